Source: an optimization exercise on an open RTL-to-GDS flow (aim: small area, a short achievable clock period and few clock cycles). Production flows keep margins and buffers that such runs may drop.
Function was checked by simulation only, so behaviour that the tests miss may differ from the original.
Runs are listed by start time; runs that overlapped did not see each other's results, and the first one shown may already differ from the original design.
Some runs may be left out. An edit can pass the tests and still lose a function that they never use.
Power and IR drop assume default switching activity.

==> design/flow/design.v <==
module fp_round (
    input  wire               sign,
    input  wire signed [10:0] exp_in,
    input  wire        [26:0] mx,
    output reg         [31:0] f
);
    reg [10:0] sh;
    reg [53:0] wide;
    reg [26:0] mxs;
    reg [9:0]  eb;
    reg [23:0] m;
    reg        inc;
    reg [33:0] sum;
    always @* begin
        if (exp_in <= 0) begin
            sh = 11'd1 - exp_in;
            if (sh > 11'd31) sh = 11'd31;
            wide = {mx, 27'b0} >> sh;
            mxs  = {wide[53:28], wide[27] | (|wide[26:0])};
            eb   = 10'd0;
        end else begin
            sh   = 11'd0;
            wide = 54'b0;
            mxs  = mx;
            eb   = exp_in[9:0] - 10'd1;
        end
        m   = mxs[26:3];
        inc = mxs[2] & (mxs[1] | mxs[0] | m[0]);
        sum = ({24'b0, eb} << 23) + {10'b0, m} + {33'b0, inc};
        if (mx == 27'b0)
            f = {sign, 31'b0};
        else if (sum >= 34'h07F800000)
            f = {sign, 8'hFF, 23'b0};
        else
            f = {sign, sum[30:0]};
    end
endmodule
module fp_add (
    input  wire [31:0] a,
    input  wire [31:0] b,
    output reg  [31:0] y
);
    wire        a_inf = (a[30:23] == 8'hFF);
    wire        b_inf = (b[30:23] == 8'hFF);
    wire        swap  = (a[30:0] < b[30:0]);
    wire [31:0] l     = swap ? b : a;
    wire [31:0] s     = swap ? a : b;
    wire [7:0]  el = (l[30:23] == 8'd0) ? 8'd1 : l[30:23];
    wire [7:0]  es = (s[30:23] == 8'd0) ? 8'd1 : s[30:23];
    wire [23:0] ml = {(l[30:23] != 8'd0), l[22:0]};
    wire [23:0] ms = {(s[30:23] != 8'd0), s[22:0]};
    wire [7:0]  d    = el - es;
    wire [5:0]  dcap = (d > 8'd31) ? 6'd31 : d[5:0];
    wire [58:0] s_sh = {ms, 3'b000, 32'b0} >> dcap;
    wire [26:0] ms_x = {s_sh[58:33], s_sh[32] | (|s_sh[31:0])};
    wire [26:0] ml_x = {ml, 3'b000};
    wire        eff_sub = l[31] ^ s[31];
    wire [27:0] sum  = eff_sub ? ({1'b0, ml_x} - {1'b0, ms_x})
                               : ({1'b0, ml_x} + {1'b0, ms_x});
    reg  [4:0]         lz;
    reg  [26:0]        mx;
    reg  signed [10:0] e;
    reg                rsign;
    wire [31:0]        rounded;
    integer            i;
    always @* begin
        lz = 5'd0;
        for (i = 0; i <= 26; i = i + 1)
            if (sum[i]) lz = 5'd26 - i[4:0];
        if (sum[27]) begin
            mx = {sum[27:2], sum[1] | sum[0]};
            e  = $signed({3'b0, el}) + 11'sd1;
        end else begin
            mx = sum[26:0] << lz;
            e  = $signed({3'b0, el}) - $signed({6'b0, lz});
        end
        rsign = (sum == 28'b0) ? (l[31] & s[31]) : l[31];
    end
    fp_round u_round (.sign(rsign), .exp_in(e), .mx(mx), .f(rounded));
    always @* begin
        if ((a_inf && a[22:0] != 0) || (b_inf && b[22:0] != 0) ||
            (a_inf && b_inf && (a[31] != b[31])))
            y = 32'h7FC00000;
        else if (a_inf)
            y = a;
        else if (b_inf)
            y = b;
        else
            y = rounded;
    end
endmodule
module fp_mul (
    input  wire [31:0] a,
    input  wire [31:0] b,
    output reg  [31:0] y
);
    wire        sign = a[31] ^ b[31];
    wire [7:0]  ea = (a[30:23] == 8'd0) ? 8'd1 : a[30:23];
    wire [7:0]  eb = (b[30:23] == 8'd0) ? 8'd1 : b[30:23];
    wire [23:0] ma = {(a[30:23] != 8'd0), a[22:0]};
    wire [23:0] mb = {(b[30:23] != 8'd0), b[22:0]};
    wire [47:0] p  = ma * mb;
    reg  [5:0]         lead;
    reg  [47:0]        pn;
    reg  [26:0]        mx;
    reg  signed [10:0] e;
    wire [31:0]        rounded;
    integer            i;
    always @* begin
        lead = 6'd0;
        for (i = 0; i < 48; i = i + 1)
            if (p[i]) lead = i[5:0];
        pn = p << (6'd47 - lead);
        mx = {pn[47:22], |pn[21:0]};
        e  = $signed({5'b0, lead}) + $signed({3'b0, ea}) + $signed({3'b0, eb}) - 11'sd173;
    end
    fp_round u_round (.sign(sign), .exp_in(e), .mx(mx), .f(rounded));
    always @* begin
        if (p == 48'b0)
            y = {sign, 31'b0};
        else
            y = rounded;
    end
endmodule
module fp_unpack_norm (
    input  wire [31:0]        a,
    output reg  [23:0]        m,
    output reg  signed [10:0] e
);
    wire [23:0] raw = {(a[30:23] != 8'd0), a[22:0]};
    wire [7:0]  ee  = (a[30:23] == 8'd0) ? 8'd1 : a[30:23];
    reg  [4:0]  lz;
    integer     i;
    always @* begin
        lz = 5'd0;
        for (i = 0; i < 24; i = i + 1)
            if (raw[i]) lz = 5'd23 - i[4:0];
        m = raw << lz;
        e = $signed({3'b0, ee}) - $signed({6'b0, lz});
    end
endmodule
module fp_from_u16 (
    input  wire [15:0] u,
    output reg  [31:0] f
);
    reg [3:0]  lead;
    reg [23:0] m;
    integer    i;
    always @* begin
        lead = 4'd0;
        for (i = 0; i < 16; i = i + 1)
            if (u[i]) lead = i[3:0];
        m = {8'b0, u} << (5'd23 - {1'b0, lead});
        if (u == 16'd0)
            f = 32'b0;
        else
            f = {1'b0, 8'd127 + {4'b0, lead}, m[22:0]};
    end
endmodule
module quantizer (
    input  wire        clk,
    input  wire        rst,
    input  wire        start,
    input  wire        op,
    input  wire [31:0] a,
    input  wire [31:0] qmin,
    input  wire [31:0] qmax,
    input  wire [7:0]  bits,
    output wire        ready,
    output reg         done,
    output reg  [2:0]  status,
    output reg  [31:0] result
);
    localparam [2:0] ST_OK         = 3'd0;
    localparam [2:0] ST_ERR_RANGE  = 3'd3;
    localparam [2:0] ST_ERR_DOMAIN = 3'd4;
    localparam [2:0] S_IDLE = 3'd0;
    localparam [2:0] S_PRE  = 3'd1;
    localparam [2:0] S_MUL  = 3'd2;
    localparam [2:0] S_NORM = 3'd3;
    localparam [2:0] S_DIV  = 3'd4;
    localparam [2:0] S_POST = 3'd5;
    localparam [2:0] S_ADD  = 3'd6;
    reg  [2:0]  state;
    reg         op_r;
    reg  [31:0] a_r, min_r, max_r;
    reg  [7:0]  bits_r;
    reg  [31:0] mul_a, mul_b;       
    reg  [31:0] den_r;              
    reg  [31:0] num_r;              
    reg  [16:0] smax_r;             
    reg  [31:0] q_r;                
    reg  [24:0] rem;
    reg  [23:0] dm;
    reg  [26:0] quo;
    reg  [4:0]  cnt;
    reg  signed [10:0] qexp;
    reg         qsign, qzero, qinf;
    assign ready = (state == S_IDLE);
    wire [16:0] smax     = (17'd1 << bits_r[4:0]) - 17'd1;
    wire        bits_bad = (bits_r < 8'd1) || (bits_r > 8'd16);
    wire        u_bad    = (a_r > {15'b0, smax});
    wire        min_fin  = (min_r[30:23] != 8'hFF);
    wire        max_fin  = (max_r[30:23] != 8'hFF);
    wire        x_nan    = (a_r[30:23] == 8'hFF) && (a_r[22:0] != 23'b0);
    function automatic f_lt;    
        input [31:0] x, y;
        begin
            if (x[30:0] == 31'b0 && y[30:0] == 31'b0)
                f_lt = 1'b0;
            else if (x[31] != y[31])
                f_lt = x[31];
            else if (!x[31])
                f_lt = (x[30:0] < y[30:0]);
            else
                f_lt = (x[30:0] > y[30:0]);
        end
    endfunction
    wire        range_bad = !min_fin || !max_fin || !f_lt(min_r, max_r);
    wire [31:0] xc = f_lt(a_r, min_r) ? min_r :
                     f_lt(max_r, a_r) ? max_r : a_r;
    wire [31:0] s_f, u_f;
    fp_from_u16 u_sf (.u(smax[15:0]), .f(s_f));
    fp_from_u16 u_uf (.u(a_r[15:0]), .f(u_f));
    wire [31:0] d_range;
    fp_add u_add_range (.a(max_r), .b({~min_r[31], min_r[30:0]}), .y(d_range));
    wire        d_inf = (d_range[30:23] == 8'hFF);
    wire [31:0] add2_a = (state == S_ADD) ? q_r : xc;
    wire [31:0] add2_b = (state == S_ADD) ? min_r : {~min_r[31], min_r[30:0]};
    wire [31:0] add2_y;
    fp_add u_add2 (.a(add2_a), .b(add2_b), .y(add2_y));
    wire [31:0] prod;
    fp_mul u_mul (.a(mul_a), .b(mul_b), .y(prod));
    wire [23:0]        num_m, den_m;
    wire signed [10:0] num_e, den_e;
    fp_unpack_norm u_nn (.a(num_r), .m(num_m), .e(num_e));
    fp_unpack_norm u_dn (.a(den_r), .m(den_m), .e(den_e));
    wire [26:0]        q_mx  = quo[26] ? {quo[26:1], quo[0] | (rem != 25'b0)}
                                       : {quo[25:0], (rem != 25'b0)};
    wire signed [10:0] q_e   = quo[26] ? qexp : (qexp - 11'sd1);
    wire [31:0]        q_rnd;
    fp_round u_qround (.sign(qsign), .exp_in(q_e), .mx(q_mx), .f(q_rnd));
    wire [31:0]        q_f = qinf  ? {qsign, 8'hFF, 23'b0} :
                             qzero ? {qsign, 31'b0} : q_rnd;
    reg  [16:0] q_int;
    always @* begin
        if (q_f[30:23] == 8'hFF || q_f[30:23] > 8'd143)
            q_int = smax_r;
        else if (q_f[30:23] < 8'd127)
            q_int = 17'd0;
        else
            q_int = {1'b1, q_f[22:7]} >> (8'd143 - q_f[30:23]);
        if (q_int > smax_r)
            q_int = smax_r;
    end
    always @(posedge clk) begin
        if (rst) begin
            state  <= S_IDLE;
            done   <= 1'b0;
            status <= ST_OK;
            result <= 32'b0;
        end else begin
            done <= 1'b0;
            case (state)
            S_IDLE: begin
                if (start) begin
                    op_r   <= op;
                    a_r    <= a;
                    min_r  <= qmin;
                    max_r  <= qmax;
                    bits_r <= bits;
                    state  <= S_PRE;
                end
            end
            S_PRE: begin
                smax_r <= smax;
                if (bits_bad || (op_r && u_bad)) begin
                    done   <= 1'b1;
                    status <= ST_ERR_RANGE;
                    result <= 32'b0;
                    state  <= S_IDLE;
                end else if (range_bad || (!op_r && x_nan) || d_inf) begin
                    done   <= 1'b1;
                    status <= ST_ERR_DOMAIN;
                    result <= 32'b0;
                    state  <= S_IDLE;
                end else begin
                    if (op_r) begin
                        mul_a <= u_f;
                        mul_b <= d_range;
                        den_r <= s_f;
                    end else begin
                        mul_a <= add2_y;
                        mul_b <= s_f;
                        den_r <= d_range;
                    end
                    state <= S_MUL;
                end
            end
            S_MUL: begin
                num_r <= prod;
                state <= S_NORM;
            end
            S_NORM: begin
                qsign <= num_r[31];
                qzero <= (num_r[30:0] == 31'b0);
                qinf  <= (num_r[30:23] == 8'hFF);
                rem   <= {1'b0, num_m};
                dm    <= den_m;
                qexp  <= num_e - den_e + 11'sd127;
                quo   <= 27'b0;
                cnt   <= 5'd26;
                state <= S_DIV;
            end
            S_DIV: begin
                if (rem >= {1'b0, dm}) begin
                    quo <= {quo[25:0], 1'b1};
                    rem <= (rem - {1'b0, dm}) << 1;
                end else begin
                    quo <= {quo[25:0], 1'b0};
                    rem <= rem << 1;
                end
                cnt <= cnt - 5'd1;
                if (cnt == 5'd0)
                    state <= S_POST;
            end
            S_POST: begin
                if (op_r) begin
                    q_r   <= q_f;
                    state <= S_ADD;
                end else begin
                    done   <= 1'b1;
                    status <= ST_OK;
                    result <= {15'b0, q_int};
                    state  <= S_IDLE;
                end
            end
            S_ADD: begin
                done   <= 1'b1;
                status <= ST_OK;
                result <= add2_y;
                state  <= S_IDLE;
            end
            default: state <= S_IDLE;
            endcase
        end
    end
endmodule
==> design/flow/run.sh <==
#!/bin/bash
# synth_recipe.tcl (not shown) runs the flow's synth.tcl, then flattens the netlist and writes it again
# the make line also repeats each setting of config.mk as NAME=value (left out here)
make -C /OpenROAD-flow-scripts/flow DESIGN_CONFIG=/design/flow/config.mk WORK_HOME=/design/flow/orfs CLKGATE_MAP_FILE= SYNTH_SCRIPT=/design/flow/synth_recipe.tcl finish
==> design/flow/config.mk <==
export PLATFORM = sky130hd
export DESIGN_NAME = quantizer
export DESIGN_NICKNAME = quantizer
export VERILOG_FILES = /design/flow/design.v
export SDC_FILE = /design/flow/constraint.sdc
export NUM_CORES = 4
export LEC_CHECK = 0
export CAP_MARGIN = 20
export CORE_MARGIN = 2
export CORE_UTILIZATION = 40
export SLEW_MARGIN = 20
==> design/flow/constraint.sdc <==
create_clock -name core_clock -period 27.0 [get_ports {clk}]
set_input_delay 5.4000 -clock core_clock [delete_from_list [all_inputs] [get_ports {clk}]]
set_output_delay 5.4000 -clock core_clock [all_outputs]
set_load 0.01 [all_outputs]
==> metrics.yaml, run 1 <==
status: "no timing/DRC/antenna violations"
setup_violations: 0
grt_pass1_vias: 91430
antenna_found_initial: 20
relSlewSlack: 0.170
hpwl_um: 336000
yosys_warnings: 6
dieArea_sq_um: 221000
hp-class: "reg2reg"
areaGrowthSynthToFinish_pct: 10.8
fp.dieH_um: 470
io_pins: 145
num_vias: 95879
fill_cells: 21938
cp.required_ns: 27.58
setup-tns-final_ns: 0
setup.worst_path.end_class: "flop"
p_leak_nw: 40.1
startpoint: "a_r[15]"
synth_cells: 11497
finalHoldViolations: 0
track_usage: 0.366
clockRootBuffer: "clkbuf_16"
ys_ff_latch: 414
startpoint_type: "flop"
fp.dieW_um: 470
route.detailed.drc: 0
drive_gt1_frac: 0.0942
clock_tree.buffer_depth: 3
ant_nets: 0
rows: 171
cts_tree: "done"
path_clk_slew_ns: 0.06
drt-vias-per-instance: 6.59
clock_latency_ns: 0.71
irDropWorstVdd_uv: 60.5
synth.distinct_cells: 136
synth_top_area_frac: 0.130
cap_violations: 0
overflow: 0
port_buffers: 144
yosysSeqAreaShare: 0.139
rsz0062_at_grt: "false"
grt_pass1_wl_um: 619000
worst-slew-pin-transition_ns: 1.23
synthArstFlopShare: 0
gp_congestion: 1.06
core_sq_um: 217000
wirelength_um: 421000
cp_data_arrival_time_ns: 26.17
worst_path_most_repeated_cell: "a21oi_1"
cts.sinks: 414
synth_ff_type: "edfxtp_1"
fin_nets: 12810
timing.fmax_ghz: 0.0391
r2r-start: "a_r[15]"
cp_slowest_cell: "and2_1"
grt_start_max_net_pins: 79
synth_most_common_cell: "nand2_1"
ys_top_cells_by_count: "1177 x nand2_1, 954 x nor2_1, 923 x inv_1"
synth_edf_count: 376
start_util: 0.401
cts_buffers: 51
syn_avg_cell_area_sq_um: 7.56
maxSlewViolCount: 0
powerDensity_nw_per_um2: 64.2
h-tree-depth: 2
drt-wirelength-per-cell_um: 29.0
criticalPathCategory: "reg2reg"
yosys-top-cells-area: "edfxtp_1 13%, fa_1 11%, ha_1 8.1%"
syn_area_sq_um: 86900
dr.pass1.iters: 7
drt_iter0_drc: 12538
min_from: "num_r[31]"
crit_fanout: 24
fin_util: 0.445
final.min_clock_period_ns: 25.59
slowest_delay_ns: 0.69
finalCritPeriodShare: 0.948
synth_largest_area_cell: "edfxtp_1"
worst_clock_skew_ns: 0.0496
## area by class of cell
type                    count  area (sq um)  area share
diodes                      9          22.5    0.000234
clock buffers              59          1330      0.0138
clock inverters            37           475     0.00494
inverters                 945          3550      0.0368
multi-input cells        9441         68900       0.715
flip-flops and latches    414         12100       0.125
well taps                2854          3570      0.0371
repair buffers            790          6420      0.0666
## state kept, by name, indices dropped and copies added (netlist names), 2 cells and up
| register | flops |
|---|---|
| a_r | 32 |
| max_r | 32 |
| min_r | 32 |
| mul_a | 32 |
| mul_b | 32 |
| num_r | 32 |
| q_r | 32 |
| result | 32 |
| den_r | 31 |
| quo | 27 |
| rem | 25 |
| dm | 24 |
| smax_r | 17 |
| qexp | 11 |
| bits_r | 8 |
| cnt | 5 |
| state | 3 |
| status | 2 |
## layer usage
layer,GRT usage,share of wire,vias up
met1,0.482,0.41,46893
met2,0.586,0.45,5523
met3,0.0527,0.085,1050
met4,0.180,0.058,6
li1,-,-,42407
met5,0,0.00011,-
## placed cells by master, fill, tap and decap left out, drive strengths merged, types with 168 or more instances in the layout
cell / Yosys / routed
nor3: 386 / 386
mux2i: 361 / 361
a211oi: 185 / 185
edfxtp: 376 / 376
nand4: 168 / 168
nor2: 960 / 960
ha: 565 / 565
nand3: 361 / 361
a21oi: 724 / 724
xnor2: 207 / 207
inv: 936 / 943
o22ai: 171 / 171
and2: 392 / 392
buf: 131 / 647
o21ai: 609 / 609
a21o: 189 / 189
nor4: 173 / 173
nand2: 1178 / 1178
fa: 494 / 494
## worst max-delay path, delay by kind of cell (launching register included)
kind,cells,cell delay (ns)
flops,1,0.61
compound gates,38,9.76
xor+xnor,2,0.63
fa+ha+maj,8,2.43
simple gates,35,9.47
buf+inv,8,1.42
mux,3,1.11
## through the flow
step	setup slack [ns]	hold WS (ns)	std cells	power, W	instance area (sq um)
after floorplan	3.58	0.400	11497	0.00349	86900
after global placement	1.70	0.407	14436	0.00525	94400
after detailed placement	1.45	0.406	14436	0.00520	94400
after CTS	1.35	0.442	14532	0.00600	96200
after global routing	0.0225	0.458	14546	0.00642	96300
final	1.41	0.451	14549	0.00618	96300
## repair_timing
| action | CTS | global route |
|---|---|---|
| setup buffers | 0 | 7 |
| gates resized for setup | 0 | 11 |
| setup endpoints to repair | 0 | 55 |
| hold endpoints to repair | 0 | 0 |
| hold buffers | 0 | 0 |
## power breakdown
| part | switching [W] | total, W | internal (W) |
|---|---|---|---|
| sequential | 0.0000189 | 0.000743 | 0.000724 |
| clock | 0.000336 | 0.000772 | 0.000436 |
| combinational | 0.00320 | 0.00467 | 0.00147 |
| total | 0.00356 | 0.00618 | 0.00263 |
## kinds of logic after synthesis
kind of cell,count (synthesis),synth area share
AO/OA/AOI/OAI,3294,0.261
XOR/XNOR,317,0.0321
adder cells (fa/ha/maj),1060,0.195
buffers and inverters,1642,0.0727
flip-flops,414,0.139
multiplexers,465,0.0560
AND/OR/NAND/NOR,4305,0.244
## final timing paths
check / endpoint / slack [ns] / cells after the start
worst min-delay path: qsign / 0.45 / 0
worst max-delay path: result[2] / 1.41 / 94
worst min register to register: qsign / 0.45 / 0
worst max register to register: result[2] / 1.41 / 94
Testbench counts, summed over its fixed seeds: cycles 260,075.
==> run 2, diff against run 1 <==
==> design/flow/design.v (replaced) <==
module fp_unpack (
    input  wire [31:0] f,
    output wire [9:0]  e,
    output wire [23:0] m
);
    wire nz = (f[30:23] != 8'd0);
    assign e = nz ? {2'b00, f[30:23]} : 10'd1;
    assign m = {nz, f[22:0]};
endmodule
module fp_addn (
    input  wire        sa,
    input  wire [9:0]  ea,
    input  wire [23:0] ma,
    input  wire        sb,
    input  wire [9:0]  eb,
    input  wire [23:0] mb,
    output wire        s,
    output reg  [9:0]  e,
    output reg  [23:0] m,
    output wire        z
);
    wire        a_ge = ({~ea[9], ea[8:0], ma} >= {~eb[9], eb[8:0], mb});
    wire [9:0]  eL   = a_ge ? ea : eb;
    wire [9:0]  eS   = a_ge ? eb : ea;
    wire [23:0] mL   = a_ge ? ma : mb;
    wire [23:0] mS   = a_ge ? mb : ma;
    assign s = a_ge ? sa : sb;
    wire        sub  = sa ^ sb;
    wire [9:0]  dexp = eL - eS;
    wire [4:0]  sh   = (dexp[9:5] != 5'd0) ? 5'd31 : dexp[4:0];
    reg [26:0] al;
    reg        st;
    always @* begin
        al = {mS, 3'b000};
        st = 1'b0;
        if (sh[4]) begin st = st | (|al[15:0]); al = {16'b0, al[26:16]}; end
        if (sh[3]) begin st = st | (|al[7:0]);  al = {8'b0,  al[26:8]};  end
        if (sh[2]) begin st = st | (|al[3:0]);  al = {4'b0,  al[26:4]};  end
        if (sh[1]) begin st = st | (|al[1:0]);  al = {2'b0,  al[26:2]};  end
        if (sh[0]) begin st = st | al[0];       al = {1'b0,  al[26:1]};  end
    end
    wire [26:0] als = {al[26:1], al[0] | st};
    wire [27:0] sum = sub ? ({1'b0, mL, 3'b000} - {1'b0, als})
                          : ({1'b0, mL, 3'b000} + {1'b0, als});
    assign z = (sum == 28'd0);
    reg [26:0] nx;
    reg [4:0]  lz;
    reg [9:0]  en;
    always @* begin
        if (sum[27]) begin
            nx = {sum[27:2], sum[1] | sum[0]};
            lz = 5'd0;
            en = eL + 10'd1;
        end else begin
            nx = sum[26:0];
            lz = 5'd0;
            if (nx[26:11] == 16'd0) begin nx = {nx[10:0], 16'b0}; lz = lz + 5'd16; end
            if (nx[26:19] == 8'd0)  begin nx = {nx[18:0], 8'b0};  lz = lz + 5'd8;  end
            if (nx[26:23] == 4'd0)  begin nx = {nx[22:0], 4'b0};  lz = lz + 5'd4;  end
            if (nx[26:25] == 2'd0)  begin nx = {nx[24:0], 2'b0};  lz = lz + 5'd2;  end
            if (nx[26] == 1'b0)     begin nx = {nx[25:0], 1'b0};  lz = lz + 5'd1;  end
            en = eL - {5'd0, lz};
        end
    end
    wire        inc = nx[2] & (nx[1] | nx[0] | nx[3]);
    wire [24:0] mr  = {1'b0, nx[26:3]} + {24'd0, inc};
    always @* begin
        if (mr[24]) begin
            m = 24'h800000;
            e = en + 10'd1;
        end else begin
            m = mr[23:0];
            e = en;
        end
    end
endmodule
module fp_rnd (
    input  wire [25:0] v,
    input  wire [9:0]  ei,
    output reg  [23:0] m,
    output reg  [9:0]  e
);
    wire        inc = v[1] & (v[0] | v[2]);
    wire [24:0] mr  = {1'b0, v[25:2]} + {24'd0, inc};
    always @* begin
        if (mr[24]) begin
            m = 24'h800000;
            e = ei + 10'd1;
        end else begin
            m = mr[23:0];
            e = ei;
        end
    end
endmodule
module srt_row (
    input  wire [27:0] ws,
    input  wire [27:0] wc,
    input  wire [23:0] dm,
    output wire [27:0] ws_o,
    output wire [27:0] wc_o,
    output wire        qp,
    output wire        qn
);
    wire [3:0]  y  = ws[26:23] + wc[26:23];
    assign qp = ~y[3];
    assign qn = y[3] & ~(&y[2:0]);
    wire [27:0] ts = {ws[26:0], 1'b0};
    wire [27:0] tc = {wc[26:0], qp};
    wire [27:0] d2 = {3'b000, dm, 1'b0};
    wire [27:0] ad = qp ? ~d2 : (qn ? d2 : 28'd0);
    wire [27:0] cy = (ts & tc) | (ts & ad) | (tc & ad);
    assign ws_o = ts ^ tc ^ ad;
    assign wc_o = {cy[26:0], 1'b0};
endmodule
module mul_row (
    input  wire [23:0] s,
    input  wire [23:0] c,
    input  wire [23:0] dm,
    input  wire        b,
    output wire [23:0] s_o,
    output wire [23:0] c_o,
    output wire        o
);
    wire [23:0] ad = dm & {24{b}};
    wire [23:0] x  = s ^ c ^ ad;
    assign c_o = (s & c) | (s & ad) | (c & ad);
    assign s_o = {1'b0, x[23:1]};
    assign o   = x[0];
endmodule
module quantizer (
    input  wire        clk,
    input  wire        rst,
    input  wire        start,
    input  wire        op,
    input  wire [31:0] a,
    input  wire [31:0] qmin,
    input  wire [31:0] qmax,
    input  wire [7:0]  bits,
    output wire        ready,
    output reg         done,
    output reg  [2:0]  status,
    output wire [31:0] result
);
    localparam [2:0] ST_OK         = 3'd0;
    localparam [2:0] ST_ERR_RANGE  = 3'd3;
    localparam [2:0] ST_ERR_DOMAIN = 3'd4;
    localparam [3:0] S_IDLE = 4'd0;
    localparam [3:0] S_C1   = 4'd1;    
    localparam [3:0] S_C2   = 4'd2;    
    localparam [3:0] S_C3   = 4'd3;    
    localparam [3:0] S_MUL  = 4'd4;    
    localparam [3:0] S_DIV  = 4'd5;    
    localparam [3:0] S_FIN  = 4'd6;    
    localparam [3:0] S_SHR  = 4'd7;    
    localparam [3:0] S_ADD  = 4'd8;    
    localparam [3:0] S_PACK = 4'd9;    
    localparam integer KD = 7;         
    localparam integer ND = 4;         
    reg  [3:0]  state;
    reg         op_r;
    reg  [4:0]  bb;
    reg         bbad;
    reg  [31:0] A, MN, MX;
    reg  [9:0]  fe;
    reg  [23:0] fm;
    reg  [9:0]  de;
    reg  [23:0] dm;
    reg  [27:0] WS, WC;
    reg  [1:0]  cnt;
    reg         g1, g0, stk;
    reg  [4:0]  tt;
    reg         ysg;
    assign ready  = (state == S_IDLE);
    assign result = MN;
    reg [15:0] mask;      
    reg [23:0] smant;     
    integer    i;
    always @* begin
        for (i = 0; i < 16; i = i + 1)
            mask[i] = (i < bb);
        for (i = 0; i < 24; i = i + 1)
            smant[i] = (i > 23 - bb);
    end
    function automatic f_lt;    
        input [31:0] x, y;
        begin
            if (x[30:0] == 31'b0 && y[30:0] == 31'b0)
                f_lt = 1'b0;
            else if (x[31] != y[31])
                f_lt = x[31];
            else if (!x[31])
                f_lt = (x[30:0] < y[30:0]);
            else
                f_lt = (x[30:0] > y[30:0]);
        end
    endfunction
    wire min_fin   = (MN[30:23] != 8'hFF);
    wire max_fin   = (MX[30:23] != 8'hFF);
    wire x_nan     = (A[30:23] == 8'hFF) && (A[22:0] != 23'b0);
    wire u_bad     = (A[31:16] != 16'd0) || ((A[15:0] & ~mask) != 16'd0);
    wire range_bad = !min_fin || !max_fin || !f_lt(MN, MX);
    wire x_le_min  = !f_lt(MN, A);
    wire x_ge_max  = !f_lt(A, MX);
    wire [9:0]  mx_e, mn_e, a_e;
    wire [23:0] mx_m, mn_m, a_m;
    fp_unpack u_upx (.f(MX), .e(mx_e), .m(mx_m));
    fp_unpack u_upn (.f(MN), .e(mn_e), .m(mn_m));
    fp_unpack u_upa (.f(A),  .e(a_e),  .m(a_m));
    reg         ad_sa, ad_sb;
    reg  [9:0]  ad_ea, ad_eb;
    reg  [23:0] ad_ma, ad_mb;
    always @* begin
        case (state)
        S_C1:    begin ad_sa = MX[31]; ad_ea = mx_e; ad_ma = mx_m; end
        S_C2:    begin ad_sa = A[31];  ad_ea = a_e;  ad_ma = a_m;  end
        S_C3:    begin ad_sa = 1'b0;   ad_ea = fe + {5'd0, bb}; ad_ma = fm; end
        default: begin ad_sa = 1'b0;   ad_ea = fe;   ad_ma = fm;   end
        endcase
        if (state == S_C3) begin
            ad_sb = 1'b1; ad_eb = fe; ad_mb = fm;
        end else begin
            ad_sb = MN[31] ^ (state != S_ADD); ad_eb = mn_e; ad_mb = mn_m;
        end
    end
    wire        ad_s, ad_z;
    wire [9:0]  ad_e;
    wire [23:0] ad_m;
    fp_addn u_add (.sa(ad_sa), .ea(ad_ea), .ma(ad_ma), .sb(ad_sb), .eb(ad_eb), .mb(ad_mb),
                   .s(ad_s), .e(ad_e), .m(ad_m), .z(ad_z));
    wire ad_ovf = !ad_e[9] && (ad_e[8:0] >= 9'd255);    
    wire ad_sub = ad_e[9] || (ad_e == 10'd0);           
    wire [23:0] ms1, mc1, ms2, mc2, ms3, mc3, ms4, mc4;
    wire        mo1, mo2, mo3, mo4;
    mul_row u_m1 (.s(WS[23:0]), .c(WC[23:0]), .dm(dm), .b(A[0]), .s_o(ms1), .c_o(mc1), .o(mo1));
    mul_row u_m2 (.s(ms1), .c(mc1), .dm(dm), .b(A[1]), .s_o(ms2), .c_o(mc2), .o(mo2));
    mul_row u_m3 (.s(ms2), .c(mc2), .dm(dm), .b(A[2]), .s_o(ms3), .c_o(mc3), .o(mo3));
    mul_row u_m4 (.s(ms3), .c(mc3), .dm(dm), .b(A[3]), .s_o(ms4), .c_o(mc4), .o(mo4));
    wire        mul_last = (A[18:4] == 15'd0);
    wire [23:0] ph   = ms4 + mc4;
    wire        pstk = stk | g1 | g0 | mo1 | mo2;
    wire [25:0] pv   = ph[23] ? {ph, mo4, mo3 | pstk} : {ph[22:0], mo4, mo3, pstk};
    wire [9:0]  pe   = de + {5'd0, tt} - {9'd0, ~ph[23]};
    wire [23:0] pr_m;
    wire [9:0]  pr_e;
    fp_rnd u_prnd (.v(pv), .ei(pe), .m(pr_m), .e(pr_e));
    wire        p_ovf = !pr_e[9] && (pr_e[8:0] >= 9'd255);
    reg [4:0] ulead;
    always @* begin
        ulead = 5'd0;
        for (i = 0; i < 16; i = i + 1)
            if (A[i]) ulead = i[4:0] + 5'd1;
    end
    wire [1:0] upad = 2'd0 - ulead[1:0];
    wire [27:0] rs [0:KD];
    wire [27:0] rc [0:KD];
    wire [KD-1:0] qp, qn;
    assign rs[0] = WS;
    assign rc[0] = WC;
    genvar gi;
    generate
        for (gi = 0; gi < KD; gi = gi + 1) begin : g_srt
            srt_row u_row (.ws(rs[gi]), .wc(rc[gi]), .dm(dm), .ws_o(rs[gi+1]), .wc_o(rc[gi+1]),
                           .qp(qp[KD-1-gi]), .qn(qn[KD-1-gi]));
        end
    endgenerate
    wire [27:0] rw   = WS + WC;
    wire        rneg = rw[27];
    wire [27:0] d2   = {3'b000, dm, 1'b0};
    wire [27:0] zt   = (rw ^ d2) ^ {rw[26:0] | d2[26:0], 1'b0};
    wire        rsti = (rw != 28'd0) && (zt != 28'd0);
    wire [27:0] zq   = A[27:0] + ~MX[27:0] + {27'd0, ~rneg};
    wire [25:0] zv   = zq[27] ? {zq[27:4], zq[3], (|zq[2:0]) | rsti}
                              : {zq[26:3], zq[2], (|zq[1:0]) | rsti};
    wire [9:0]  ze   = fe - de + 10'd127 - {9'd0, ~zq[27]};
    wire        z_sub = ze[9] || (ze == 10'd0);
    wire [25:0] qv = (state == S_FIN) ? zv : WS[25:0];
    wire [9:0]  qe = (state == S_FIN) ? ze : fe;
    wire [23:0] qr_m;
    wire [9:0]  qr_e;
    fp_rnd u_qrnd (.v(qv), .ei(qe), .m(qr_m), .e(qr_e));
    wire [9:0]  tsh  = 10'd142 - qr_e;
    wire [15:0] tq   = qr_m[23:8] >> tsh[3:0];
    reg  [15:0] code;
    always @* begin
        if (!qr_e[9] && qr_e >= 10'd143)
            code = mask;
        else if (qr_e[9] || qr_e < 10'd127)
            code = 16'd0;
        else if ((tq & ~mask) != 16'd0)
            code = mask;
        else
            code = tq;
    end
    always @(posedge clk) begin
        if (rst) begin
            state <= S_IDLE;
            done  <= 1'b0;
        end else begin
            done <= 1'b0;
            case (state)
            S_IDLE: begin
                op_r <= op;
                A    <= a;
                MN   <= qmin;
                MX   <= qmax;
                bb   <= bits[4:0];
                bbad <= (bits == 8'd0) || (bits > 8'd16);
                if (start)
                    state <= S_C1;
            end
            S_C1: begin
                de <= ad_e;
                dm <= ad_m;
                if (bbad || (op_r && u_bad)) begin
                    done   <= 1'b1;
                    status <= ST_ERR_RANGE;
                    MN     <= 32'd0;
                    state  <= S_IDLE;
                end else if (range_bad || (!op_r && x_nan) || ad_ovf) begin
                    done   <= 1'b1;
                    status <= ST_ERR_DOMAIN;
                    MN     <= 32'd0;
                    state  <= S_IDLE;
                end else if (!op_r) begin
                    status <= ST_OK;
                    fe     <= ad_e;
                    fm     <= ad_m;
                    if (x_le_min) begin
                        done  <= 1'b1;
                        MN    <= 32'd0;
                        state <= S_IDLE;
                    end else if (x_ge_max) begin
                        state <= S_C3;
                    end else begin
                        state <= S_C2;
                    end
                end else begin
                    status <= ST_OK;
                    if (A[15:0] == 16'd0) begin
                        fe    <= 10'd1;
                        fm    <= 24'd0;
                        state <= S_ADD;
                    end else begin
                        A     <= A << upad;
                        tt    <= ulead;
                        WS    <= 28'd0;
                        WC    <= 28'd0;
                        g1    <= 1'b0;
                        g0    <= 1'b0;
                        stk   <= 1'b0;
                        state <= S_MUL;
                    end
                end
            end
            S_C2: begin
                fe    <= ad_e;
                fm    <= ad_m;
                state <= S_C3;
            end
            S_C3: begin
                if (ad_ovf) begin
                    done  <= 1'b1;
                    MN    <= {16'd0, mask};
                    state <= S_IDLE;
                end else begin
                    fe    <= ad_e;
                    WS    <= {4'd0, ad_m};
                    WC    <= 28'd0;
                    cnt   <= 2'd0;
                    state <= S_DIV;
                end
            end
            S_MUL: begin
                A   <= A >> 4;
                WS  <= {4'd0, ms4};
                WC  <= {4'd0, mc4};
                g1  <= mo4;
                g0  <= mo3;
                stk <= pstk;
                if (mul_last) begin
                    if (p_ovf) begin
                        done  <= 1'b1;
                        MN    <= 32'h7F800000;
                        state <= S_IDLE;
                    end else begin
                        fe    <= pr_e;
                        WS    <= {4'd0, pr_m};
                        WC    <= 28'd0;
                        dm    <= smant;
                        de    <= 10'd126 + {5'd0, bb};
                        cnt   <= 2'd0;
                        state <= S_DIV;
                    end
                end
            end
            S_DIV: begin
                WS  <= rs[KD];
                WC  <= rc[KD];
                A   <= {A[31-KD:0], qp};
                MX  <= {MX[31-KD:0], qn};
                cnt <= cnt + 2'd1;
                if (cnt == ND - 1)
                    state <= S_FIN;
            end
            S_FIN: begin
                if (!op_r) begin
                    done  <= 1'b1;
                    MN    <= {16'd0, code};
                    state <= S_IDLE;
                end else if (z_sub) begin
                    WS    <= {2'd0, zv};
                    fe    <= ze;
                    state <= S_SHR;
                end else begin
                    fe    <= qr_e;
                    fm    <= qr_m;
                    state <= S_ADD;
                end
            end
            S_SHR: begin
                if (fe == 10'd1) begin
                    fm    <= qr_m;
                    state <= S_ADD;
                end else begin
                    WS    <= {3'd0, WS[25:2], WS[1] | WS[0]};
                    fe    <= fe + 10'd1;
                end
            end
            S_ADD: begin
                if (ad_z) begin
                    done  <= 1'b1;
                    MN    <= 32'd0;
                    state <= S_IDLE;
                end else if (ad_ovf) begin
                    done  <= 1'b1;
                    MN    <= {ad_s, 8'hFF, 23'd0};
                    state <= S_IDLE;
                end else if (!ad_sub) begin
                    done  <= 1'b1;
                    MN    <= {ad_s, ad_e[7:0], ad_m[22:0]};
                    state <= S_IDLE;
                end else begin
                    fe    <= ad_e;
                    fm    <= ad_m;
                    ysg   <= ad_s;
                    state <= S_PACK;
                end
            end
            S_PACK: begin
                if (fe == 10'd1) begin
                    done  <= 1'b1;
                    MN    <= {ysg, 8'd0, fm[22:0]};
                    state <= S_IDLE;
                end else begin
                    fm    <= fm >> 1;
                    fe    <= fe + 10'd1;
                end
            end
            default: state <= S_IDLE;
            endcase
        end
    end
endmodule
==> run 2 against run 1 <==
Register-to-register slack better by 5.6 ns. Sequential share of layout area grew 2.1 points. Non-clock buffer count decreased by 502. Flip-flop and latch count decreased by 169. Highest routed layer unchanged. Final cell count shrank 49%. Via count down 50%. Setup slack improved by 5.6 ns. Critical path depth fell by 24. Still clean.
==> metrics.yaml, run 2 <==
cp_slowest_cell: "nor4_2"
slowest_delay_ns: 0.87
drt_iter0_drc: 6906
grt_pass1_wl_um: 324000
reg_top3: "A x32, MN x32, MX x32"
fp.dieW_um: 341
num_vias: 48377
clock_latency_ns: 0.59
worst_clock_skew_ns: 0.0330
areaGrowthSynthToFinish_pct: 10.1
dieArea_sq_um: 117000
status: "no timing/DRC/antenna violations"
synth_ff_type: "edfxtp_1"
maxSlewViolCount: 0
synth_cells: 5874
final_area_sq_um: 50100
track_usage: 0.376
synth.distinct_cells: 117
cap_violations: 0
core_sq_um: 113000
finalHoldViolations: 0
ys_ff_latch: 245
final.min_clock_period_ns: 19.98
ctsHoldBuffers: 0
ys_top_cells_by_count: "659 x nand2_1, 541 x inv_1, 531 x nor2_1"
path_clk_slew_ns: 0.06
synth_top_area_frac: 0.158
drive_gt1_frac: 0.0642
fin_nets: 6609
setup_slack_ns: 7.02
setup_violations: 0
criticalPathCategory: "reg2reg"
grt_pass1_vias: 45994
fill_cells: 11490
gp_congestion: 1.04
crit_fanout: 64
cts_resized: 0
io_pins: 145
dr.pass1.iters: 6
overflow: 0
hpwl_um: 179000
synth_most_common_cell: "nand2_1"
path_delay_family: "compound AO/OA/AOI/OAI gates"
timing.fmax_ghz: 0.0501
start_util: 0.404
cp.required_ns: 27.25
ant_nets: 0
finalCritPeriodShare: 0.740
layout_commonest_cell: "nand2_1"
setup.worst_path.end_class: "flop"
yosysSeqAreaShare: 0.161
clockRootBuffer: "clkbuf_16"
path_buf_inv: 12
hp-class: "reg2reg"
cp_data_arrival_time_ns: 20.23
clock_tree.buffer_depth: 3
route.detailed.drc: 0
placed_area_sq_um: 48900
cts_tree: "done"
cts_buffers: 35
synth_edf_count: 240
startpoint_type: "flop"
port_buffers: 144
fin_util: 0.445
preCtsSetupSlack_ns: 7.27
setup-tns-final_ns: 0
cts.sinks: 245
worst-slew-pin-transition_ns: 1.23
final_cell_mix: "657 x nand2_1, 541 x inv_1, 524 x nor2_1"
rows: 123
syn_avg_cell_area_sq_um: 7.75
syn_area_sq_um: 45500
synth_largest_area_cell: "edfxtp_1"
yosys-top-cells-area: "edfxtp_1 16%, fa_1 12%, ha_1 9.8%"
relSlewSlack: 0.165
rsz0062_at_grt: "false"
worst_path_most_repeated_cell: "a21oi_1"
synthArstFlopShare: 0
post-cts-setup-buffers: 0
drt-vias-per-instance: 6.54
yosys_warnings: 3
antenna_found_initial: 8
grt_start_max_net_pins: 65
fp.dieH_um: 341
drt-wirelength-per-cell_um: 30.5
wirelength_um: 226000
h-tree-depth: 2
## run 2: changes by cell type in the layout (fill, tap and decap cells not counted), moves of 132 or more
| cell | delta |
|---|---|
| fa_1 | -224 |
| ha_1 | -206 |
| inv_1 | -382 |
| o22ai_1 | -132 |
| nand2_1 | -519 |
| buf_4 | -492 |
| and2_1 | -336 |
| a21oi_1 | -235 |
| mux2i_1 | -216 |
| o21ai_0 | -142 |
| nand3_1 | -244 |
| nor3_1 | -270 |
| edfxtp_1 | -136 |
| nor2_1 | -423 |
## run 2: routing by layer
layer | global-route usage | wire [um] | up-vias
met5 | 0 | 74 | -
met3 | 0.0905 | 25600 | 638
met4 | 0.202 | 14900 | 10
met1 | 0.487 | 87700 | 23508
met2 | 0.577 | 97300 | 3115
li1 | - | - | 21106
## run 2: per-stage QoR
stage | hold WS [ns] | std cells
floorplan | 0.478 | 5874
global placement | 0.555 | 7337
detailed placement | 0.559 | 7337
CTS | 0.567 | 7399
global route | 0.604 | 7399
finish | 0.567 | 7402
## run 2: logic make-up after synthesis
family / Yosys count / share of synthesized area
DFF: 245 / 0.161
AOI/OAI and AO/OA: 1754 / 0.252
buffers and inverters: 885 / 0.0743
and+or+nand+nor: 1899 / 0.195
xor gates and xnor gates: 268 / 0.0517
adders and majority gates: 627 / 0.217
muxes: 196 / 0.0490
## run 2: final timing paths
kind              startpoint      to  slack [ns]  cells past startpoint
setup / recovery    state[3]   fm[7]        7.02                     70
hold / removal        cnt[0]  cnt[0]        0.57                      1
setup reg to reg    state[3]   fm[7]        7.02                     70
hold reg to reg       cnt[0]  cnt[0]        0.57                      1
## run 2: area by class of cell
cell class | count | area [sq um] | share of cell area
multi-input combinational | 4744 | 35100 | 0.701
sequential | 245 | 7310 | 0.146
clock buffer | 39 | 912 | 0.0182
tap | 1500 | 1880 | 0.0375
clock inverter | 23 | 224 | 0.00447
antenna | 3 | 7.51 | 0.000150
inverter | 560 | 2100 | 0.0420
timing repair buffer | 288 | 2520 | 0.0504
## run 2: worst reg2reg max path: cells and delay by family (launching register included)
kind                       cells  cell delay (ns)
adders and majority gates      6             2.00
DFF                            1             0.39
AOI/OAI and AO/OA             29             7.71
buffers and inverters         12             3.15
xor gates and xnor gates       1             0.20
muxes                          3             0.52
and+or+nand+nor               19             5.66
Testbench counts for the RTL of run 2, summed over its fixed seeds: cycles 73,799.
Power of run 2 is left out: the tool's default activity adds up to more than one toggle a clock period on the data nets, which glitch-free logic cannot reach.
==> run 3, diff against run 2 <==
==> design/flow/design.v (replaced) <==
module fp_unpack (
    input  wire [31:0] f,
    output wire [9:0]  e,
    output wire [23:0] m
);
    wire nz = (f[30:23] != 8'd0);
    assign e = nz ? {2'b00, f[30:23]} : 10'd1;
    assign m = {nz, f[22:0]};
endmodule
module fp_addn (
    input  wire        sa,
    input  wire [9:0]  ea,
    input  wire [23:0] ma,
    input  wire        sb,
    input  wire [9:0]  eb,
    input  wire [23:0] mb,
    input  wire        fsh_en,
    input  wire [4:0]  fsh,
    input  wire [9:0]  ebias,
    output wire        s,
    output reg  [9:0]  e,
    output reg  [23:0] m,
    output wire        z
);
    wire        a_ge = fsh_en | ({~ea[9], ea[8:0], ma} >= {~eb[9], eb[8:0], mb});
    wire [9:0]  eL   = (a_ge ? ea : eb) + ebias;
    wire [23:0] mL   = a_ge ? ma : mb;
    wire [23:0] mS   = a_ge ? mb : ma;
    assign s = a_ge ? sa : sb;
    wire        sub  = sa ^ sb;
    wire [9:0]  dab  = ea - eb;
    wire [9:0]  dba  = eb - ea;
    wire [9:0]  dexp = a_ge ? dab : dba;
    wire [4:0]  sh   = fsh_en ? fsh : (dexp[9:5] != 5'd0) ? 5'd31 : dexp[4:0];
    reg [26:0] al;
    reg        st;
    always @* begin
        al = {mS, 3'b000};
        st = 1'b0;
        if (sh[4]) begin st = st | (|al[15:0]); al = {16'b0, al[26:16]}; end
        if (sh[3]) begin st = st | (|al[7:0]);  al = {8'b0,  al[26:8]};  end
        if (sh[2]) begin st = st | (|al[3:0]);  al = {4'b0,  al[26:4]};  end
        if (sh[1]) begin st = st | (|al[1:0]);  al = {2'b0,  al[26:2]};  end
        if (sh[0]) begin st = st | al[0];       al = {1'b0,  al[26:1]};  end
    end
    wire [26:0] als = {al[26:1], al[0] | st};
    wire [27:0] sum = {1'b0, mL, 3'b000} + ({1'b0, als} ^ {28{sub}}) + {27'd0, sub};
    assign z = (sum == 28'd0);
    reg [26:0] nx;
    reg [4:0]  lz;
    reg [9:0]  en;
    always @* begin
        if (sum[27]) begin
            nx = {sum[27:2], sum[1] | sum[0]};
            lz = 5'd0;
            en = eL + 10'd1;
        end else begin
            nx = sum[26:0];
            lz = 5'd0;
            if (nx[26:11] == 16'd0) begin nx = {nx[10:0], 16'b0}; lz = lz + 5'd16; end
            if (nx[26:19] == 8'd0)  begin nx = {nx[18:0], 8'b0};  lz = lz + 5'd8;  end
            if (nx[26:23] == 4'd0)  begin nx = {nx[22:0], 4'b0};  lz = lz + 5'd4;  end
            if (nx[26:25] == 2'd0)  begin nx = {nx[24:0], 2'b0};  lz = lz + 5'd2;  end
            if (nx[26] == 1'b0)     begin nx = {nx[25:0], 1'b0};  lz = lz + 5'd1;  end
            en = eL - {5'd0, lz};
        end
    end
    wire        inc = nx[2] & (nx[1] | nx[0] | nx[3]);
    wire [24:0] mr  = {1'b0, nx[26:3]} + {24'd0, inc};
    always @* begin
        if (mr[24]) begin
            m = 24'h800000;
            e = en + 10'd1;
        end else begin
            m = mr[23:0];
            e = en;
        end
    end
endmodule
module fp_rnd (
    input  wire [25:0] v,
    input  wire [9:0]  ei,
    output reg  [23:0] m,
    output reg  [9:0]  e
);
    wire        inc = v[1] & (v[0] | v[2]);
    wire [24:0] mr  = {1'b0, v[25:2]} + {24'd0, inc};
    always @* begin
        if (mr[24]) begin
            m = 24'h800000;
            e = ei + 10'd1;
        end else begin
            m = mr[23:0];
            e = ei;
        end
    end
endmodule
module srt_row (
    input  wire [27:0] ws,
    input  wire [27:0] wc,
    input  wire [23:0] dm,
    output wire [27:0] ws_o,
    output wire [27:0] wc_o,
    output wire        qp,
    output wire        qn
);
    wire [3:0]  y  = ws[26:23] + wc[26:23];
    assign qp = ~y[3];
    assign qn = y[3] & ~(&y[2:0]);
    wire [27:0] ts = {ws[26:0], 1'b0};
    wire [27:0] tc = {wc[26:0], qp};
    wire [27:0] d2 = {3'b000, dm, 1'b0};
    wire [27:0] ad = qp ? ~d2 : (qn ? d2 : 28'd0);
    wire [27:0] cy = (ts & tc) | (ts & ad) | (tc & ad);
    assign ws_o = ts ^ tc ^ ad;
    assign wc_o = {cy[26:0], 1'b0};
endmodule
module mul_row (
    input  wire [23:0] s,
    input  wire [23:0] c,
    input  wire [23:0] dm,
    input  wire        b,
    output wire [23:0] s_o,
    output wire [23:0] c_o,
    output wire        o
);
    wire [23:0] ad = dm & {24{b}};
    wire [23:0] x  = s ^ c ^ ad;
    assign c_o = (s & c) | (s & ad) | (c & ad);
    assign s_o = {1'b0, x[23:1]};
    assign o   = x[0];
endmodule
module srt4_row (
    input  wire [28:0] ws,
    input  wire [28:0] wc,
    input  wire [23:0] dm,
    output wire [28:0] ws_o,
    output wire [28:0] wc_o,
    output wire [1:0]  qp,      
    output wire [1:0]  qn       
);
    wire signed [6:0] y = ws[26:20] + wc[26:20];
    reg  signed [6:0] m2, m1, m0, mm1;
    always @* begin
        case (dm[22:20])
        3'd0: begin m2 = 7'sd12; m1 = 7'sd3; m0 = -7'sd5;  mm1 = -7'sd13; end
        3'd1: begin m2 = 7'sd14; m1 = 7'sd4; m0 = -7'sd6;  mm1 = -7'sd15; end
        3'd2: begin m2 = 7'sd15; m1 = 7'sd4; m0 = -7'sd6;  mm1 = -7'sd16; end
        3'd3: begin m2 = 7'sd16; m1 = 7'sd4; m0 = -7'sd7;  mm1 = -7'sd18; end
        3'd4: begin m2 = 7'sd18; m1 = 7'sd5; m0 = -7'sd8;  mm1 = -7'sd20; end
        3'd5: begin m2 = 7'sd19; m1 = 7'sd5; m0 = -7'sd8;  mm1 = -7'sd21; end
        3'd6: begin m2 = 7'sd20; m1 = 7'sd5; m0 = -7'sd9;  mm1 = -7'sd23; end
        default: begin m2 = 7'sd22; m1 = 7'sd6; m0 = -7'sd10; mm1 = -7'sd25; end
        endcase
    end
    wire g2  = (y >= m2);
    wire g1  = (y >= m1);
    wire g0  = (y >= m0);
    wire gm1 = (y >= mm1);
    assign qp = {g2, g1 & ~g2};
    assign qn = {~gm1, gm1 & ~g0};
    wire pos = g1;
    wire two = g2 | ~gm1;
    wire nz  = g1 | ~g0;
    wire [28:0] ts = {ws[26:0], 2'b00};
    wire [28:0] tc = {wc[26:0], 1'b0, pos};
    wire [28:0] mul = two ? {2'b00, dm, 3'b000} : {3'b000, dm, 2'b00};
    wire [28:0] ad  = (mul ^ {29{pos}}) & {29{nz}};
    wire [28:0] cy  = (ts & tc) | (ts & ad) | (tc & ad);
    assign ws_o = ts ^ tc ^ ad;
    assign wc_o = {cy[27:0], 1'b0};
endmodule
module quantizer (
    input  wire        clk,
    input  wire        rst,
    input  wire        start,
    input  wire        op,
    input  wire [31:0] a,
    input  wire [31:0] qmin,
    input  wire [31:0] qmax,
    input  wire [7:0]  bits,
    output wire        ready,
    output reg         done,
    output reg  [2:0]  status,
    output wire [31:0] result
);
    localparam [2:0] ST_OK         = 3'd0;
    localparam [2:0] ST_ERR_RANGE  = 3'd3;
    localparam [2:0] ST_ERR_DOMAIN = 3'd4;
    localparam integer KD = 4;         
    localparam integer ND = 4;         
    reg s_idle;    
    reg s_c1;      
    reg s_c2;      
    reg s_c3;      
    reg s_mul;     
    reg s_div;     
    reg s_fin;     
    reg s_shr;     
    reg s_add;     
    reg s_pack;    
    reg         op_r;
    reg  [4:0]  bb;
    reg         bbad;
    reg  [31:0] A, MN, MX;
    reg  [9:0]  fe;
    reg  [9:0]  de;
    reg  [23:0] dm;
    reg  [28:0] WS, WC;
    reg  [1:0]  cnt;
    reg         g1, g0, stk;
    reg         ysg;
    wire [23:0] fm = WS[23:0];
    assign ready  = s_idle;
    assign result = MN;
    wire [15:0] mask = ~(16'hFFFF << bb);      
    reg  [23:0] smant;                         
    integer     i;
    always @* begin
        for (i = 0; i < 16; i = i + 1)
            smant[23 - i] = mask[i];
        smant[7:0] = 8'd0;
    end
    function automatic f_lt;    
        input [31:0] x, y;
        reg lt, eq;
        begin
            lt = (x[30:0] < y[30:0]);
            eq = (x[30:0] == y[30:0]);
            if (x[30:0] == 31'b0 && y[30:0] == 31'b0)
                f_lt = 1'b0;
            else if (x[31] != y[31])
                f_lt = x[31];
            else if (!x[31])
                f_lt = lt;
            else
                f_lt = !lt && !eq;
        end
    endfunction
    wire min_fin   = (MN[30:23] != 8'hFF);
    wire max_fin   = (MX[30:23] != 8'hFF);
    wire x_nan     = (A[30:23] == 8'hFF) && (A[22:0] != 23'b0);
    wire u_bad     = (A[31:16] != 16'd0) || ((A[15:0] & ~mask) != 16'd0);
    wire u_zero    = (A[15:0] == 16'd0);
    wire x_le_min  = !f_lt(MN, A);
    wire x_ge_max  = !f_lt(A, MX);
    wire [9:0]  mx_e, mn_e, a_e;
    wire [23:0] mx_m, mn_m, a_m;
    fp_unpack u_upx (.f(MX), .e(mx_e), .m(mx_m));
    fp_unpack u_upn (.f(MN), .e(mn_e), .m(mn_m));
    fp_unpack u_upa (.f(A),  .e(a_e),  .m(a_m));
    wire        s_f   = s_c3 | s_add;
    wire        ad_sa = (s_c1 & MX[31]) | (s_c2 & A[31]);
    wire [9:0]  ad_ea = ({10{s_c1}} & mx_e) | ({10{s_c2}} & a_e) | ({10{s_f}} & fe);
    wire [23:0] ad_ma = ({24{s_c1}} & mx_m) | ({24{s_c2}} & a_m) | ({24{s_f}} & fm);
    wire        ad_sb = s_c3 | (MN[31] ^ ~s_add);
    wire [9:0]  ad_eb = s_c3 ? fe : mn_e;
    wire [23:0] ad_mb = s_c3 ? fm : mn_m;
    wire        ad_s, ad_z;
    wire [9:0]  ad_e;
    wire [23:0] ad_m;
    fp_addn u_add (.sa(ad_sa), .ea(ad_ea), .ma(ad_ma), .sb(ad_sb), .eb(ad_eb), .mb(ad_mb),
                   .fsh_en(s_c3), .fsh(bb), .ebias({5'd0, bb & {5{s_c3}}}),
                   .s(ad_s), .e(ad_e), .m(ad_m), .z(ad_z));
    wire ad_ovf = !ad_e[9] && (ad_e[8:0] >= 9'd255);    
    wire ad_sub = ad_e[9] || (ad_e == 10'd0);           
    wire range_bad = !min_fin || !max_fin || ad_s || ad_z;
    wire [23:0] ms1, mc1, ms2, mc2, ms3, mc3, ms4, mc4;
    wire        mo1, mo2, mo3, mo4;
    mul_row u_m1 (.s(WS[23:0]), .c(WC[23:0]), .dm(dm), .b(A[0]), .s_o(ms1), .c_o(mc1), .o(mo1));
    mul_row u_m2 (.s(ms1), .c(mc1), .dm(dm), .b(A[1]), .s_o(ms2), .c_o(mc2), .o(mo2));
    mul_row u_m3 (.s(ms2), .c(mc2), .dm(dm), .b(A[2]), .s_o(ms3), .c_o(mc3), .o(mo3));
    mul_row u_m4 (.s(ms3), .c(mc3), .dm(dm), .b(A[3]), .s_o(ms4), .c_o(mc4), .o(mo4));
    wire        mul_last = (A[18:4] == 15'd0);
    wire [23:0] ph   = ms4 + mc4;
    wire        pstk = stk | g1 | g0 | mo1 | mo2;
    wire [25:0] pv   = ph[23] ? {ph, mo4, mo3 | pstk} : {ph[22:0], mo4, mo3, pstk};
    wire [9:0]  pe   = de + fe - {9'd0, ~ph[23]};
    reg [4:0] ulead;
    always @* begin
        casez (A[15:0])
        16'b1???????????????: ulead = 5'd16;
        16'b01??????????????: ulead = 5'd15;
        16'b001?????????????: ulead = 5'd14;
        16'b0001????????????: ulead = 5'd13;
        16'b00001???????????: ulead = 5'd12;
        16'b000001??????????: ulead = 5'd11;
        16'b0000001?????????: ulead = 5'd10;
        16'b00000001????????: ulead = 5'd9;
        16'b000000001???????: ulead = 5'd8;
        16'b0000000001??????: ulead = 5'd7;
        16'b00000000001?????: ulead = 5'd6;
        16'b000000000001????: ulead = 5'd5;
        16'b0000000000001???: ulead = 5'd4;
        16'b00000000000001??: ulead = 5'd3;
        16'b000000000000001?: ulead = 5'd2;
        16'b0000000000000001: ulead = 5'd1;
        default:              ulead = 5'd0;
        endcase
    end
    wire [1:0] upad = 2'd0 - ulead[1:0];
    wire [28:0] rs [0:KD];
    wire [28:0] rc [0:KD];
    wire [2*KD-1:0] qp, qn;
    assign rs[0] = WS;
    assign rc[0] = WC;
    genvar gi;
    generate
        for (gi = 0; gi < KD; gi = gi + 1) begin : g_srt
            srt4_row u_row (.ws(rs[gi]), .wc(rc[gi]), .dm(dm), .ws_o(rs[gi+1]), .wc_o(rc[gi+1]),
                            .qp(qp[2*(KD-1-gi)+:2]), .qn(qn[2*(KD-1-gi)+:2]));
        end
    endgenerate
    wire [28:0] rw   = WS + WC;
    wire        rneg = rw[28];
    wire [28:0] zt0  = (WS ^ WC) ^ {WS[27:0] | WC[27:0], 1'b0};        
    wire        rsti = (zt0 != 29'd0);
    wire [30:0] zq   = A[30:0] + ~MX[30:0] + {30'd0, ~rneg};
    wire [25:0] zv   = zq[30] ? {zq[30:7], zq[6], (|zq[5:0]) | rsti}
                              : {zq[29:6], zq[5], (|zq[4:0]) | rsti};
    wire [9:0]  ze   = fe - de + 10'd127 - {9'd0, ~zq[30]};
    wire        z_sub = ze[9] || (ze == 10'd0);
    wire [25:0] rn_v = ({26{s_mul}} & pv) | ({26{s_fin}} & zv) | ({26{s_shr}} & WS[25:0]);
    wire [9:0]  rn_e = ({10{s_mul}} & pe) | ({10{s_fin}} & ze) | ({10{s_shr}} & fe);
    wire [23:0] rn_m;
    wire [9:0]  rn_eo;
    fp_rnd u_rnd (.v(rn_v), .ei(rn_e), .m(rn_m), .e(rn_eo));
    wire        p_ovf = !rn_eo[9] && (rn_eo[8:0] >= 9'd255);
    wire [9:0]  tsh  = 10'd142 - rn_eo;
    wire [15:0] tq   = rn_m[23:8] >> tsh[3:0];
    reg  [15:0] code;
    always @* begin
        if (!rn_eo[9] && rn_eo >= 10'd143)
            code = mask;
        else if (rn_eo[9] || rn_eo < 10'd127)
            code = 16'd0;
        else if ((tq & ~mask) != 16'd0)
            code = mask;
        else
            code = tq;
    end
    wire c1_rerr  = bbad | (op_r & u_bad);
    wire c1_derr  = range_bad | (!op_r & x_nan) | ad_ovf;
    wire c1_err   = c1_rerr | c1_derr;
    wire c1_ezero = !c1_err & !op_r & x_le_min;
    wire c1_emax  = !c1_err & !op_r & !x_le_min & x_ge_max;
    wire c1_emid  = !c1_err & !op_r & !x_le_min & !x_ge_max;
    wire c1_du0   = !c1_err & op_r & u_zero;
    wire c1_dmul  = !c1_err & op_r & !u_zero;
    wire div_end  = (cnt == ND - 1);
    wire fe_one   = (fe == 10'd1);
    wire fin_now  = (s_c1 & (c1_err | c1_ezero)) | (s_c3 & ad_ovf) | (s_mul & mul_last & p_ovf)
                  | (s_fin & !op_r) | (s_add & (ad_z | ad_ovf | !ad_sub)) | (s_pack & fe_one);
    wire [31:0] res = ({32{s_c3}} & {16'd0, mask})
                    | ({32{s_mul}} & 32'h7F800000)
                    | ({32{s_fin}} & {16'd0, code})
                    | ({32{s_add & !ad_z}} & {ad_s, ad_e[7:0] | {8{ad_ovf}}, ad_m[22:0] & {23{!ad_ovf}}})
                    | ({32{s_pack}} & {ysg, 8'd0, WS[22:0]});
    wire w_ad  = (s_c1 & !op_r) | s_c2 | s_c3 | s_add;
    wire w_ms  = s_mul & !mul_last;
    wire w_rn  = (s_mul & mul_last) | (s_fin & !z_sub) | (s_shr & fe_one);
    wire w_zv  = s_fin & z_sub;
    wire w_shr = s_shr & !fe_one;
    wire [28:0] ws_n = ({29{w_ad}}  & {5'd0, ad_m})
                     | ({29{w_ms}}  & {5'd0, ms4})
                     | ({29{w_rn}}  & {5'd0, rn_m})
                     | ({29{s_div}} & rs[KD])
                     | ({29{w_zv}}  & {3'd0, zv})
                     | ({29{w_shr}} & {4'd0, WS[25:2], WS[1] | WS[0]})
                     | ({29{s_pack}} & {6'd0, WS[23:1]});
    wire [28:0] wc_n = ({29{w_ms}} & {5'd0, mc4}) | ({29{s_div}} & rc[KD]);
    wire f_ad  = s_c1 | s_c2 | s_c3 | s_add;
    wire f_rn  = (s_mul & mul_last) | (s_fin & !z_sub);
    wire f_inc = s_shr | s_pack;
    wire [9:0] fe_n = ({10{f_ad & !op_r}} | {10{s_c2 | s_c3 | s_add}}) & ad_e
                    | ({10{s_c1 & op_r}} & {5'd0, ulead | {4'd0, u_zero}})
                    | ({10{f_rn}} & rn_eo)
                    | ({10{s_fin & z_sub}} & ze)
                    | ({10{f_inc}} & (fe + 10'd1));
    wire fe_en = f_ad | (s_mul & mul_last) | s_fin | ((s_shr | s_pack) & !fe_one);
    always @(posedge clk) begin
        if (rst) begin
            s_idle <= 1'b1;
            s_c1   <= 1'b0;
            s_c2   <= 1'b0;
            s_c3   <= 1'b0;
            s_mul  <= 1'b0;
            s_div  <= 1'b0;
            s_fin  <= 1'b0;
            s_shr  <= 1'b0;
            s_add  <= 1'b0;
            s_pack <= 1'b0;
            done   <= 1'b0;
        end else begin
            s_idle <= (s_idle & !start) | fin_now;
            s_c1   <= s_idle & start;
            s_c2   <= s_c1 & c1_emid;
            s_c3   <= (s_c1 & c1_emax) | s_c2;
            s_mul  <= (s_c1 & c1_dmul) | (s_mul & !mul_last);
            s_div  <= (s_c3 & !ad_ovf) | (s_mul & mul_last & !p_ovf) | (s_div & !div_end);
            s_fin  <= s_div & div_end;
            s_shr  <= (s_fin & op_r & z_sub) | (s_shr & !fe_one);
            s_add  <= (s_c1 & c1_du0) | (s_fin & op_r & !z_sub) | (s_shr & fe_one);
            s_pack <= (s_add & !ad_z & !ad_ovf & ad_sub) | (s_pack & !fe_one);
            done   <= fin_now;
        end
    end
    always @(posedge clk) begin
        if (s_idle) begin
            op_r <= op;
            bb   <= bits[4:0];
            bbad <= (bits == 8'd0) || (bits > 8'd16);
        end
        if (s_c1)
            status <= c1_rerr ? ST_ERR_RANGE : c1_derr ? ST_ERR_DOMAIN : ST_OK;
        if (s_idle | (s_c1 & c1_dmul) | s_mul | s_div)
            A <= ({32{s_idle}} & a)
               | ({32{s_c1}}   & (A << upad))
               | ({32{s_mul}}  & (A >> 4))
               | ({32{s_div}}  & {A[31-2*KD:0], qp});
        if (s_idle | s_div)
            MX <= s_idle ? qmax : {MX[31-2*KD:0], qn};
        if (s_idle | fin_now)
            MN <= s_idle ? qmin : res;
        if (s_c1 | (s_mul & mul_last)) begin
            de <= s_c1 ? ad_e : 10'd126 + {5'd0, bb};
            dm <= s_c1 ? ad_m : smant;
        end
        if (fe_en)
            fe <= fe_n;
        if (s_add)
            ysg <= ad_s;
        WS  <= ws_n;
        WC  <= wc_n;
        g1  <= s_mul & mo4;
        g0  <= s_mul & mo3;
        stk <= s_mul & pstk;
        cnt <= s_div ? cnt + 2'd1 : 2'd0;
    end
endmodule
==> run 3 against run 2 <==
Flip-flop and latch count is 21 lower. Routed wire length is 10% lower. Via count fell by 11%.
==> metrics.yaml, run 3 <==
status: "no timing/DRC/antenna violations"
cap_violations: 0
worst_path_most_repeated_cell: "a21oi_1"
startpoint_type: "flop"
antenna_found_initial: 16
worst-path-stages: 54
setup_violations: 0
r2r_slack_ns: 8.73
yosys_warnings: 4
core_sq_um: 103000
timing.fmax_ghz: 0.0547
worst_clock_skew_ns: 0.0333
cp_data_arrival_time_ns: 18.46
worst-slew-pin-transition_ns: 1.28
synth_top_area_frac: 0.113
synth_cells: 5123
num_vias: 43222
cts_resized: 0
synth_most_common_cell: "inv_1"
cts_buffers: 34
grt_pass1_vias: 41049
rsz0062_at_grt: "false"
port_buffers: 144
post-cts-setup-buffers: 0
fp.dieW_um: 327
layout_commonest_cell: "inv_1"
drt_iter0_drc: 6250
cts.sinks: 224
track_usage: 0.366
maxSlewViolCount: 0
areaGrowthSynthToFinish_pct: 9.98
synth_largest_area_cell: "ha_1"
dieArea_sq_um: 107000
ys_top_cells_by_count: "499 x inv_1, 419 x nand2_1, 376 x ha_1"
rows: 118
wirelength_um: 202000
fin_nets: 5783
whs_endpoint: "cnt[0]"
crit_fanout: 66
cts_tree: "done"
cp_slowest_cell: "a222oi_1"
r2r-end: "MN[22]"
syn_area_sq_um: 41600
slowest_delay_ns: 1.20
ctsHoldBuffers: 0
final.min_clock_period_ns: 18.27
hpwl_um: 160000
finalHoldViolations: 0
grt_pass1_wl_um: 288000
fill_cells: 10355
synth.distinct_cells: 122
path_delay_family: "compound AO/OA/AOI/OAI gates"
path_buf_inv: 3
route.detailed.drc: 0
clockRootBuffer: "clkbuf_16"
gp_congestion: 1.05
io_pins: 145
final_cell_mix: "498 x inv_1, 419 x nand2_1, 376 x ha_1"
synth_edf_count: 150
r2r-start: "s_add"
synthArstFlopShare: 0
clock_tree.buffer_depth: 3
path_clk_slew_ns: 0.07
setup.worst_path.end_class: "flop"
cp.required_ns: 27.19
criticalPathCategory: "reg2reg"
syn_avg_cell_area_sq_um: 8.13
yosys-top-cells-area: "ha_1 11%, edfxtp_1 11%, fa_1 9.4%"
relSlewSlack: 0.145
hold_path_depth: 1
fp.dieH_um: 327
synth_ff_type: "edfxtp_1"
clock_latency_ns: 0.57
h-tree-depth: 2
drt-wirelength-per-cell_um: 31.0
min_from: "cnt[0]"
dr.pass1.iters: 10
start_util: 0.403
drive_gt1_frac: 0.0737
ys_ff_latch: 224
finalCritPeriodShare: 0.677
hp-class: "reg2reg"
yosysSeqAreaShare: 0.144
reg_top3: "A x32, MN x32, MX x32"
r2r_cells: 54
grt_start_max_net_pins: 95
setup-tns-final_ns: 0
ant_nets: 0
overflow: 0
drt-vias-per-instance: 6.63
==> run 3: cell types whose count changed after synthesis, sizes merged, moves of 74 or more <==
| cell | change |
|---|---|
| nand2 | -238 |
| a21oi | -159 |
| a222oi | +81 |
| mux2i | +167 |
| edfxtp | -90 |
| fa | -74 |
| nor2 | -218 |
| o21ai | -192 |
==> run 3: final cells by class <==
cell class | instances | area (sq um) | area share
clock inverters | 17 | 190 | 0.00415
repair buffers | 256 | 2290 | 0.0501
well taps | 1380 | 1730 | 0.0377
diodes | 11 | 27.5 | 0.000601
clock buffers | 45 | 1010 | 0.0220
flip-flops and latches | 224 | 6000 | 0.131
inverters | 507 | 1900 | 0.0416
multi-input cells | 4080 | 32600 | 0.713
==> run 3: per-stage QoR <==
step                      instance area [sq um]   util  instances  hold WS, ns  setup WS (ns)
final                                     45800  0.443       6520        0.423           8.73
after global routing                      45800  0.443       6513        0.459           7.85
after CTS                                 45700  0.442       6505        0.413           9.43
after detailed placement                  44500  0.431       6443        0.404           9.49
after global placement                    44500  0.431       6443        0.399           9.70
after floorplan                           41600      -       5125        0.390          10.99
==> run 3: how the worst max path moves through the flow <==
| stage | slack [ns] | start | to |
|---|---|---|---|
| finish | 8.73 | s_add | MN[22] |
| global route | 7.85 | s_add | MN[16] |
| CTS | 9.43 | s_add | MN[16] |
| detailed placement | 9.49 | s_add | MN[18] |
| global placement | 9.70 | s_add | MN[18] |
| floorplan | 10.99 | s_c3 | MN[0] |
==> run 3: worst register-to-register path: cells and delay by family (launching register included) <==
family	cells	cell delay, ns
flip-flops	1	0.30
AND/OR/NAND/NOR	8	2.58
XOR/XNOR	3	0.60
buffers and inverters	3	1.04
multiplexers	2	0.95
AO/OA/AOI/OAI	35	11.24
adder cells (fa/ha/maj)	3	1.15
==> run 3: cells by family after synthesis <==
group,Yosys count,synth area share
adders and majority gates,573,0.207
and+or+nand+nor,1427,0.170
muxes,410,0.109
other,1,0.0000901
xor gates and xnor gates,252,0.0530
buffers and inverters,821,0.0759
AOI/OAI and AO/OA,1415,0.240
DFF,224,0.144
==> run 3: per-layer routing <==
metal	wire length, um	GRT usage
met1	76200	0.457
met2	87100	0.560
met3	22900	0.0922
met4	15800	0.240
met5	137	0
Testbench counts for the RTL of run 3, summed over its fixed seeds: cycles 73,799.
Power of run 3 is left out for the same reason.
==> run 4, diff against run 3 <==
--- a/design/flow/design.v
+++ b/design/flow/design.v
@@ -48,21 +48,12 @@
     assign z = (sum == 28'd0);
-    reg [26:0] nx;
     reg [4:0]  lz;
-    reg [9:0]  en;
+    integer    k;
     always @* begin
-        if (sum[27]) begin
-            nx = {sum[27:2], sum[1] | sum[0]};
-            lz = 5'd0;
-            en = eL + 10'd1;
-        end else begin
-            nx = sum[26:0];
-            lz = 5'd0;
-            if (nx[26:11] == 16'd0) begin nx = {nx[10:0], 16'b0}; lz = lz + 5'd16; end
-            if (nx[26:19] == 8'd0)  begin nx = {nx[18:0], 8'b0};  lz = lz + 5'd8;  end
-            if (nx[26:23] == 4'd0)  begin nx = {nx[22:0], 4'b0};  lz = lz + 5'd4;  end
-            if (nx[26:25] == 2'd0)  begin nx = {nx[24:0], 2'b0};  lz = lz + 5'd2;  end
-            if (nx[26] == 1'b0)     begin nx = {nx[25:0], 1'b0};  lz = lz + 5'd1;  end
-            en = eL - {5'd0, lz};
-        end
+        lz = 5'd0;
+        for (k = 0; k < 27; k = k + 1)
+            if (sum[k]) lz = 5'd26 - k[4:0];
     end
+    wire [26:0] nl = sum[26:0] << lz;
+    wire [26:0] nx = sum[27] ? {sum[27:2], sum[1] | sum[0]} : nl;
+    wire [9:0]  en = sum[27] ? eL + 10'd1 : eL - {5'd0, lz};
     wire        inc = nx[2] & (nx[1] | nx[0] | nx[3]);
@@ -189,3 +180,3 @@
     localparam [2:0] ST_ERR_DOMAIN = 3'd4;
-    localparam integer KD = 4;         
+    localparam integer KD = 3;         
     localparam integer ND = 4;         
@@ -212,5 +203,9 @@
     reg         ysg;
+    reg         zres;      
+    reg         p2;        
+    reg         sa_mx, sa_x, sa_f, sb_f, sb_add;
+    reg         sa_mx_n, sa_x_n, sa_f_n, sb_f_n, sb_f2;
     wire [23:0] fm = WS[23:0];
     assign ready  = s_idle;
-    assign result = MN;
+    assign result = MN & {32{~zres}};
     wire [15:0] mask = ~(16'hFFFF << bb);      
@@ -251,9 +246,8 @@
     fp_unpack u_upa (.f(A),  .e(a_e),  .m(a_m));
-    wire        s_f   = s_c3 | s_add;
-    wire        ad_sa = (s_c1 & MX[31]) | (s_c2 & A[31]);
-    wire [9:0]  ad_ea = ({10{s_c1}} & mx_e) | ({10{s_c2}} & a_e) | ({10{s_f}} & fe);
-    wire [23:0] ad_ma = ({24{s_c1}} & mx_m) | ({24{s_c2}} & a_m) | ({24{s_f}} & fm);
-    wire        ad_sb = s_c3 | (MN[31] ^ ~s_add);
-    wire [9:0]  ad_eb = s_c3 ? fe : mn_e;
-    wire [23:0] ad_mb = s_c3 ? fm : mn_m;
+    wire        ad_sa = (sa_mx & MX[31]) | (sa_x & A[31]);
+    wire [9:0]  ad_ea = ({10{sa_mx}} & mx_e) | ({10{sa_x}} & a_e) | ({10{sa_f}} & fe);
+    wire [23:0] ad_ma = ({24{~sa_mx_n}} & mx_m) | ({24{~sa_x_n}} & a_m) | ({24{~sa_f_n}} & fm);
+    wire        ad_sb = sb_f | (MN[31] ^ ~sb_add);
+    wire [9:0]  ad_eb = sb_f ? fe : mn_e;
+    wire [23:0] ad_mb = ~sb_f_n ? fm : mn_m;
     wire        ad_s, ad_z;
@@ -262,3 +256,3 @@
     fp_addn u_add (.sa(ad_sa), .ea(ad_ea), .ma(ad_ma), .sb(ad_sb), .eb(ad_eb), .mb(ad_mb),
-                   .fsh_en(s_c3), .fsh(bb), .ebias({5'd0, bb & {5{s_c3}}}),
+                   .fsh_en(sb_f2), .fsh(bb), .ebias({5'd0, bb & {5{sb_f2}}}),
                    .s(ad_s), .e(ad_e), .m(ad_m), .z(ad_z));
@@ -313,10 +307,15 @@
     endgenerate
-    wire [28:0] rw   = WS + WC;
+    wire [28:0] rw   = rs[1] + rc[1];
     wire        rneg = rw[28];
-    wire [28:0] zt0  = (WS ^ WC) ^ {WS[27:0] | WC[27:0], 1'b0};        
+    wire [28:0] zt0  = (rs[1] ^ rc[1]) ^ {rs[1][27:0] | rc[1][27:0], 1'b0};    
     wire        rsti = (zt0 != 29'd0);
-    wire [30:0] zq   = A[30:0] + ~MX[30:0] + {30'd0, ~rneg};
-    wire [25:0] zv   = zq[30] ? {zq[30:7], zq[6], (|zq[5:0]) | rsti}
-                              : {zq[29:6], zq[5], (|zq[4:0]) | rsti};
-    wire [9:0]  ze   = fe - de + 10'd127 - {9'd0, ~zq[30]};
+    wire [21:0] zh1  = A[23:2] + ~MX[23:2] + 22'd1;
+    wire [21:0] zh0  = A[23:2] + ~MX[23:2];
+    wire [4:0]  zl   = {1'b0, A[1:0], qp[2*KD-1:2*KD-2]} + {1'b0, ~MX[1:0], ~qn[2*KD-1:2*KD-2]}
+                     + {4'd0, ~rneg};
+    wire [25:0] zq   = {zl[4] ? zh1 : zh0, zl[3:0]};
+    wire        z_ok = p2 | zq[24];
+    wire [25:0] zv   = p2 ? {zq[25:2], zq[1], zq[0] | rsti}
+                          : {zq[24:1], zq[0], rsti};
+    wire [9:0]  ze   = fe - de + 10'd127 - {9'd0, p2};
     wire        z_sub = ze[9] || (ze == 10'd0);
@@ -328,14 +327,15 @@
     wire        p_ovf = !rn_eo[9] && (rn_eo[8:0] >= 9'd255);
-    wire [9:0]  tsh  = 10'd142 - rn_eo;
-    wire [15:0] tq   = rn_m[23:8] >> tsh[3:0];
+    wire [25:0] zr   = {1'b0, zv[25:1]} + 26'd1;           
+    wire [9:0]  zsh  = 10'd142 - ze;                        
+    wire [16:0] zn   = zr[25:9] >> zsh[4:0];               
     reg  [15:0] code;
     always @* begin
-        if (!rn_eo[9] && rn_eo >= 10'd143)
+        if (!ze[9] && ze >= 10'd143)
             code = mask;
-        else if (rn_eo[9] || rn_eo < 10'd127)
+        else if (ze[9] || ze < 10'd126)
             code = 16'd0;
-        else if ((tq & ~mask) != 16'd0)
+        else if ((zn & ~{1'b0, mask}) != 17'd0)
             code = mask;
         else
-            code = tq;
+            code = zn[15:0];
     end
@@ -352,3 +352,6 @@
     wire fin_now  = (s_c1 & (c1_err | c1_ezero)) | (s_c3 & ad_ovf) | (s_mul & mul_last & p_ovf)
-                  | (s_fin & !op_r) | (s_add & (ad_z | ad_ovf | !ad_sub)) | (s_pack & fe_one);
+                  | (s_fin & z_ok & !op_r) | (s_add & (ad_z | ad_ovf | !ad_sub)) | (s_pack & fe_one);
+    wire mn_en    = s_idle | s_c3 | (s_mul & mul_last & p_ovf) | (s_fin & z_ok & !op_r) | s_add
+                  | (s_pack & fe_one);
+    wire xlt      = ((rn_m & smant) != smant);
     wire [31:0] res = ({32{s_c3}} & {16'd0, mask})
@@ -360,4 +363,6 @@
     wire w_ms  = s_mul & !mul_last;
-    wire w_rn  = (s_mul & mul_last) | (s_fin & !z_sub) | (s_shr & fe_one);
-    wire w_zv  = s_fin & z_sub;
+    wire w_rn  = (s_mul & mul_last & !xlt) | (s_fin & z_ok & !z_sub) | (s_shr & fe_one);
+    wire w_rn2 = s_mul & mul_last & xlt;
+    wire w_zv  = s_fin & z_ok & z_sub;
+    wire w_rp  = s_fin & !z_ok;
     wire w_shr = s_shr & !fe_one;
@@ -366,2 +371,4 @@
                      | ({29{w_rn}}  & {5'd0, rn_m})
+                     | ({29{w_rn2}} & {4'd0, rn_m, 1'b0})
+                     | ({29{w_rp}}  & rs[1])
                      | ({29{s_div}} & rs[KD])
@@ -370,5 +377,6 @@
                      | ({29{s_pack}} & {6'd0, WS[23:1]});
-    wire [28:0] wc_n = ({29{w_ms}} & {5'd0, mc4}) | ({29{s_div}} & rc[KD]);
+    wire [28:0] wc_n = ({29{w_ms}} & {5'd0, mc4}) | ({29{s_div}} & rc[KD]) | ({29{w_rp}} & rc[1]);
     wire f_ad  = s_c1 | s_c2 | s_c3 | s_add;
-    wire f_rn  = (s_mul & mul_last) | (s_fin & !z_sub);
+    wire f_rn  = s_fin & z_ok & !z_sub;
+    wire f_pm  = s_mul & mul_last;
     wire f_inc = s_shr | s_pack;
@@ -377,5 +385,16 @@
                     | ({10{f_rn}} & rn_eo)
-                    | ({10{s_fin & z_sub}} & ze)
+                    | ({10{f_pm}} & (rn_eo - {9'd0, xlt}))
+                    | ({10{s_fin & z_ok & z_sub}} & ze)
                     | ({10{f_inc}} & (fe + 10'd1));
-    wire fe_en = f_ad | (s_mul & mul_last) | s_fin | ((s_shr | s_pack) & !fe_one);
+    wire fe_en = f_ad | (s_mul & mul_last) | (s_fin & z_ok) | ((s_shr | s_pack) & !fe_one);
+    wire n_idle = (s_idle & !start) | fin_now;
+    wire n_c1   = s_idle & start;
+    wire n_c2   = s_c1 & c1_emid;
+    wire n_c3   = (s_c1 & c1_emax) | s_c2;
+    wire n_mul  = (s_c1 & c1_dmul) | (s_mul & !mul_last);
+    wire n_div  = (s_c3 & !ad_ovf) | (s_mul & mul_last & !p_ovf) | (s_div & !div_end);
+    wire n_fin  = (s_div & div_end) | (s_fin & !z_ok);
+    wire n_shr  = (s_fin & z_ok & op_r & z_sub) | (s_shr & !fe_one);
+    wire n_add  = (s_c1 & c1_du0) | (s_fin & z_ok & op_r & !z_sub) | (s_shr & fe_one);
+    wire n_pack = (s_add & !ad_z & !ad_ovf & ad_sub) | (s_pack & !fe_one);
     always @(posedge clk) begin
@@ -394,12 +413,12 @@
         end else begin
-            s_idle <= (s_idle & !start) | fin_now;
-            s_c1   <= s_idle & start;
-            s_c2   <= s_c1 & c1_emid;
-            s_c3   <= (s_c1 & c1_emax) | s_c2;
-            s_mul  <= (s_c1 & c1_dmul) | (s_mul & !mul_last);
-            s_div  <= (s_c3 & !ad_ovf) | (s_mul & mul_last & !p_ovf) | (s_div & !div_end);
-            s_fin  <= s_div & div_end;
-            s_shr  <= (s_fin & op_r & z_sub) | (s_shr & !fe_one);
-            s_add  <= (s_c1 & c1_du0) | (s_fin & op_r & !z_sub) | (s_shr & fe_one);
-            s_pack <= (s_add & !ad_z & !ad_ovf & ad_sub) | (s_pack & !fe_one);
+            s_idle <= n_idle;
+            s_c1   <= n_c1;
+            s_c2   <= n_c2;
+            s_c3   <= n_c3;
+            s_mul  <= n_mul;
+            s_div  <= n_div;
+            s_fin  <= n_fin;
+            s_shr  <= n_shr;
+            s_add  <= n_add;
+            s_pack <= n_pack;
             done   <= fin_now;
@@ -415,3 +434,3 @@
             status <= c1_rerr ? ST_ERR_RANGE : c1_derr ? ST_ERR_DOMAIN : ST_OK;
-        if (s_idle | (s_c1 & c1_dmul) | s_mul | s_div)
+        if (s_idle | (s_c1 & op_r) | s_mul | s_div | (s_fin & !z_ok))
             A <= ({32{s_idle}} & a)
@@ -419,7 +438,23 @@
                | ({32{s_mul}}  & (A >> 4))
-               | ({32{s_div}}  & {A[31-2*KD:0], qp});
-        if (s_idle | s_div)
-            MX <= s_idle ? qmax : {MX[31-2*KD:0], qn};
-        if (s_idle | fin_now)
+               | ({32{s_div}}  & {A[31-2*KD:0], qp})
+               | ({32{s_fin}}  & {A[29:0], qp[2*KD-1:2*KD-2]});
+        if (s_idle | s_div | (s_fin & !z_ok))
+            MX <= ({32{s_idle}} & qmax)
+                | ({32{s_div}}  & {MX[31-2*KD:0], qn})
+                | ({32{s_fin}}  & {MX[29:0], qn[2*KD-1:2*KD-2]});
+        p2 <= s_fin & !z_ok;
+        if (mn_en)
             MN <= s_idle ? qmin : res;
+        if (s_c1)
+            zres <= c1_err | c1_ezero;
+        sa_mx   <= n_c1;
+        sa_x    <= n_c2;
+        sa_f    <= n_c3 | n_add;
+        sb_f    <= n_c3;
+        sb_add  <= n_add;
+        sa_mx_n <= ~n_c1;
+        sa_x_n  <= ~n_c2;
+        sa_f_n  <= ~(n_c3 | n_add);
+        sb_f_n  <= ~n_c3;
+        sb_f2   <= n_c3 | rst;
         if (s_c1 | (s_mul & mul_last)) begin
--- a/design/flow/config.mk
+++ b/design/flow/config.mk
@@ -8,2 +8,3 @@
 export CAP_MARGIN = 20
+export CELL_PAD_IN_SITES_DETAIL_PLACEMENT = 1
 export CORE_MARGIN = 2
==> run 4 against run 3 <==
Critical path depth grew 7. Highest routed layer unchanged. Register-to-register slack gained 1.3 ns. Flip-flop and latch count grew 8. Setup slack gained 1.3 ns. Global-route usage grew 2.2 points. Via count grew 6.9%. Clock skew grew 0.022 ns. Routed wire length grew 6.8%. Critical path type unchanged. Critical endpoint is now MN[8]. Fmax grew 7.7%.
==> metrics.yaml, run 4 <==
synth.distinct_cells: 135
ys_ff_latch: 232
setup-tns-final_ns: 0
syn_area_sq_um: 42200
min_from: "cnt[0]"
cts_buffers: 36
dr.pass1.iters: 9
cts.sinks: 232
slowest_delay_ns: 0.80
grt_pass1_vias: 45265
post-cts-setup-buffers: 0
hpwl_um: 170000
h-tree-depth: 2
synth_edf_count: 151
dieArea_sq_um: 108000
grt_start_max_net_pins: 75
hp-class: "reg2reg"
final.min_clock_period_ns: 16.96
synth_cells: 5382
fin_nets: 5977
maxSlewViolCount: 0
worst_clock_skew_ns: 0.0550
path_clk_slew_ns: 0.06
synth_top_area_frac: 0.107
gp_congestion: 1.07
rows: 119
core_sq_um: 105000
cp_data_arrival_time_ns: 17.39
fp.dieW_um: 329
route.detailed.drc: 0
final_cell_mix: "501 x inv_1, 484 x nand2_1, 359 x nor2_1"
wirelength_um: 216000
cap_violations: 0
finalCritPeriodShare: 0.628
worst-slew-pin-transition_ns: 1.34
timing.fmax_ghz: 0.0590
met2_length_um: 89900
areaGrowthSynthToFinish_pct: 9.29
start_util: 0.402
status: "no timing/DRC/antenna violations"
ys_top_cells_by_count: "501 x inv_1, 484 x nand2_1, 364 x nor2_1"
cp_slowest_cell: "nor3_1"
drive_gt1_frac: 0.0680
fp.dieH_um: 329
io_pins: 145
overflow: 0
irDropWorstVdd_uv: 109
yosys-top-cells-area: "edfxtp_1 11%, ha_1 10%, fa_1 8.3%"
final_cell_count_no_fill: 6766
final_area_sq_um: 46200
placed_area_sq_um: 45000
cts_tree: "done"
setup.worst_path.end_class: "flop"
rsz0062_at_grt: "false"
port_buffers: 144
drt_iter0_drc: 6900
synth_most_common_cell: "inv_1"
startpoint: "dm[21]"
num_vias: 46205
reg_top3: "A x32, MN x32, MX x32"
relSlewSlack: 0.104
clockRootBuffer: "clkbuf_16"
synth_ff_type: "edfxtp_1"
setup_violations: 0
layout_commonest_cell: "inv_1"
r2r-start: "dm[21]"
criticalPathCategory: "reg2reg"
synth_largest_area_cell: "edfxtp_1"
cts_resized: 0
synthArstFlopShare: 0
drt-wirelength-per-cell_um: 31.9
ctsHoldBuffers: 0
p_leak_nw: 19.2
wl_met3_um: 25200
track_usage: 0.387
routed.top_layer: "met5"
finalHoldViolations: 0
clock_tree.buffer_depth: 3
crit_fanout: 25
yosys_warnings: 4
antenna_found_initial: 8
grt_pass1_wl_um: 313000
syn_avg_cell_area_sq_um: 7.85
clock_latency_ns: 0.63
drt-vias-per-instance: 6.83
startpoint_type: "flop"
drt-met1-wl_um: 84800
yosysSeqAreaShare: 0.146
ant_nets: 0
dp_cells: 6694
cp.required_ns: 27.43
powerDensity_nw_per_um2: 119
[run 4: cell types whose count changed after synthesis, sizes merged, moves of 33 or more]
cell   before  now
a22oi      23   90
mux2       71   27
mux2i     312  246
nand2     421  486
nand3      93  184
nor2      315  366
nor2b      47   84
xor2       66   99
[run 4: path summary, 6_finish.rpt]
path | end | slack, ns | cells after the start
hold reg to reg | cnt[0] | 0.42 | 1
setup reg to reg | MN[8] | 10.04 | 61
hold / removal | cnt[0] | 0.42 | 1
setup / recovery | MN[8] | 10.04 | 61
[run 4: power breakdown]
part / switching, W / leakage, nW / internal (W)
registers: 0.000103 / 2.17 / 0.000429
clock network: 0.000216 / 0.551 / 0.000269
logic: 0.00302 / 16.5 / 0.00147
[run 4: through the flow]
stage                     hold slack (ns)  utilization  power [W]  setup WS (ns)
after floorplan                     0.390            -    0.00334          13.38
after global placement              0.398        0.429    0.00473          11.24
after detailed placement            0.407        0.429    0.00480          10.76
after CTS                           0.420        0.439    0.00531          10.67
after global routing                0.427        0.440    0.00576           8.99
final                               0.422        0.440    0.00551          10.04
[run 4: area by class of cell]
type,instances,area [sq um]
fill,12737,58800
multi-input combinational,4302,32900
sequential,232,6170
timing repair buffer,260,2330
inverter,510,1920
tap,1391,1740
clock buffer,52,992
clock inverter,14,143
antenna,5,12.5
[run 4: logic make-up after synthesis]
| group | synth area share |
|---|---|
| mux | 0.0796 |
| buf+inv | 0.0780 |
| compound gates | 0.250 |
| fa+ha+maj | 0.187 |
| flops | 0.146 |
| other cells | 0.0000888 |
| xor+xnor | 0.0580 |
| simple gates | 0.201 |
[run 4: worst max-delay path, delay by kind of cell, from the launching register on]
kind                       cells  cell delay [ns]
AOI/OAI and AO/OA             22             5.28
xor gates and xnor gates       2             0.44
adders and majority gates      6             1.96
buffers and inverters          4             0.59
DFF                            1             0.65
muxes                          3             1.12
and+or+nand+nor               24             6.66
[run 4: layer usage]
layer  track usage  up-vias
li1              -    19630
met1         0.509    22874
met2         0.570     3022
met3        0.0980      671
met4         0.236        8
met5             0        -
Testbench counts for the RTL of run 4, summed over its fixed seeds: cycles 75,559.
==> run 5, diff against run 4 <==
--- a/design/flow/design.v
+++ b/design/flow/design.v
@@ -189,2 +189,3 @@
     reg s_fin;     
+    reg s_fix;     
     reg s_shr;     
@@ -311,14 +312,17 @@
     wire        rsti = (zt0 != 29'd0);
-    wire [21:0] zh1  = A[23:2] + ~MX[23:2] + 22'd1;
-    wire [21:0] zh0  = A[23:2] + ~MX[23:2];
-    wire [4:0]  zl   = {1'b0, A[1:0], qp[2*KD-1:2*KD-2]} + {1'b0, ~MX[1:0], ~qn[2*KD-1:2*KD-2]}
-                     + {4'd0, ~rneg};
-    wire [25:0] zq   = {zl[4] ? zh1 : zh0, zl[3:0]};
-    wire        z_ok = p2 | zq[24];
-    wire [25:0] zv   = p2 ? {zq[25:2], zq[1], zq[0] | rsti}
-                          : {zq[24:1], zq[0], rsti};
+    wire [26:0] zp   = {A[24:0], qp[2*KD-1:2*KD-2]} + ~{MX[24:0], qn[2*KD-1:2*KD-2]} + 27'd1;
+    wire        z_ok = p2 | (zp[24] ^ (rneg & (zp[23:0] == 24'd0)));
+    wire [24:0] zb   = p2 ? zp[26:2] : zp[25:1];
+    wire        zi   = p2 ? (rneg ? (zp[1] & zp[0]) : (zp[1] & (zp[0] | rsti | zp[2])))
+                          : (!rneg & zp[0] & (rsti | zp[1]));
+    wire [24:0] zb1  = zb + 25'd1;
+    wire [24:0] zs   = zi ? zb1 : zb;
+    wire [23:0] qm   = zs[24] ? 24'h800000 : zs[23:0];
     wire [9:0]  ze   = fe - de + 10'd127 - {9'd0, p2};
+    wire [9:0]  qe   = ze + {9'd0, zs[24]};
     wire        z_sub = ze[9] || (ze == 10'd0);
-    wire [25:0] rn_v = ({26{s_mul}} & pv) | ({26{s_fin}} & zv) | ({26{s_shr}} & WS[25:0]);
-    wire [9:0]  rn_e = ({10{s_mul}} & pe) | ({10{s_fin}} & ze) | ({10{s_shr}} & fe);
+    wire [26:0] zf   = WS[26:0] - {26'd0, g1};
+    wire [25:0] zv   = stk ? {zf[25:2], zf[1], zf[0] | g0} : {zf[24:1], zf[0], g0};
+    wire [25:0] rn_v = s_mul ? pv : WS[25:0];
+    wire [9:0]  rn_e = s_mul ? pe : fe;
     wire [23:0] rn_m;
@@ -327,5 +331,8 @@
     wire        p_ovf = !rn_eo[9] && (rn_eo[8:0] >= 9'd255);
-    wire [25:0] zr   = {1'b0, zv[25:1]} + 26'd1;           
+    wire [16:0] cb   = p2 ? zp[26:10] : zp[25:9];
+    wire        cc   = p2 ? ((&zp[9:1]) & (zp[0] | !rneg)) : (!rneg & (&zp[8:0]));
+    wire [16:0] cb1  = cb + 17'd1;
+    wire [16:0] cs   = cc ? cb1 : cb;
     wire [9:0]  zsh  = 10'd142 - ze;                        
-    wire [16:0] zn   = zr[25:9] >> zsh[4:0];               
+    wire [16:0] zn   = cs >> zsh[4:0];
     reg  [15:0] code;
@@ -363,5 +370,6 @@
     wire w_ms  = s_mul & !mul_last;
-    wire w_rn  = (s_mul & mul_last & !xlt) | (s_fin & z_ok & !z_sub) | (s_shr & fe_one);
+    wire w_rn  = (s_mul & mul_last & !xlt) | (s_shr & fe_one);
     wire w_rn2 = s_mul & mul_last & xlt;
-    wire w_zv  = s_fin & z_ok & z_sub;
+    wire w_qm  = s_fin & z_ok & !z_sub;
+    wire w_zp  = s_fin & z_ok & z_sub;
     wire w_rp  = s_fin & !z_ok;
@@ -374,3 +382,5 @@
                      | ({29{s_div}} & rs[KD])
-                     | ({29{w_zv}}  & {3'd0, zv})
+                     | ({29{w_qm}}  & {5'd0, qm})
+                     | ({29{w_zp}}  & {2'd0, zp})
+                     | ({29{s_fix}} & {3'd0, zv})
                      | ({29{w_shr}} & {4'd0, WS[25:2], WS[1] | WS[0]})
@@ -384,3 +394,3 @@
                     | ({10{s_c1 & op_r}} & {5'd0, ulead | {4'd0, u_zero}})
-                    | ({10{f_rn}} & rn_eo)
+                    | ({10{f_rn}} & qe)
                     | ({10{f_pm}} & (rn_eo - {9'd0, xlt}))
@@ -396,3 +406,4 @@
     wire n_fin  = (s_div & div_end) | (s_fin & !z_ok);
-    wire n_shr  = (s_fin & z_ok & op_r & z_sub) | (s_shr & !fe_one);
+    wire n_fix  = s_fin & z_ok & op_r & z_sub;
+    wire n_shr  = s_fix | (s_shr & !fe_one);
     wire n_add  = (s_c1 & c1_du0) | (s_fin & z_ok & op_r & !z_sub) | (s_shr & fe_one);
@@ -408,2 +419,3 @@
             s_fin  <= 1'b0;
+            s_fix  <= 1'b0;
             s_shr  <= 1'b0;
@@ -420,2 +432,3 @@
             s_fin  <= n_fin;
+            s_fix  <= n_fix;
             s_shr  <= n_shr;
@@ -469,5 +482,5 @@
         WC  <= wc_n;
-        g1  <= s_mul & mo4;
-        g0  <= s_mul & mo3;
-        stk <= s_mul & pstk;
+        g1  <= (s_mul & mo4) | (s_fin & rneg) | (s_fix & g1);
+        g0  <= (s_mul & mo3) | (s_fin & rsti) | (s_fix & g0);
+        stk <= (s_mul & pstk) | (s_fin & p2) | (s_fix & stk);
         cnt <= s_div ? cnt + 2'd1 : 2'd0;
--- a/design/flow/config.mk
+++ b/design/flow/config.mk
@@ -8,3 +8,2 @@
 export CAP_MARGIN = 20
-export CELL_PAD_IN_SITES_DETAIL_PLACEMENT = 1
 export CORE_MARGIN = 2
==> run 5 against run 4 <==
Non-clock buffer count shrank 2. Die area grew 2.8%. Final cell count grew 3.6%. Global-route usage shrank 2.0 points. Critical path type unchanged. Via count grew 1.5%. Critical path depth shrank 7. Fmax grew 3.1%. Still clean. Flip-flop and latch count grew 1. Clock skew shrank 0.024 ns. First-iteration DRC count grew 9.9%. Cell area grew 2.5%.
==> metrics.yaml, run 5 <==
status: "no timing/DRC/antenna violations"
ant_nets: 0
drive_gt1_frac: 0.0623
r2r-end: "MN[8]"
route.detailed.drc: 0
track_usage: 0.368
reg_top3: "A x32, MN x32, MX x32"
cp_data_arrival_time_ns: 16.78
ys_ff_latch: 233
start_util: 0.405
dr.pass1.iters: 10
clock_latency_ns: 0.59
post-cts-setup-buffers: 0
fp.dieW_um: 334
grt_pass1_vias: 43809
fill_cells: 10869
final.min_clock_period_ns: 16.46
min_from: "cnt[0]"
final_cell_mix: "502 x inv_1, 471 x nand2_1, 434 x nor2_1"
yosys_warnings: 4
yosys-top-cells-area: "edfxtp_1 10%, ha_1 10%, fa_1 8.0%"
grt_pass1_wl_um: 306000
fin_nets: 6214
rows: 120
cts_buffers: 35
layout_commonest_cell: "inv_1"
preCtsSetupSlack_ns: 10.89
worst-slew-pin-transition_ns: 1.21
setup_violations: 0
drt_iter0_drc: 7585
setup_slack_ns: 10.54
synthArstFlopShare: 0
dieArea_sq_um: 111000
relSlewSlack: 0.189
syn_area_sq_um: 43400
cts_resized: 0
startpoint_type: "flop"
drt-wirelength-per-cell_um: 30.3
synth_most_common_cell: "inv_1"
io_pins: 145
r2r_slack_ns: 10.54
worst_clock_skew_ns: 0.0306
drt-vias-per-instance: 6.69
cp.required_ns: 27.32
synth.distinct_cells: 132
yosysSeqAreaShare: 0.142
synth_ff_type: "edfxtp_1"
finalCritPeriodShare: 0.609
setup-tns-final_ns: 0
cap_violations: 0
worst_path_most_repeated_cell: "a21oi_1"
criticalPathCategory: "reg2reg"
r2r_cells: 54
cts_tree: "done"
overflow: 0
syn_avg_cell_area_sq_um: 7.70
core_sq_um: 107000
port_buffers: 144
synth_top_area_frac: 0.104
whs_endpoint: "cnt[0]"
cp_slowest_cell: "a222oi_1"
multiInputGateArea_sq_um: 34000
regArea_sq_um: 6190
maxSlewViolCount: 0
rsz0062_at_grt: "false"
synth_largest_area_cell: "edfxtp_1"
hpwl_um: 170000
setup.worst_path.end_class: "flop"
r2r-start: "A[24]"
gp_congestion: 1.08
clockRootBuffer: "clkbuf_16"
hold_path_depth: 1
num_vias: 46913
timing.fmax_ghz: 0.0608
grt_start_max_net_pins: 74
h-tree-depth: 2
path_clk_slew_ns: 0.06
areaGrowthSynthToFinish_pct: 8.86
slowest_delay_ns: 1.05
hp-class: "reg2reg"
synth_edf_count: 151
crit_fanout: 73
final_area_sq_um: 47300
clock_tree.buffer_depth: 3
fp.dieH_um: 334
finalHoldViolations: 0
ctsHoldBuffers: 0
placed_area_sq_um: 46100
synth_cells: 5643
wirelength_um: 213000
ys_top_cells_by_count: "502 x inv_1, 471 x nand2_1, 436 x nor2_1"
antenna_found_initial: 13
cts.sinks: 233
==> run 5: changes by cell type after synthesis, moves of 19 or more <==
cell	change
a211oi_1	+21
a21o_1	+19
a21oi_1	+41
a221o_1	+21
a22oi_1	-21
clkbuf_1	+33
mux4_2	-21
nand3_1	-50
nor2_1	+72
nor3_1	+49
o21ai_0	+34
or4_1	+22
xnor2_1	+40
==> run 5: worst max path at each step <==
stage          startpoint      to  slack [ns]  cells after the start
6_report            A[24]   MN[8]       10.54                     54
5_1_grt             A[24]   MN[8]        9.69                     54
4_1_cts             A[24]   MN[8]       10.81                     54
3_5_place_dp        A[24]    sa_f       10.89                     54
3_3_place_gp        A[24]    sa_f       11.22                     54
2_1_floorplan      MN[29]  MN[14]       13.90                     62
==> run 5: cells by family after synthesis <==
kind of cell               synth area share
muxes                                0.0677
adders and majority gates             0.183
other                             0.0000863
xor gates and xnor gates             0.0665
and+or+nand+nor                       0.208
AOI/OAI and AO/OA                     0.254
DFF                                   0.142
buffers and inverters                0.0788
==> run 5: final cells by class <==
type	instances	share of cell area
diodes	4	0.000212
clock buffers	52	0.0216
clock inverters	12	0.00333
inverters	508	0.0403
multi-input cells	4538	0.718
flip-flops and latches	233	0.131
well taps	1403	0.0371
repair buffers	258	0.0486
==> run 5: worst max-delay path, delay by kind of cell (launching register included) <==
family	cells	cell delay [ns]
simple gates	12	2.62
fa+ha+maj	4	1.40
buf+inv	4	1.54
compound gates	27	8.40
mux	2	0.43
flops	1	0.57
xor+xnor	5	1.14
==> run 5: per-layer routing <==
| layer | up-vias | GRT usage | share of wire |
|---|---|---|---|
| met1 | 22543 | 0.488 | 0.40 |
| met3 | 711 | 0.0798 | 0.11 |
| met5 | - | 0 | 0.00030 |
| li1 | 20484 | - | - |
| met2 | 3165 | 0.556 | 0.42 |
| met4 | 10 | 0.198 | 0.068 |
==> run 5: metrics by stage <==
| stage | util | cells | hold slack (ns) |
|---|---|---|---|
| 6_report | 0.441 | 7008 | 0.425 |
| 4_1_cts | 0.440 | 7003 | 0.421 |
| 5_1_grt | 0.440 | 7004 | 0.433 |
| 2_1_floorplan | - | 5644 | 0.390 |
| 3_5_place_dp | 0.429 | 6939 | 0.408 |
| 3_3_place_gp | 0.429 | 6939 | 0.399 |
Testbench counts for the RTL of run 5, summed over its fixed seeds: cycles 75,559.
Power of run 5 is not shown: the default activity estimate is doubtful for this run.
==> run 6, diff against run 5 <==
--- a/design/flow/design.v
+++ b/design/flow/design.v
@@ -262,4 +262,4 @@
     wire range_bad = !min_fin || !max_fin || ad_s || ad_z;
-    wire [23:0] ms1, mc1, ms2, mc2, ms3, mc3, ms4, mc4;
-    wire        mo1, mo2, mo3, mo4;
+    wire [23:0] ms1, mc1, ms2, mc2, ms3, mc3, ms4, mc4, ms5, mc5, ms6, mc6;
+    wire        mo1, mo2, mo3, mo4, mo5, mo6;
     mul_row u_m1 (.s(WS[23:0]), .c(WC[23:0]), .dm(dm), .b(A[0]), .s_o(ms1), .c_o(mc1), .o(mo1));
@@ -268,6 +268,8 @@
     mul_row u_m4 (.s(ms3), .c(mc3), .dm(dm), .b(A[3]), .s_o(ms4), .c_o(mc4), .o(mo4));
-    wire        mul_last = (A[18:4] == 15'd0);
-    wire [23:0] ph   = ms4 + mc4;
-    wire        pstk = stk | g1 | g0 | mo1 | mo2;
-    wire [25:0] pv   = ph[23] ? {ph, mo4, mo3 | pstk} : {ph[22:0], mo4, mo3, pstk};
+    mul_row u_m5 (.s(ms4), .c(mc4), .dm(dm), .b(A[4]), .s_o(ms5), .c_o(mc5), .o(mo5));
+    mul_row u_m6 (.s(ms5), .c(mc5), .dm(dm), .b(A[5]), .s_o(ms6), .c_o(mc6), .o(mo6));
+    wire        mul_last = (A[22:6] == 17'd0);
+    wire [23:0] ph   = ms6 + mc6;
+    wire        pstk = stk | g1 | g0 | mo1 | mo2 | mo3 | mo4;
+    wire [25:0] pv   = ph[23] ? {ph, mo6, mo5 | pstk} : {ph[22:0], mo6, mo5, pstk};
     wire [9:0]  pe   = de + fe - {9'd0, ~ph[23]};
@@ -295,3 +297,13 @@
     end
-    wire [1:0] upad = 2'd0 - ulead[1:0];
+    reg  [2:0] upad;
+    always @* begin
+        case (ulead)
+        5'd1, 5'd7,  5'd13: upad = 3'd5;
+        5'd2, 5'd8,  5'd14: upad = 3'd4;
+        5'd3, 5'd9,  5'd15: upad = 3'd3;
+        5'd4, 5'd10, 5'd16: upad = 3'd2;
+        5'd5, 5'd11:        upad = 3'd1;
+        default:            upad = 3'd0;
+        endcase
+    end
     wire [28:0] rs [0:KD];
@@ -377,3 +389,3 @@
     wire [28:0] ws_n = ({29{w_ad}}  & {5'd0, ad_m})
-                     | ({29{w_ms}}  & {5'd0, ms4})
+                     | ({29{w_ms}}  & {5'd0, ms6})
                      | ({29{w_rn}}  & {5'd0, rn_m})
@@ -387,3 +399,3 @@
                      | ({29{s_pack}} & {6'd0, WS[23:1]});
-    wire [28:0] wc_n = ({29{w_ms}} & {5'd0, mc4}) | ({29{s_div}} & rc[KD]) | ({29{w_rp}} & rc[1]);
+    wire [28:0] wc_n = ({29{w_ms}} & {5'd0, mc6}) | ({29{s_div}} & rc[KD]) | ({29{w_rp}} & rc[1]);
     wire f_ad  = s_c1 | s_c2 | s_c3 | s_add;
@@ -450,3 +462,3 @@
                | ({32{s_c1}}   & (A << upad))
-               | ({32{s_mul}}  & (A >> 4))
+               | ({32{s_mul}}  & (A >> 6))
                | ({32{s_div}}  & {A[31-2*KD:0], qp})
@@ -482,4 +494,4 @@
         WC  <= wc_n;
-        g1  <= (s_mul & mo4) | (s_fin & rneg) | (s_fix & g1);
-        g0  <= (s_mul & mo3) | (s_fin & rsti) | (s_fix & g0);
+        g1  <= (s_mul & mo6) | (s_fin & rneg) | (s_fix & g1);
+        g0  <= (s_mul & mo5) | (s_fin & rsti) | (s_fix & g0);
         stk <= (s_mul & pstk) | (s_fin & p2) | (s_fix & stk);
==> run 6 against run 5 <==
Non-clock buffer count rose by 15. First-iteration DRC count fell by 0.32%. Hold slack got worse by 0.0015 ns. Core utilization barely moved. Via count rose by 2.6%. Still clean on timing, DRC and antenna. Critical path depth fell by 1. Count of clock-buffer cells in the layout fell by 4. Flip-flop and latch count did not move. Fmax barely moved. Final cell count rose by 3.4%. Global-route usage rose by 2.5 points. Register-to-register slack got worse by 0.02 ns.
==> metrics.yaml, run 6 <==
startpoint_type: "flop"
cts_tree: "done"
setup_violations: 0
route.detailed.drc: 0
cp.required_ns: 27.33
synth_cells: 5765
cts_buffers: 36
fin_util: 0.441
synth_edf_count: 151
final_cell_mix: "551 x nand2_1, 519 x inv_1, 405 x nor2_1"
yosys-top-cells-area: "ha_1 10%, edfxtp_1 10%, fa_1 9.9%"
clock_tree.buffer_depth: 3
preCtsSetupSlack_ns: 10.66
worst_path_most_repeated_cell: "a21oi_1"
setup_slack_ns: 10.53
cts.sinks: 233
yosysSeqAreaShare: 0.139
core_sq_um: 110000
port_buffers: 144
layout_commonest_cell: "nand2_1"
rsz0062_at_grt: "false"
cp_slowest_cell: "a2111oi_2"
ctsHoldBuffers: 0
num_vias: 48150
grt_pass1_vias: 44804
gp_congestion: 1.11
cp_data_arrival_time_ns: 16.81
relSlewSlack: 0.175
multiInputGateArea_sq_um: 35000
slowest_delay_ns: 0.81
hp-class: "reg2reg"
dr.pass1.iters: 13
hpwl_um: 185000
synth_largest_area_cell: "ha_1"
synthArstFlopShare: 0
status: "no timing/DRC/antenna violations"
syn_area_sq_um: 44400
post-cts-setup-buffers: 0
areaGrowthSynthToFinish_pct: 9.50
maxSlewViolCount: 0
criticalPathCategory: "reg2reg"
reg_top3: "A x32, MN x32, MX x32"
fill_cells: 11342
track_usage: 0.393
synth_top_area_frac: 0.102
timing.fmax_ghz: 0.0607
ys_top_cells_by_count: "551 x nand2_1, 519 x inv_1, 406 x nor2_1"
setup.worst_path.end_class: "flop"
rows: 122
dieArea_sq_um: 114000
finalCritPeriodShare: 0.610
synth.distinct_cells: 125
worst_clock_skew_ns: 0.0437
synth_ff_type: "edfxtp_1"
grt_start_max_net_pins: 70
final.min_clock_period_ns: 16.47
antenna_found_initial: 17
drt-wirelength-per-cell_um: 31.8
yosys_warnings: 4
wirelength_um: 230000
path_buf_inv: 3
cts_resized: 0
fp.dieH_um: 337
start_util: 0.403
ant_nets: 0
drt_iter0_drc: 7561
drive_gt1_frac: 0.0607
overflow: 0
syn_avg_cell_area_sq_um: 7.71
drt-vias-per-instance: 6.65
path_clk_slew_ns: 0.06
clock_latency_ns: 0.60
worst-slew-pin-transition_ns: 1.23
h-tree-depth: 2
fin_nets: 6410
grt_pass1_wl_um: 326000
fp.dieW_um: 337
clockRootBuffer: "clkbuf_16"
synth_most_common_cell: "nand2_1"
finalHoldViolations: 0
cap_violations: 0
regArea_sq_um: 6190
hold_slack_ns: 0.423
ys_ff_latch: 233
setup-tns-final_ns: 0
path_delay_family: "compound AO/OA/AOI/OAI gates"
io_pins: 145
crit_fanout: 52
run 6: cell types whose count changed after synthesis, sizes merged, moves of 21 or more:
cell and delta:
nand2 +81, fa +46, o21ai +43, nor3 -32, nor2 -31, a21oi +30
a22oi +22, mux2i +22, xor2 -22, buf -21, inv +21
run 6: cells by family (layout without fill, tap and decap cells):
logic type | count (synthesis) | in the layout | share of synthesized area
flip-flops | 233 | 233 | 0.139
AND/OR/NAND/NOR | 1802 | 1802 | 0.197
other | 1 | 11 | 0.0000844
XOR/XNOR | 307 | 307 | 0.0609
adder cells (fa/ha/maj) | 584 | 584 | 0.201
buffers and inverters | 888 | 868 | 0.0766
AO/OA/AOI/OAI | 1652 | 1652 | 0.255
multiplexers | 298 | 298 | 0.0692
run 6: path summary, 6_finish.rpt:
path | start | depth (start not counted) | to | slack [ns]
worst max-delay path | WS[3] | 53 | MN[24] | 10.53
worst min-delay path | cnt[0] | 1 | cnt[0] | 0.42
worst max register to register | WS[3] | 53 | MN[24] | 10.53
worst min register to register | cnt[0] | 1 | cnt[0] | 0.42
run 6: per-layer routing:
metal	wire length, um	share of wire	vias to the layer above	track usage
li1	-	-	20883	-
met1	91800	0.40	23426	0.517
met2	95400	0.41	3190	0.576
met3	30400	0.13	635	0.136
met4	12600	0.055	16	0.178
met5	107	0.00046	-	0
run 6: area by class of cell:
cell class | instances | area share
Antenna cell | 9 | 0.000463
Clock buffer | 48 | 0.0212
Multi-Input combinational cell | 4645 | 0.719
Tap cell | 1488 | 0.0383
Inverter | 531 | 0.0410
Timing Repair Buffer | 273 | 0.0495
Clock inverter | 16 | 0.00296
Sequential cell | 233 | 0.127
run 6: worst register-to-register path: cells and delay by family (launching register included):
kind / cells / cell delay, ns
buf+inv: 3 / 1.14
fa+ha+maj: 4 / 1.45
simple gates: 12 / 3.70
flops: 1 / 0.72
compound gates: 28 / 7.48
xor+xnor: 6 / 1.74
run 6: per-stage QoR:
step,instance area (sq um),instances
after floorplan,44400,5766
after global placement,47400,7169
after detailed placement,47400,7169
after CTS,48600,7233
after global routing,48600,7234
final,48600,7243
Testbench counts for the RTL of run 6, summed over its fixed seeds: cycles 71,716.
Power of run 6 is not shown: the default activity estimate is doubtful for this run.
==> run 7, diff against run 6 <==
--- a/design/flow/config.mk
+++ b/design/flow/config.mk
@@ -10,2 +10,3 @@
 export CORE_UTILIZATION = 40
+export GPL_ROUTABILITY_DRIVEN = 0
 export SLEW_MARGIN = 20
==> run 7 against run 6 <==
Still clean. Clock skew is 0.012 ns higher. Sequential share of layout area hardly changed. Critical path depth is 3 lower. Cell area is 0.18% lower. Non-clock buffer count is 13 lower. Die area stayed put. Synthesized cell count stayed put. Critical endpoint is now WS[9]. Highest routed layer unchanged.
==> metrics.yaml, run 7 <==
dr.pass1.iters: 11
ys_top_cells_by_count: "551 x nand2_1, 519 x inv_1, 406 x nor2_1"
grt_pass1_wl_um: 305000
r2r-end: "WS[9]"
route.detailed.drc: 0
path_buf_inv: 6
final.min_clock_period_ns: 16.20
io_pins: 145
timing.fmax_ghz: 0.0617
r2r-start: "WS[21]"
fp.dieW_um: 337
hpwl_um: 170000
setup-tns-final_ns: 0
grt_start_max_net_pins: 71
dieArea_sq_um: 114000
cts.sinks: 233
ant_nets: 0
synth_ff_type: "edfxtp_1"
yosys-top-cells-area: "ha_1 10%, edfxtp_1 10%, fa_1 9.9%"
setup_violations: 0
r2r_cells: 50
fp.dieH_um: 337
slowest_delay_ns: 0.99
grt_pass1_vias: 44612
layout_commonest_cell: "nand2_1"
relSlewSlack: 0.112
clockRootBuffer: "clkbuf_16"
num_vias: 48619
routed.top_layer: "met5"
drt_iter0_drc: 8348
cap_violations: 0
worst_clock_skew_ns: 0.0558
criticalPathCategory: "reg2reg"
synthArstFlopShare: 0
start_util: 0.403
worst-slew-pin-transition_ns: 1.33
yosys_warnings: 4
drt-wirelength-per-cell_um: 29.6
final_cell_mix: "551 x nand2_1, 519 x inv_1, 405 x nor2_1"
ys_ff_latch: 233
cts_buffers: 34
reg_top3: "A x32, MN x32, MX x32"
wl_met3_um: 32700
status: "no timing/DRC/antenna violations"
r2r_slack_ns: 10.80
cp_slowest_cell: "dfxtp_1"
yosysSeqAreaShare: 0.139
hp-class: "reg2reg"
setup.worst_path.end_class: "flop"
synth.distinct_cells: 125
drive_gt1_frac: 0.0576
finalHoldViolations: 0
syn_avg_cell_area_sq_um: 7.71
syn_area_sq_um: 44400
crit_fanout: 28
crit_end: "WS[9]"
antenna_found_initial: 25
path_delay_family: "adder cells"
drt-met1-wl_um: 80500
h-tree-depth: 2
synth_most_common_cell: "nand2_1"
worst-path-stages: 50
cts_tree: "done"
maxSlewViolCount: 0
port_buffers: 144
startpoint: "WS[21]"
finalCritPeriodShare: 0.600
synth_cells: 5765
cp.required_ns: 27.42
startpoint_type: "flop"
fin_nets: 6395
met2_length_um: 85600
worst_path_most_repeated_cell: "ha_1"
ctsHoldBuffers: 0
wirelength_um: 214000
path_clk_slew_ns: 0.08
clock_tree.buffer_depth: 3
overflow: 0
core_sq_um: 110000
drt-vias-per-instance: 6.72
cts_resized: 0
synth_largest_area_cell: "ha_1"
clock_latency_ns: 0.61
areaGrowthSynthToFinish_pct: 9.30
rows: 122
synth_edf_count: 151
rsz0062_at_grt: "false"
post-cts-setup-buffers: 0
synth_top_area_frac: 0.102
cp_data_arrival_time_ns: 16.62
track_usage: 0.361
==> run 7: area by class of cell <==
class                   instances  area, sq um
diodes                         11         27.5
clock buffers                  41          898
clock inverters                21          298
fillers                     11190        61800
inverters                     531         2000
multi-input cells            4645        35000
flip-flops and latches        233         6190
well taps                    1488         1860
repair buffers                260         2330
==> run 7: cell families (layout without fill, tap and decap cells) <==
logic type,count (synthesis),after routing,share of synthesized area
adders and majority gates,584,584,0.201
other,1,13,0.0000844
AOI/OAI and AO/OA,1652,1652,0.255
muxes,298,298,0.0692
buffers and inverters,888,853,0.0766
and+or+nand+nor,1802,1802,0.197
DFF,233,233,0.139
xor gates and xnor gates,307,307,0.0609
==> run 7: stage by stage <==
| stage | cells | area, sq um | util | setup slack [ns] | hold slack, ns |
|---|---|---|---|---|---|
| 2_1_floorplan | 5766 | 44400 | - | 13.78 | 0.399 |
| 3_5_place_dp | 7157 | 47300 | 0.429 | 11.06 | 0.412 |
| 4_1_cts | 7219 | 48500 | 0.440 | 11.07 | 0.426 |
| 3_3_place_gp | 7156 | 47300 | 0.429 | 11.36 | 0.412 |
| 5_1_grt | 7219 | 48500 | 0.440 | 9.74 | 0.447 |
| 6_report | 7230 | 48600 | 0.440 | 10.80 | 0.422 |
==> run 7: how the worst min path moves through the flow <==
| stage | start | end | depth (start not counted) |
|---|---|---|---|
| finish | cnt[0] | cnt[0] | 1 |
| global placement | cnt[0] | cnt[0] | 1 |
| global route | cnt[0] | cnt[0] | 1 |
| floorplan | cnt[0] | cnt[0] | 1 |
| CTS | cnt[0] | cnt[0] | 1 |
| detailed placement | cnt[0] | cnt[0] | 1 |
==> run 7: layer usage <==
metal	GRT usage	vias to the layer above
li1	-	20872
met1	0.450	23253
met2	0.513	3585
met3	0.163	877
met4	0.199	32
met5	0.0166	-
Power of run 7 is not shown: the default activity estimate is doubtful for this run.
==> run 8, diff against run 7 <==
--- a/design/flow/config.mk
+++ b/design/flow/config.mk
@@ -9,4 +9,5 @@
 export CORE_MARGIN = 2
-export CORE_UTILIZATION = 40
+export CORE_UTILIZATION = 45
 export GPL_ROUTABILITY_DRIVEN = 0
+export PLACE_DENSITY = 0.7
 export SLEW_MARGIN = 20
==> run 8 against run 7 <==
Non-clock buffer count down 10. Core utilization up 5.0 points. Register-to-register slack better by 0.06 ns. Critical endpoint is now MN[23]. Global-route usage up 0.86 points. Synthesized cell count unchanged. Highest routed layer unchanged.
==> metrics.yaml, run 8 <==
status: "no timing/DRC/antenna violations"
yosys_warnings: 4
setup_violations: 0
cp.required_ns: 27.41
synth_cells: 5765
final_area_sq_um: 48100
r2r-start: "A[23]"
hpwl_um: 153000
hp-class: "reg2reg"
synth_top_area_frac: 0.102
yosysSeqAreaShare: 0.139
synth.distinct_cells: 125
track_usage: 0.370
grt_pass1_wl_um: 289000
r2r_cells: 56
cts_resized: 0
maxSlewViolCount: 0
setup-tns-final_ns: 0
io_pins: 145
whs_endpoint: "cnt[0]"
cp_data_arrival_time_ns: 16.55
yosys-top-cells-area: "ha_1 10%, edfxtp_1 10%, fa_1 9.9%"
dr.pass1.iters: 22
fill_cells: 9611
cap_violations: 0
slowest_delay_ns: 0.86
areaGrowthSynthToFinish_pct: 8.18
ctsHoldBuffers: 0
reg_top3: "A x32, MN x32, MX x32"
drt_iter0_drc: 9666
h-tree-depth: 1
route.detailed.drc: 0
rows: 115
num_vias: 48979
placed_area_sq_um: 47000
ys_ff_latch: 233
r2r_slack_ns: 10.86
antenna_found_initial: 11
syn_avg_cell_area_sq_um: 7.71
hold_path_depth: 1
ys_top_cells_by_count: "551 x nand2_1, 519 x inv_1, 406 x nor2_1"
final_cell_mix: "551 x nand2_1, 519 x inv_1, 405 x nor2_1"
clockRootBuffer: "clkbuf_16"
cts_tree: "done"
grt_start_max_net_pins: 81
clock_tree.buffer_depth: 3
wirelength_um: 197000
worst_clock_skew_ns: 0.0573
post-cts-setup-buffers: 0
port_buffers: 144
fp.dieH_um: 318
cts_buffers: 29
finalHoldViolations: 0
drive_gt1_frac: 0.0562
synth_edf_count: 151
worst-slew-pin-transition_ns: 1.19
start_util: 0.453
setup.worst_path.end_class: "flop"
fin_util: 0.490
dieArea_sq_um: 101000
fin_nets: 6380
cp_slowest_cell: "a21o_1"
ant_nets: 0
drt-wirelength-per-cell_um: 28.1
grt_pass1_vias: 44888
path_clk_slew_ns: 0.07
criticalPathCategory: "reg2reg"
synth_most_common_cell: "nand2_1"
synth_ff_type: "edfxtp_1"
core_sq_um: 98100
synthArstFlopShare: 0
min_from: "cnt[0]"
syn_area_sq_um: 44400
cts.sinks: 233
timing.fmax_ghz: 0.0620
r2r-end: "MN[23]"
layout_commonest_cell: "nand2_1"
clock_latency_ns: 0.67
relSlewSlack: 0.198
worst_path_most_repeated_cell: "a21oi_1"
overflow: 0
rsz0062_at_grt: "false"
final.min_clock_period_ns: 16.14
finalCritPeriodShare: 0.598
synth_largest_area_cell: "ha_1"
startpoint_type: "flop"
dp_cells: 6944
crit_fanout: 52
fp.dieW_um: 318
drt-vias-per-instance: 6.98
final_cell_count_no_fill: 7016
## run 8: cell count changes in the layout (fill, tap and decap cells not counted), moves of 3 or more
cell	change
diode_2	+5
inv_6	+3
clkinvlp_4	+3
bufinv_16	-5
clkbuf_1	-5
clkinv_1	-5
clkbuf_16	-4
buf_4	-11
## run 8: worst max-delay path by stage
stage | startpoint | endpoint | slack (ns) | cells past startpoint
global route | A[24] | MN[23] | 9.79 | 56
global placement | A[15] | MN[27] | 11.92 | 55
finish | A[23] | MN[23] | 10.86 | 56
detailed placement | A[15] | MN[23] | 11.60 | 53
CTS | A[15] | MN[23] | 11.49 | 53
floorplan | sb_f_n | MN[27] | 13.78 | 58
## run 8: cell type report
cell class	count	area, sq um	area share
flip-flops and latches	233	6190	0.129
multi-input cells	4645	35000	0.728
well taps	1287	1610	0.0335
inverters	531	2000	0.0415
diodes	16	40.0	0.000833
repair buffers	250	2250	0.0469
clock buffers	34	807	0.0168
clock inverters	20	199	0.00414
## run 8: critical path: cells and delay by family (launching register included)
family / cells / cell delay [ns]
DFF: 1 / 0.57
buffers and inverters: 3 / 0.67
xor gates and xnor gates: 3 / 0.89
AOI/OAI and AO/OA: 25 / 7.09
and+or+nand+nor: 20 / 4.80
muxes: 1 / 0.36
adders and majority gates: 4 / 1.45
## run 8: metal layers
metal	up-vias	share of wire	GRT usage
met5	-	0.0024	0.0175
met4	22	0.076	0.211
met3	1022	0.16	0.139
met2	4303	0.39	0.528
met1	22800	0.37	0.474
li1	20832	-	-
## run 8: stage by stage
step | hold WS, ns | setup WS, ns
floorplan | 0.399 | 13.78
global placement | 0.409 | 11.92
detailed placement | 0.412 | 11.60
CTS | 0.422 | 11.49
global route | 0.454 | 9.79
finish | 0.426 | 10.86
## run 8: cell families after synthesis
logic type	Yosys count	synth area share
simple gates	1802	0.197
compound gates	1652	0.255
buf+inv	888	0.0766
fa+ha+maj	584	0.201
xor+xnor	307	0.0609
mux	298	0.0692
flops	233	0.139
other cells	1	0.0000844
Power of run 8 is not shown: the default activity estimate is doubtful for this run.

==> port drivers added, routing unchanged <==
In the flow no input, the clock included, has a driving cell. The finished layouts below were timed again as built, in two steps. Step 1 sets driving cells, clkbuf_16 on the clock port and buf_2 on the other inputs (assumed; they add their load-dependent delay and slew). Step 2 also shifts input and output timing later by t, the mid clock arrival at the registers, as if the neighbouring blocks saw the same clock. Slacks: no drivers / after step 1 / after step 2; pairs: no drivers / after step 1.
run	t (ns)	setup slack, ns	latest minus earliest clock arrival (ns)	slew at the worst register clock pin (ns)	pins driven straight from the clock port
run 1	0.770	1.406 / 1.406 / 1.406	0.055 / 0.055	0.07 / 0.07	1
run 2	0.659	7.020 / 7.020 / 7.020	0.033 / 0.033	0.07 / 0.07	1
run 3	0.627	8.730 / 8.730 / 8.730	0.033 / 0.034	0.07 / 0.07	1
run 4	0.664	10.041 / 10.041 / 10.041	0.056 / 0.055	0.07 / 0.07	1
run 5	0.655	10.544 / 10.544 / 10.544	0.031 / 0.030	0.07 / 0.07	1
run 6	0.659	10.528 / 10.528 / 10.528	0.043 / 0.044	0.07 / 0.07	1
run 7	0.657	10.796 / 10.796 / 10.796	0.055 / 0.056	0.08 / 0.08	1
run 8	0.701	10.859 / 10.859 / 10.859	0.058 / 0.057	0.07 / 0.07	1
After both steps setup and hold are still met in every run listed.
